From an optimization exercise on the open Yosys and OpenROAD flow, aimed at small area; shortcuts taken in it are not production practice. Only simulation tests tie the RTL to the original design; equivalence was not proved. Order is by start time. A run may have started before the one above it ended, and the first run may already hold edits. The series may have gaps, and a smaller design here may also do less where the tests do not look. Power figures rest on the tool's default switching activity, not on a simulated workload. The clock port is modelled as an ideal driver; clocking choices that lean on that would not hold on a real chip.

File: design.v
`default_nettype none
module ledscan (
    input  wire        clk,
    input  wire        rst,
    input  wire        cmd_start,
    input  wire [7:0]  cfg_tiles_x,
    input  wire [7:0]  cfg_tiles_y,
    input  wire        hw_grant,
    input  wire        stop_req,
    input  wire        rx_valid,
    input  wire [7:0]  rx_data,
    input  wire        rx_eof,
    output wire        rx_ready,
    output reg  [4:0]  row_addr,
    output reg  [31:0] col_reg,
    output reg         col_stb,
    output reg         lat,
    output reg         oe,
    output reg         pass_done,
    output reg         pub_stb,
    output reg  [1:0]  mode,
    output reg         exit_valid,
    output reg  [7:0]  exit_code,
    output reg         owned
);
    localparam [1:0] M_IDLE = 2'd0, M_RUN = 2'd1, M_HALT = 2'd2;
    localparam [2:0] P_SELECT  = 3'd0,
                     P_SHIFT   = 3'd1,
                     P_LATCH   = 3'd2,
                     P_ON      = 3'd3,
                     P_OFF     = 3'd4,
                     P_ADVANCE = 3'd5,
                     P_RELEASE = 3'd6;
    localparam integer BANK_BYTES = 128;
    localparam [39:0] HWLINE = {5'd30, 5'd27, 5'd22, 5'd17, 5'd12, 5'd9, 5'd6, 5'd3};
    reg  [7:0] tilesx, tilesy;
    reg        rx_open;
    reg        ever;
    reg        stop_flag;
    reg        term_seen;
    reg        eof_seen;
    reg  [7:0] rxcnt;                  
    reg  [7:0] fb0 [0:BANK_BYTES-1];   
    reg  [7:0] fb1 [0:BANK_BYTES-1];   
    reg  [7:0] brt0, brt1;
    reg        front;
    reg  [2:0] phase;
    reg  [4:0] row;
    reg  [2:0] byteidx;
    reg  [7:0] rowbuf [0:7];
    reg  [7:0] brt;
    reg  [7:0] pwmcnt;
    assign rx_ready = rx_open;
    wire        two_wide   = (tilesx == 8'd2);
    wire        two_high   = (tilesy == 8'd2);
    wire [3:0]  row_bytes  = two_wide ? 4'd8 : 4'd4;
    wire [7:0]  packed_sz  = (two_wide || two_high) ? 8'd128 : 8'd64;
    wire [4:0]  last_row   = two_high ? 5'd31 : 5'd15;
    wire [7:0]  last_rxcnt = packed_sz;             
    wire cfg_ok = (cfg_tiles_x != 8'd0) && (cfg_tiles_y != 8'd0) &&
                  ((cfg_tiles_x == 8'd1 && cfg_tiles_y <= 8'd2) ||
                   (cfg_tiles_x == 8'd2 && cfg_tiles_y == 8'd1));
    wire [7:0]  shift_byte = rowbuf[byteidx];
    reg  [31:0] table_word;
    integer p;
    always @* begin
        table_word = 32'd0;
        for (p = 0; p < 8; p = p + 1)
            table_word[HWLINE[p*5 +: 5]] = shift_byte[p];
    end
    wire [6:0] row_base = two_wide ? {row[3:0], 3'b000} : {row, 2'b00};
    wire [7:0] snap_byte [0:7];
    genvar k;
    generate
        for (k = 0; k < 8; k = k + 1) begin : g_snap
            wire [6:0] addr = row_base + k;
            assign snap_byte[k] = front ? fb1[addr] : fb0[addr];
        end
    endgenerate
    wire ingest_active = (mode == M_RUN) && rx_open;
    wire rx_close      = ingest_active && stop_flag;
    wire rx_accept     = ingest_active && !stop_flag && rx_valid;
    wire rx_end        = ingest_active && !stop_flag && !rx_valid && rx_eof;
    wire rx_is_brt     = rx_accept && (rxcnt == 8'd0);
    wire rx_is_data    = rx_accept && (rxcnt != 8'd0);
    wire rx_is_last    = rx_accept && (rxcnt == last_rxcnt);
    wire [6:0] wr_addr = rxcnt[6:0] - 7'd1;
    integer i;
    always @(posedge clk) begin
        if (rst) begin
            tilesx     <= 8'd0;
            tilesy     <= 8'd0;
            mode       <= M_IDLE;
            exit_valid <= 1'b0;
            exit_code  <= 8'd0;
            owned      <= 1'b0;
            rx_open    <= 1'b0;
            ever       <= 1'b0;
            stop_flag  <= 1'b0;
            term_seen  <= 1'b0;
            eof_seen   <= 1'b0;
            rxcnt      <= 8'd0;
            front      <= 1'b0;
            brt0       <= 8'd0;
            brt1       <= 8'd0;
            for (i = 0; i < BANK_BYTES; i = i + 1) begin
                fb0[i] <= 8'd0;
                fb1[i] <= 8'd0;
            end
            phase      <= P_SELECT;
            row        <= 5'd0;
            byteidx    <= 3'd0;
            for (i = 0; i < 8; i = i + 1)
                rowbuf[i] <= 8'd0;
            brt        <= 8'd0;
            pwmcnt     <= 8'd0;
            row_addr   <= 5'd0;
            col_reg    <= 32'd0;
            col_stb    <= 1'b0;
            lat        <= 1'b0;
            oe         <= 1'b0;
            pass_done  <= 1'b0;
            pub_stb    <= 1'b0;
        end else begin
            col_stb   <= 1'b0;
            lat       <= 1'b0;
            pass_done <= 1'b0;
            pub_stb   <= 1'b0;
            if (mode == M_IDLE && cmd_start) begin
                if (!cfg_ok) begin
                    mode       <= M_HALT;
                    exit_valid <= 1'b1;
                    exit_code  <= 8'd2;
                end else if (!hw_grant) begin
                    mode       <= M_HALT;
                    exit_valid <= 1'b1;
                    exit_code  <= 8'd3;
                end else begin
                    tilesx    <= cfg_tiles_x;
                    tilesy    <= cfg_tiles_y;
                    front     <= 1'b0;
                    rxcnt     <= 8'd0;
                    ever      <= 1'b0;
                    stop_flag <= 1'b0;
                    term_seen <= 1'b0;
                    eof_seen  <= 1'b0;
                    phase     <= P_SELECT;
                    row       <= 5'd0;
                    byteidx   <= 3'd0;
                    pwmcnt    <= 8'd0;
                    brt       <= 8'd0;
                    row_addr  <= 5'd0;
                    col_reg   <= 32'd0;
                    oe        <= 1'b0;
                    owned     <= 1'b1;
                    rx_open   <= 1'b1;
                    mode      <= M_RUN;
                end
            end
            if (mode == M_RUN && stop_req) begin
                stop_flag <= 1'b1;
                term_seen <= 1'b1;
            end
            if (rx_close)
                rx_open <= 1'b0;
            if (rx_end) begin
                eof_seen  <= 1'b1;
                stop_flag <= 1'b1;
                rx_open   <= 1'b0;
            end
            if (rx_is_brt) begin
                if (front) brt0 <= rx_data;
                else       brt1 <= rx_data;
                rxcnt <= 8'd1;
            end
            if (rx_is_data) begin
                if (front) fb0[wr_addr] <= rx_data;
                else       fb1[wr_addr] <= rx_data;
                if (rx_is_last) begin
                    front   <= ~front;
                    rxcnt   <= 8'd0;
                    ever    <= 1'b1;
                    pub_stb <= 1'b1;
                end else begin
                    rxcnt <= rxcnt + 8'd1;
                end
            end
            if (mode == M_RUN) begin
                case (phase)
                    P_SELECT: begin
                        row_addr <= row;
                        for (i = 0; i < 8; i = i + 1)
                            rowbuf[i] <= snap_byte[i];
                        brt      <= front ? brt1 : brt0;
                        byteidx  <= 3'd0;
                        phase    <= P_SHIFT;
                    end
                    P_SHIFT: begin
                        col_reg <= table_word;
                        col_stb <= 1'b1;
                        if ({1'b0, byteidx} == row_bytes - 4'd1) begin
                            byteidx <= 3'd0;
                            phase   <= P_LATCH;
                        end else begin
                            byteidx <= byteidx + 3'd1;
                        end
                    end
                    P_LATCH: begin
                        lat    <= 1'b1;
                        pwmcnt <= 8'd0;
                        phase  <= (brt != 8'd0) ? P_ON : P_OFF;
                    end
                    P_ON: begin
                        oe <= 1'b1;
                        if (pwmcnt + 8'd1 == brt) begin
                            pwmcnt <= 8'd0;
                            phase  <= (brt != 8'd255) ? P_OFF : P_ADVANCE;
                        end else begin
                            pwmcnt <= pwmcnt + 8'd1;
                        end
                    end
                    P_OFF: begin
                        oe <= 1'b0;
                        if (pwmcnt + 8'd1 == 8'd255 - brt) begin
                            pwmcnt <= 8'd0;
                            phase  <= P_ADVANCE;
                        end else begin
                            pwmcnt <= pwmcnt + 8'd1;
                        end
                    end
                    P_ADVANCE: begin
                        oe <= 1'b0;
                        if (row == last_row) begin
                            row       <= 5'd0;
                            pass_done <= 1'b1;
                            phase     <= stop_flag ? P_RELEASE : P_SELECT;
                        end else begin
                            row   <= row + 5'd1;
                            phase <= P_SELECT;
                        end
                    end
                    P_RELEASE: begin
                        row_addr   <= 5'd0;
                        col_reg    <= 32'd0;
                        oe         <= 1'b0;
                        owned      <= 1'b0;
                        rx_open    <= 1'b0;
                        mode       <= M_HALT;
                        exit_valid <= 1'b1;
                        exit_code  <= (eof_seen && !ever) ? 8'd1 : 8'd0;
                    end
                    default: ;
                endcase
            end
        end
    end
endmodule
`default_nettype wire
File: run.sh
#!/bin/bash
# synth_recipe.tcl (not shown) runs the flow's synth.tcl, then flattens the netlist and writes it again
# the make line also repeats each setting of config.mk as NAME=value (left out here)
make -C /OpenROAD-flow-scripts/flow DESIGN_CONFIG=/design/flow/config.mk WORK_HOME=/design/flow/orfs CLKGATE_MAP_FILE= SYNTH_SCRIPT=/design/flow/synth_recipe.tcl finish
File: config.mk
export PLATFORM = sky130hd
export DESIGN_NAME = ledscan
export DESIGN_NICKNAME = ledscan
export VERILOG_FILES = /design/flow/design.v
export SDC_FILE = /design/flow/constraint.sdc
export NUM_CORES = 4
export LEC_CHECK = 0
export CAP_MARGIN = 20
export CORE_MARGIN = 2
export CORE_UTILIZATION = 30
export SLEW_MARGIN = 20
File: constraint.sdc
create_clock -name core_clock -period 10.0 [get_ports {clk}]
set_input_delay 2.0000 -clock core_clock [delete_from_list [all_inputs] [get_ports {clk}]]
set_output_delay 2.0000 -clock core_clock [all_outputs]
set_load 0.01 [all_outputs]
==> results.toml, run 1 <==
[status]
outcome = "complete, no violations"

[synth]
yosys_warnings = 2
synth_area_leaders = "edfxtp_1, and2_1, mux4_2, nand2_1, dfxtp_1"
syn_inst = 10590
synth_edf_count = 2048
synth.largest_area_cell = "edfxtp_1"
syn_avg_cell_area_um2 = 11.25
synth-main-ff-cell = "edfxtp_1"
synth_compound_area_frac = 0.04751
synthAdderAreaFrac = 0.001156
synthesis.area_mm2 = 0.1191
yosysSeqAreaShare = 0.5483
yosys.area_share.simple = 0.2472
synth_comb_area_leader = "simple AND/OR/NAND/NOR gates"
synthMuxAreaShare = 0.1218
async_flop_share = 0
synth_xor_xnor_area_share = 0.002469
synth-seq-cells = 2238
synth_top_area_frac = 0.5164
ys_types = 71

[floorplanning]
coreArea_mm2 = 0.3957
io-pin-count = 86
die_h_um = 634.1
num_rows = 231
die_area_mm2 = 0.4020
die_w_um = 634.1
floorplan.initialDensity = 0.3010

[clocking]
clockRootBuffer = "clkbuf_16"
htree_num_levels = 4
cts_hold_buffers = 0
post-cts-setup-buffer-count = 0
cts_made_buffers = 244
cts_max_path_buffers = 4
cts_tree = "done"
clkLatencyLatePin_ns = 0.94
cts_resized = 0
clk_pin_slew_worst_paths_ns = 0.06
clock_sinks = 2238

[setup_path]
cp_max_fo = 115
cp.required_ns = 10.84
worstReg2RegEnd = "rowbuf[4][4]"
r2r_slack_ns = 4.46
crit_end = "rowbuf[4][4]"
startpoint = "tilesx[7]"
worst_ep_arrival_time_ns = 6.38
worst-setup-path-type = "flip-flop to flip-flop"
r2r_cells = 13
rr_startpoint = "tilesx[7]"
cp-start-kind = "flip-flop"
endpoint_kind = "flip-flop"

[place]
hpwl_um = 249000
pre_cts_slack_ns = 4.221
io_buffer_count = 85
gp_congestion = 0.8935

[layout]
syn_to_final_growth_pct = 11.28
num-fill-cells = 38880
layout_common_cells = "nand2_1, and2_1, edfxtp_1"
multiInputGateArea_mm2 = 0.05029
layout_commonest_cell = "nand2_1"
nNetsFinal = 10230
layout.area.seq_mm2 = 0.06530
drive_gt1_frac = 0.1300

[drt]
vias_per_cell = 5.465
vias = 85510
drc_errors = 0
ant_nets = 0
wl_per_cell_um = 25.60
routed_wl_um = 400600
drt-initial-drc-count = 11720
drt-pass1-iter-count = 8

[global_route]
grt_start_max_net_pins = 161
grt.total_usage = 0.1943
grt_pass1_wl_um = 578900
first_global_vias = 80150
antenna_found_initial = 20
grt_overflow_total = 0

[timing]
hold_viol = 0
fmax_ghz = 0.1806
skew_ns = 0.06671
max-slew-margin-rel = 0.1464
fin_crit_sh = 0.5538
finalCriticalPeriod_ns = 5.538
tns_ns = 0
finalSetupViolCount = 0
tightest_slew_ns = 1.280
setup_ws_ns = 4.462
rsz0062_at_grt = "false"
slew_viol_final = 0

[worst_hold_path]
holdCritPathClass = "flip-flop to flip-flop"

[job]
max-cap-violations = 0

[power]
p_leak_nw = 46.79
power_density_mw_per_mm2 = 157.1
vdd_drop_max_mv = 0.1462
through the flow:
stage	power, mW	utilization	cell area [um2]	hold WS [ns]	cells
6_report	20.82	0.3349	132500	0.4477	15650
5_1_grt	21.31	0.3349	132500	0.4669	15640
4_1_cts	20.86	0.3348	132500	0.4507	15640
3_5_place_dp	11.76	0.3146	124500	0.4373	15180
3_3_place_gp	11.75	0.3146	124500	0.4297	15180
2_1_floorplan	11.37	-	119100	0.4172	10590
critical path, stage by stage, from the launching register on:
cell and delay (ns):
dfxtp_1 0.32, or4b_1 0.62, o21ai_4 0.39, inv_8 0.26
ha_4 0.27, nor2b_1 0.14, o211a_1 0.28, nor2_4 0.15
buf_12 0.44, buf_4 0.75, mux2i_1 0.35, a32oi_1 0.32
nand4_1 0.37, a311oi_1 0.37
cell type report:
class | instances | area share
clock inverters | 140 | 0.01040
clock buffers | 312 | 0.05009
flip-flops and latches | 2238 | 0.4928
inverters | 14 | 0.0004532
well taps | 5242 | 0.04949
multi-input cells | 7458 | 0.3795
repair buffers | 233 | 0.01714
diodes | 9 | 0.0001699
layer usage:
metal | track usage | up-vias | routed length [um]
li1 | - | 37310 | -
met1 | 0.2671 | 42490 | 161700
met2 | 0.2982 | 4824 | 177300
met3 | 0.03985 | 871 | 43240
met4 | 0.07898 | 17 | 18170
met5 | 0 | - | 170
logic make-up after synthesis:
kind of cell,after synthesis
compound gates,767
xor+xnor,27
buf+inv,894
flops,2238
simple gates,5843
mux,810
fa+ha+maj,11
worst min path at each step:
stage	start	to	slack (ns)	cells past startpoint
after floorplan	rowbuf[5][0]	rowbuf[5][0]	0.42	2
after global placement	rowbuf[6][4]	rowbuf[6][4]	0.43	2
final	exit_valid	exit_valid	0.45	2
after global routing	col_reg[18]	col_reg[18]	0.47	1
after detailed placement	rowbuf[6][4]	rowbuf[6][4]	0.44	2
after CTS	rowbuf[6][4]	rowbuf[6][4]	0.45	2
synthesized netlist by cell type (all sizes together) (5+ instances only):
cell    number
nand2     2132
and2      2098
edfxtp    2048
nand3      729
clkbuf     577
mux4       510
nor2       355
buf        303
a31oi      301
mux2i      290
a32oi      265
or2        260
dfxtp      190
nand4       59
nor4        44
nor3        42
a21oi       41
and3        41
o21ai       41
a221o       26
or3         21
o22ai       18
nor2b       16
or4         16
inv         14
xnor2       14
nand2b      13
ha          11
mux2        10
a22oi        9
xor2         9
a222oi       8
a21o         7
a311oi       6
a32o         6
a41o         6
o41ai        5
where the power goes:
| part | switching, mW | internal, mW |
|---|---|---|
| Sequential | 0.237 | 10.5 |
| Combinational | 0.538 | 0.263 |
| Clock | 3.97 | 5.27 |
| Total | 4.74 | 16.1 |
==> inputs of run 2 (changes only) <==
==> design.v (replaced) <==
`default_nettype none
module ledscan (
    input  wire        clk,
    input  wire        rst,
    input  wire        cmd_start,
    input  wire [7:0]  cfg_tiles_x,
    input  wire [7:0]  cfg_tiles_y,
    input  wire        hw_grant,
    input  wire        stop_req,
    input  wire        rx_valid,
    input  wire [7:0]  rx_data,
    input  wire        rx_eof,
    output wire        rx_ready,
    output reg  [4:0]  row_addr,
    output wire [31:0] col_reg,
    output reg         col_stb,
    output reg         lat,
    output reg         oe,
    output reg         pass_done,
    output reg         pub_stb,
    output wire [1:0]  mode,
    output wire        exit_valid,
    output wire [7:0]  exit_code,
    output wire        owned
);
    localparam [2:0] P_SELECT  = 3'd0,
                     P_SHIFT   = 3'd1,
                     P_LATCH   = 3'd2,
                     P_ON      = 3'd3,
                     P_OFF     = 3'd4,
                     P_ADVANCE = 3'd5,
                     P_RELEASE = 3'd6;
    reg        run, halt;              
    reg  [1:0] ecode;
    reg        two_wide, two_high;
    reg        rx_open;
    reg        ever;
    reg        stop_flag;
    reg        eof_seen;
    reg        got_brt;                
    reg  [6:0] wptr;                   
    reg  [7:0] mem [0:255];            
    reg  [7:0] brt0, brt1;
    reg        front;
    reg  [2:0] phase;
    reg  [6:0] rptr;                   
    reg        rbank;                  
    reg        rvalid;                 
    reg  [7:0] brt;
    reg  [7:0] pwmcnt;
    reg  [7:0] col;
    assign rx_ready   = rx_open;
    assign mode       = {halt, run};
    assign owned      = run;
    assign exit_valid = halt;
    assign exit_code  = {6'd0, ecode};
    assign col_reg    = {1'b0, col[7], 2'b0, col[6], 4'b0, col[5], 4'b0, col[4],
                         4'b0, col[3], 2'b0, col[2], 2'b0, col[1], 2'b0, col[0], 3'b0};
    wire cfg_ok = (cfg_tiles_x != 8'd0) && (cfg_tiles_y != 8'd0) &&
                  ((cfg_tiles_x == 8'd1 && cfg_tiles_y <= 8'd2) ||
                   (cfg_tiles_x == 8'd2 && cfg_tiles_y == 8'd1));
    wire big = two_wide | two_high;    
    wire ingest_active = run && rx_open;
    wire rx_accept     = ingest_active && !stop_flag && rx_valid;
    wire rx_end        = ingest_active && !stop_flag && !rx_valid && rx_eof;
    wire rx_is_brt     = rx_accept && !got_brt;
    wire rx_is_data    = rx_accept && got_brt;
    wire rx_is_last    = (wptr[5:0] == 6'h3f) && (wptr[6] || !big);
    wire [7:0] rd_byte  = mem[{rbank, rptr[6] & big, rptr[5:0]}];
    wire       row_last = two_wide ? (rptr[2:0] == 3'd7) : (rptr[1:0] == 2'd3);
    wire       pass_end = (rptr[5:0] == 6'd0) && (!rptr[6] || !big);
    always @(posedge clk) begin
        if (rx_is_data)
            mem[{~front, wptr}] <= rx_data;
        if (rx_is_brt) begin
            if (front) brt0 <= rx_data;
            else       brt1 <= rx_data;
        end
    end
    always @(posedge clk) begin
        if (rst) begin
            run        <= 1'b0;
            halt       <= 1'b0;
            ecode      <= 2'd0;
            rx_open    <= 1'b0;
            row_addr   <= 5'd0;
            col        <= 8'd0;
            col_stb    <= 1'b0;
            lat        <= 1'b0;
            oe         <= 1'b0;
            pass_done  <= 1'b0;
            pub_stb    <= 1'b0;
        end else begin
            col_stb   <= 1'b0;
            lat       <= 1'b0;
            pass_done <= 1'b0;
            pub_stb   <= 1'b0;
            if (!run && !halt && cmd_start) begin
                if (!cfg_ok) begin
                    halt  <= 1'b1;
                    ecode <= 2'd2;
                end else if (!hw_grant) begin
                    halt  <= 1'b1;
                    ecode <= 2'd3;
                end else begin
                    two_wide  <= (cfg_tiles_x == 8'd2);
                    two_high  <= (cfg_tiles_y == 8'd2);
                    front     <= 1'b0;
                    got_brt   <= 1'b0;
                    wptr      <= 7'd0;
                    ever      <= 1'b0;
                    stop_flag <= 1'b0;
                    eof_seen  <= 1'b0;
                    phase     <= P_SELECT;
                    rptr      <= 7'd0;
                    run       <= 1'b1;
                    rx_open   <= 1'b1;
                end
            end
            if (run && stop_req)
                stop_flag <= 1'b1;
            if (ingest_active && stop_flag)
                rx_open <= 1'b0;
            if (rx_end) begin
                eof_seen  <= 1'b1;
                stop_flag <= 1'b1;
                rx_open   <= 1'b0;
            end
            if (rx_is_brt)
                got_brt <= 1'b1;
            if (rx_is_data) begin
                wptr <= wptr + 7'd1;
                if (rx_is_last) begin
                    front   <= ~front;
                    got_brt <= 1'b0;
                    wptr    <= 7'd0;
                    ever    <= 1'b1;
                    pub_stb <= 1'b1;
                end
            end
            if (run) begin
                case (phase)
                    P_SELECT: begin
                        row_addr <= two_wide ? {1'b0, rptr[6:3]} : {rptr[6] & two_high, rptr[5:2]};
                        rbank    <= front;
                        rvalid   <= ever;
                        brt      <= ever ? (front ? brt1 : brt0) : 8'd0;
                        phase    <= P_SHIFT;
                    end
                    P_SHIFT: begin
                        col     <= rvalid ? rd_byte : 8'd0;
                        col_stb <= 1'b1;
                        rptr    <= rptr + 7'd1;
                        if (row_last)
                            phase <= P_LATCH;
                    end
                    P_LATCH: begin
                        lat    <= 1'b1;
                        pwmcnt <= 8'd0;
                        phase  <= (brt != 8'd0) ? P_ON : P_OFF;
                    end
                    P_ON: begin
                        oe <= 1'b1;
                        if (pwmcnt + 8'd1 == brt) begin
                            pwmcnt <= 8'd0;
                            phase  <= (brt != 8'd255) ? P_OFF : P_ADVANCE;
                        end else begin
                            pwmcnt <= pwmcnt + 8'd1;
                        end
                    end
                    P_OFF: begin
                        oe <= 1'b0;
                        if (pwmcnt + 8'd1 == 8'd255 - brt) begin
                            pwmcnt <= 8'd0;
                            phase  <= P_ADVANCE;
                        end else begin
                            pwmcnt <= pwmcnt + 8'd1;
                        end
                    end
                    P_ADVANCE: begin
                        oe <= 1'b0;
                        if (pass_end) begin
                            rptr      <= 7'd0;
                            pass_done <= 1'b1;
                            phase     <= stop_flag ? P_RELEASE : P_SELECT;
                        end else begin
                            phase <= P_SELECT;
                        end
                    end
                    P_RELEASE: begin
                        row_addr <= 5'd0;
                        col      <= 8'd0;
                        oe       <= 1'b0;
                        rx_open  <= 1'b0;
                        run      <= 1'b0;
                        halt     <= 1'b1;
                        ecode    <= (eof_seen && !ever) ? 2'd1 : 2'd0;
                    end
                    default: ;
                endcase
            end
        end
    end
endmodule
`default_nettype wire
==> results.toml, run 2 <==
[global_route]
grt.total_usage = 0.1566
first_global_vias = 41580
grt_pass1_wl_um = 322400
grt_start_max_net_pins = 159
antenna_found_initial = 6
grt_overflow_total = 0

[synth]
ys_types = 70
synth-main-ff-cell = "edfxtp_1"
yosysSeqAreaShare = 0.7622
synthesis.area_mm2 = 0.08358
yosysMostFrequentCell = "edfxtp_1"
synth-seq-cells = 2129
syn_inst = 4081
synth.largest_area_cell = "edfxtp_1"
syn_avg_cell_area_um2 = 20.48
async_flop_share = 0
synth_edf_count = 2106
yosys_warnings = 1
synth_top_area_frac = 0.7566
synth_area_leaders = "edfxtp_1, mux4_2, mux2i_1, nor2_1, nand2_1"
synth_common_cells = "edfxtp_1, mux4_2, nor2_1, mux2i_1, nand2_1"

[clocking]
post-cts-setup-buffer-count = 0
clockRootBuffer = "clkbuf_16"
cts_hold_buffers = 0
cts_tree = "done"
clkLatencyLatePin_ns = 0.87
cts_resized = 0
htree_num_levels = 4
clock_sinks = 2129
cts_max_path_buffers = 3
clk_pin_slew_worst_paths_ns = 0.06
cts_made_buffers = 215

[timing]
tns_ns = 0
finalCriticalPeriod_ns = 5.020
rsz0062_at_grt = "false"
slew_viol_final = 0
finalSetupViolCount = 0
max-slew-margin-rel = 0.2466
tightest_slew_ns = 1.102
skew_ns = 0.05567
fin_crit_sh = 0.5020
fmax_ghz = 0.1992
hold_viol = 0

[worst_hold_path]
holdCritPathClass = "flip-flop to flip-flop"
hp-start = "row_addr[2]"

[power]
p_leak_nw = 29.19
vdd_drop_max_mv = 0.1562
power_density_mw_per_mm2 = 198.4

[setup_path]
crit_buf_inv = 1
worst_ep_arrival_time_ns = 5.50
worstReg2RegEnd = "mem[124][5]"
startpoint = "rx_valid"
endpoint_kind = "flip-flop"
path_cells = "clkdlybuf4s50_1 > nand3_1 > nor2_2 > nand3_1 > nor2_1"
cp.depth = 5
rr_startpoint = "run"
cp_top_family = "simple AND/OR/NAND/NOR gates"
cp_max_fo = 16
crit_end = "mem[124][5]"
r2r_slack_ns = 5.00
path_common_cell = "nand3_1"
cp.required_ns = 10.48
slowest_stage = "nor2_2"
r2r_cells = 6
cp-start-kind = "input port"
worst-setup-path-type = "input port to flip-flop"
max_stage_delay_ns = 0.82

[drt]
vias_per_cell = 5.191
drc_errors = 0
wl_per_cell_um = 27.88
drt-initial-drc-count = 5668
vias = 42000
ant_nets = 0
drt-pass1-iter-count = 5
routed_wl_um = 225600

[place]
hpwl_um = 133900
dp.cells = 7688
gp_congestion = 0.8579
io_buffer_count = 55

[layout]
stdcell_count = 8091
syn_to_final_growth_pct = 14.41
layout_commonest_cell = "edfxtp_1"
top_register = "mem"
nNetsFinal = 4240
drive_gt1_frac = 0.2196
layout_common_cells = "edfxtp_1, mux4_2, nor2_1"
largest_reg_flops = 2048

[floorplanning]
floorplan.initialDensity = 0.3020
die_w_um = 531.8
die_area_mm2 = 0.2828
io-pin-count = 86
num_rows = 193
die_h_um = 531.8
coreArea_mm2 = 0.2767

[job]
max-cap-violations = 0

[status]
outcome = "complete, no violations"
-- run 2: changes by cell type after synthesis, moves of 129 or more --
cell	change
and2_1	-2092
clkbuf_1	-461
mux2i_1	-129
nand2_1	-2002
buf_2	-154
dfxtp_1	-167
a31oi_1	-290
or2_2	-257
a32oi_1	-264
nand3_1	-698
-- run 2: final cells by class --
cell class / count / area, um2
timing repair buffer: 148 / 1428
multi-input combinational: 1693 / 18490
tap: 3705 / 4636
inverter: 14 / 57.56
clock buffer: 249 / 5550
fill: 25610 / 181100
antenna: 5 / 12.51
sequential: 2129 / 63700
clock inverter: 148 / 1749
-- run 2: tightest hold or removal path: cells and delay by family (launching register included) --
kind,cells,cell delay [ns]
compound gates,1,0.05
flops,1,0.32
simple gates,1,0.05
-- run 2: logic make-up (layout without fill, tap and decap cells) --
group / count (synthesis) / count (layout) / share of synthesized area
fa+ha+maj: 8 / 8 / 0.001198
compound gates: 369 / 369 / 0.03115
buf+inv: 288 / 559 / 0.01918
other cells: 1 / 35 / 0.00004487
xor+xnor: 20 / 20 / 0.003129
flops: 2129 / 2129 / 0.7622
simple gates: 607 / 607 / 0.03138
mux: 659 / 659 / 0.1518
-- run 2: worst min-delay path by stage --
| stage | to | slack [ns] | cells after the start |
|---|---|---|---|
| after floorplan | rbank | 0.42 | 0 |
| after global placement | row_addr[3] | 0.45 | 2 |
| after detailed placement | row_addr[2] | 0.45 | 2 |
| after CTS | row_addr[2] | 0.46 | 2 |
| after global routing | row_addr[2] | 0.51 | 2 |
| final | row_addr[2] | 0.46 | 2 |
-- run 2: per-stage QoR --
| stage | hold slack, ns | util | instance area, um2 | setup slack, ns | power, mW |
|---|---|---|---|---|---|
| 2_1_floorplan | 0.4244 | - | 83690 | 6.176 | 10.47 |
| 3_3_place_gp | 0.4507 | 0.3191 | 88300 | 3.858 | 10.85 |
| 3_5_place_dp | 0.4485 | 0.3191 | 88310 | 4.149 | 10.86 |
| 4_1_cts | 0.4635 | 0.3455 | 95610 | 5.078 | 19.07 |
| 5_1_grt | 0.5064 | 0.3455 | 95620 | 4.847 | 19.47 |
| 6_report | 0.4576 | 0.3455 | 95630 | 4.980 | 18.97 |
-- run 2: layer usage --
| layer | GRT usage | share of wire | vias to the layer above |
|---|---|---|---|
| li1 | - | - | 17120 |
| met1 | 0.2218 | 0.42 | 22240 |
| met2 | 0.2453 | 0.47 | 2338 |
| met3 | 0.03270 | 0.093 | 303 |
| met4 | 0.03962 | 0.023 | 2 |
| met5 | 0 | 0.000062 | - |
-- run 2: where the power goes --
group          switching (mW)  internal (mW)  leakage (nW)  total (mW)
Sequential            0.00926           9.81          19.1        9.82
Combinational           0.561          0.292          6.53       0.853
Clock                    3.46           4.84          3.53        8.31
Total                    4.03           14.9          29.2        19.0
==> inputs of run 3 (changes only) <==
--- a/design.v
+++ b/design.v
@@ -41,3 +41,11 @@
     reg  [6:0] wptr;                   
-    reg  [7:0] mem [0:255];            
+    reg  [8*129-1:0] ring0, ring1;     
+    reg  [7:0] zpos;                   
+    reg        skip_due;               
+    reg        skipping;               
+    reg  [7:0] fifo [0:7];             
+    reg  [2:0] rp;                     
+    reg  [3:0] cnt;                    
+    reg  [6:0] haddr;                  
+    reg        hbank;                  
     reg  [7:0] brt0, brt1;
@@ -68,3 +76,43 @@
     wire rx_is_last    = (wptr[5:0] == 6'h3f) && (wptr[6] || !big);
-    wire [7:0] rd_byte  = mem[{rbank, rptr[6] & big, rptr[5:0]}];
+    wire       skip_go  = skip_due && !skipping && (zpos == 8'd0);
+    wire       short    = skipping || skip_go;    
+    wire [7:0] zpos_nx  = (zpos == 8'd0) ? (short ? 8'd127 : 8'd128) : zpos - 8'd1;
+    wire       short_nx = short && (zpos != 8'd1);
+    wire       fifo_any  = (cnt != 4'd0);
+    wire       head_ok   = run && (fifo_any || rx_is_data);
+    wire [7:0] head_data = fifo_any ? fifo[rp] : rx_data;
+    wire [8:0] hsum      = {1'b0, zpos_nx} + {2'b0, haddr};
+    wire [7:0] hstage    = (hsum >= (short_nx ? 9'd128 : 9'd129)) ?
+                           hsum[7:0] - (short_nx ? 8'd128 : 8'd129) : hsum[7:0];
+    wire       hit       = head_ok && (hstage[2:0] == 3'd7);
+    wire       pop       = hit && fifo_any;
+    wire       push      = rx_is_data && !(hit && !fifo_any);
+    wire       hlast     = (haddr[5:0] == 6'h3f) && (haddr[6] || !big);
+    reg  [8*129-1:0] ring0_nx, ring1_nx;
+    integer k;
+    always @* begin
+        for (k = 0; k < 129; k = k + 1) begin
+            if (k == 128) begin
+                ring0_nx[8*k +: 8] = ring0[7:0];
+                ring1_nx[8*k +: 8] = ring1[7:0];
+            end else if (k == 127) begin
+                ring0_nx[8*k +: 8] = short ? ring0[7:0] : ring0[8*128 +: 8];
+                ring1_nx[8*k +: 8] = short ? ring1[7:0] : ring1[8*128 +: 8];
+            end else begin
+                ring0_nx[8*k +: 8] = ring0[8*(k+1) +: 8];
+                ring1_nx[8*k +: 8] = ring1[8*(k+1) +: 8];
+            end
+            if (k % 8 == 7 && hit && hstage[6:3] == k / 8) begin
+                if (!hbank) ring0_nx[8*k +: 8] = head_data;
+                else        ring1_nx[8*k +: 8] = head_data;
+            end
+        end
+    end
+    wire [6:0] raddr   = {rptr[6] & big, rptr[5:0]};
+    wire       tap65   = rptr[6] & !big;
+    wire [7:0] tap_b   = rbank ? (tap65 ? ring1[8*65 +: 8] : ring1[7:0])
+                               : (tap65 ? ring0[8*65 +: 8] : ring0[7:0]);
+    wire [7:0] rdiff   = {1'b0, raddr} - {1'b0, haddr};
+    wire       byp     = (hbank == rbank) && !rdiff[7] && ({1'b0, rdiff[6:0]} < {4'd0, cnt});
+    wire [7:0] rd_byte = byp ? fifo[rp + rdiff[2:0]] : tap_b;
     wire       row_last = two_wide ? (rptr[2:0] == 3'd7) : (rptr[1:0] == 2'd3);
@@ -72,4 +120,6 @@
     always @(posedge clk) begin
-        if (rx_is_data)
-            mem[{~front, wptr}] <= rx_data;
+        ring0 <= ring0_nx;
+        ring1 <= ring1_nx;
+        if (push)
+            fifo[rp + cnt[2:0]] <= rx_data;
         if (rx_is_brt) begin
@@ -115,2 +165,8 @@
                     rptr      <= 7'd0;
+                    skip_due  <= 1'b0;
+                    skipping  <= 1'b0;
+                    zpos      <= 8'd1;
+                    cnt       <= 4'd0;
+                    haddr     <= 7'd0;
+                    hbank     <= 1'b1;
                     run       <= 1'b1;
@@ -141,2 +197,16 @@
             if (run) begin
+                zpos     <= zpos_nx;
+                skipping <= short_nx;
+                if (skip_go)
+                    skip_due <= 1'b0;
+                cnt <= cnt + {3'd0, push} - {3'd0, pop};
+                if (pop)
+                    rp <= rp + 3'd1;
+                if (hit) begin
+                    haddr <= hlast ? 7'd0 : haddr + 7'd1;
+                    if (hlast)
+                        hbank <= ~hbank;
+                end
+            end
+            if (run) begin
                 case (phase)
@@ -153,2 +223,4 @@
                         rptr    <= rptr + 7'd1;
+                        if (rptr == 7'd127)
+                            skip_due <= 1'b1;
                         if (row_last)
@@ -182,3 +254,2 @@
                         if (pass_end) begin
-                            rptr      <= 7'd0;
                             pass_done <= 1'b1;
==> results.toml, run 3 <==
[layout]
layout_common_cells = "dfxtp_1, mux2_2, clkbuf_16"
layout_commonest_cell = "dfxtp_1"
drive_gt1_frac = 0.1738
num-fill-cells = 16830
nNetsFinal = 3594
syn_to_final_growth_pct = 18.18

[global_route]
first_global_vias = 23070
grt_start_max_net_pins = 33
grt_overflow_total = 0
antenna_found_initial = 6
grt.total_usage = 0.09549
grt_pass1_wl_um = 135700

[timing]
finalSetupViolCount = 0
slew_viol_final = 0
hold_ws_ns = 0.2892
max-slew-margin-rel = 0.3144
fin_crit_sh = 0.6890
tns_ns = 0
hold_viol = 0
tightest_slew_ns = 1.024
finalCriticalPeriod_ns = 6.890
skew_ns = 0.05076
fmax_ghz = 0.1451
rsz0062_at_grt = "false"

[drt]
wl_per_cell_um = 14.79
drt-pass1-iter-count = 5
vias = 23700
drt-initial-drc-count = 1524
routed_wl_um = 89560
ant_nets = 0
drc_errors = 0
vias_per_cell = 3.915

[synth]
synth_common_cells = "dfxtp_1, mux2_2, edfxtp_1, nor2_1, nand2_1"
async_flop_share = 0
syn_avg_cell_area_um2 = 16.53
synth-main-ff-cell = "dfxtp_1"
yosys_warnings = 1
synth_edf_count = 147
synth_top_area_frac = 0.7625
synthesis.area_mm2 = 0.05487
ys_types = 73
yosysSeqAreaShare = 0.8430
synth.largest_area_cell = "dfxtp_1"
synth_area_leaders = "dfxtp_1, edfxtp_1, mux2_2, mux4_2, ha_1"
syn_inst = 3320
yosysMostFrequentCell = "dfxtp_1"
synth-seq-cells = 2237

[power]
power_switching_mw = 3.232
p_sw_frac = 0.1952
share_seq_of_total_power = 0.544
p_leak_nw = 25.28
vdd_drop_max_mv = 0.1751
power_density_mw_per_mm2 = 255.4
combPwrFrac = 0.009
pwr-share-clk = 0.446
p_int_mw = 13.33

[setup_path]
slowest_stage = "nor2_1"
cp_max_fo = 10
rr_startpoint = "zpos[2]"
r2r_cells = 22
cp-start-kind = "flip-flop"
crit_end = "cnt[2]"
crit_buf_inv = 3
worstReg2RegEnd = "cnt[2]"
worst_ep_arrival_time_ns = 7.44
cp.depth = 22
path_cells = "or4_4 > nor3_2 > nand2_1 > nor3_1 > a21oi_1 > ha_1 > inv_1 > fa_1 > xor2_1 > and3_1 > o221ai_1 > nor4b_1 > nor3_1 > nor2_1 > o21ai_1 > ha_1 > inv_1 > ha_1 > inv_1 > fa_1 > xor2_1 > nor2_1"
startpoint = "zpos[2]"
endpoint_kind = "flip-flop"
cp.required_ns = 10.54
worst-setup-path-type = "flip-flop to flip-flop"
cp_top_family = "simple AND/OR/NAND/NOR gates"
max_stage_delay_ns = 0.76
r2r_slack_ns = 3.11

[place]
gp_congestion = 0.7924
io_buffer_count = 55
hpwl_um = 52620

[job]
max-cap-violations = 0

[clocking]
clockRootBuffer = "clkbuf_16"
cts_tree = "done"
post-cts-setup-buffer-count = 0
cts_hold_buffers = 0
clock_sinks = 2237
cts_resized = 0
htree_num_levels = 4
clk_pin_slew_worst_paths_ns = 0.06
clkLatencyLatePin_ns = 0.80
cts_max_path_buffers = 3
cts_made_buffers = 193

[floorplanning]
die_h_um = 431.7
coreArea_mm2 = 0.1813
floorplan.initialDensity = 0.3026
die_area_mm2 = 0.1863
num_rows = 156
io-pin-count = 86
die_w_um = 431.7

[status]
outcome = "complete, no violations"

[worst_hold_path]
holdCritPathClass = "flip-flop to flip-flop"
## run 3: cell count changes after synthesis, moves of 62 or more
cell	previous run	this run
mux4_2	484	40
mux2_2	13	226
mux2i_1	161	31
dfxtp_1	23	2090
edfxtp_1	2106	147
nor2_1	320	96
clkbuf_1	116	54
## run 3: metal layers
metal  global-route usage  vias to the layer above  routed length [um]
li1                     -                    11460                   -
met1               0.1299                    11500               43050
met3              0.02388                      200                4492
met4              0.03474                        0                2453
met2               0.1468                      546               39560
met5                    0                        -                   0
## run 3: worst min path at each step
stage / to / cells after the start / slack, ns / startpoint
floorplan: ring0[0] / 0 / 0.31 / ring0[8]
global placement: ring1[116] / 0 / 0.31 / ring1[124]
detailed placement: ring0[489] / 0 / 0.31 / ring0[497]
CTS: ring0[1010] / 0 / 0.29 / ring0[1018]
global route: ring0[982] / 0 / 0.30 / ring0[990]
finish: ring0[1010] / 0 / 0.29 / ring0[1018]
## run 3: power groups by stage
| stage | combinational (mW) | clock (mW) | sequential [mW] |
|---|---|---|---|
| floorplan | 0.107 | 0 | 9.21 |
| global placement | 0.153 | 0 | 9.22 |
| detailed placement | 0.156 | 0 | 9.22 |
| CTS | 0.156 | 7.59 | 9.02 |
| global route | 0.168 | 7.95 | 9.01 |
| finish | 0.154 | 7.39 | 9.02 |
## run 3: metrics by stage
| stage | utilization | setup WS [ns] | cells | power (mW) | instance area, um2 |
|---|---|---|---|---|---|
| 6_report | 0.3576 | 3.110 | 6055 | 16.56 | 64840 |
| 5_1_grt | 0.3576 | 2.545 | 6052 | 17.13 | 64840 |
| 4_1_cts | 0.3575 | 3.223 | 6052 | 16.76 | 64820 |
| 3_5_place_dp | 0.3214 | 3.200 | 5696 | 9.372 | 58280 |
| 3_3_place_gp | 0.3213 | 3.412 | 5696 | 9.369 | 58260 |
| 2_1_floorplan | - | 4.300 | 3349 | 9.319 | 54980 |
## run 3: area by class of cell
| class | count | area (um2) | area share |
|---|---|---|---|
| Antenna cell | 3 | 7.507 | 0.0001158 |
| Clock inverter | 68 | 834.6 | 0.01287 |
| Inverter | 54 | 202.7 | 0.003126 |
| Timing Repair Buffer | 78 | 723.2 | 0.01115 |
| Sequential cell | 2237 | 46250 | 0.7133 |
| Clock buffer | 288 | 5710 | 0.08806 |
| Tap cell | 2370 | 2965 | 0.04573 |
| Multi-Input combinational cell | 957 | 8147 | 0.1256 |
## run 3: kinds of logic after synthesis
| logic type | Yosys count | share of synthesized area |
|---|---|---|
| AO/OA/AOI/OAI | 172 | 0.02162 |
| XOR/XNOR | 40 | 0.006385 |
| adder cells (fa/ha/maj) | 42 | 0.01026 |
| buffers and inverters | 155 | 0.01297 |
| AND/OR/NAND/NOR | 366 | 0.03514 |
| flip-flops | 2237 | 0.8430 |
| multiplexers | 307 | 0.07060 |
| other | 1 | 0.00006834 |
==> inputs of run 4 (changes only) <==
--- a/config.mk
+++ b/config.mk
@@ -9,3 +9,4 @@
 export CORE_MARGIN = 2
-export CORE_UTILIZATION = 30
+export CORE_UTILIZATION = 60
+export CTS_BUF_LIST = sky130_fd_sc_hd__clkbuf_4 sky130_fd_sc_hd__clkbuf_8
 export SLEW_MARGIN = 20
==> results.toml, run 4 <==
[setup_path]
worst-setup-path-type = "flip-flop to flip-flop"
worst_ep_arrival_time_ns = 7.49
slowest_stage = "nor2_1"
cp-start-kind = "flip-flop"
path_cells = "or4_4 > nor3_2 > nand2_1 > nor3_1 > a21oi_1 > ha_1 > inv_1 > fa_1 > xor2_1 > and3_1 > o221ai_1 > nor4b_1 > nor3_1 > nor2_1 > o21ai_1 > ha_1 > inv_1 > ha_1 > inv_1 > fa_1 > xor2_1 > nor2_1"
cp.required_ns = 10.62
startpoint = "zpos[2]"
rr_startpoint = "zpos[2]"
max_stage_delay_ns = 0.71
endpoint_kind = "flip-flop"
r2r_cells = 22
cp_max_fo = 10

[status]
outcome = "complete, no violations"

[timing]
rsz0062_at_grt = "false"
tightest_slew_ns = 1.023
slew_viol_final = 0
max-slew-margin-rel = 0.3152
finalSetupViolCount = 0
fmax_ghz = 0.1454
finalCriticalPeriod_ns = 6.878
skew_ns = 0.07962
fin_crit_sh = 0.6878
hold_viol = 0
tns_ns = 0

[synth]
synth_comb_area_leader = "multiplexers"
async_flop_share = 0
synth-seq-cells = 2237
synthesis.area_mm2 = 0.05487
synthMuxAreaShare = 0.07060
ys_types = 73
synth-main-ff-cell = "dfxtp_1"
synth_top_area_frac = 0.7625
synth.largest_area_cell = "dfxtp_1"
yosysSeqAreaShare = 0.8430
synth_edf_count = 147
synth_compound_area_frac = 0.02162
synth_xor_xnor_area_share = 0.006385
yosysMostFrequentCell = "dfxtp_1"
synth_area_leaders = "dfxtp_1, edfxtp_1, mux2_2, mux4_2, ha_1"
yosys_warnings = 1
synthAdderAreaFrac = 0.01026
syn_avg_cell_area_um2 = 16.53
synth_common_cells = "dfxtp_1, mux2_2, edfxtp_1, nor2_1, nand2_1"
yosys.area_share.simple = 0.03514
syn_inst = 3320

[global_route]
first_global_vias = 25790
grt_pass1_wl_um = 146300
grt.total_usage = 0.2050
grt_overflow_total = 0
grt_start_max_net_pins = 30
antenna_found_initial = 7

[clocking]
cts_resized = 0
clk_pin_slew_worst_paths_ns = 0.07
clockRootBuffer = "clkbuf_8"
htree_num_levels = 5
cts_made_buffers = 332
cts_hold_buffers = 0
post-cts-setup-buffer-count = 0
clock_sinks = 2237
cts_tree = "done"
clkLatencyLatePin_ns = 0.94
cts_max_path_buffers = 4

[layout]
layout_commonest_cell = "dfxtp_1"
nNetsFinal = 3737
layout_common_cells = "dfxtp_1, clkbuf_8, mux2_2"
stdcell_count = 5078
fin_area_mm2 = 0.06381
num-fill-cells = 5923
syn_to_final_growth_pct = 16.29
drive_gt1_frac = 0.2312

[floorplanning]
coreArea_mm2 = 0.09029
die_area_mm2 = 0.09389
die_h_um = 306.4
die_w_um = 306.4
num_rows = 110
io-pin-count = 86
floorplan.initialDensity = 0.6077

[drt]
drc_errors = 0
ant_nets = 0
drt-initial-drc-count = 1316
wl_per_cell_um = 18.56
routed_wl_um = 94230
vias = 24660
vias_per_cell = 4.855
drt-pass1-iter-count = 5

[power]
combPwrFrac = 0.009
share_seq_of_total_power = 0.544
p_sw_frac = 0.1958
p_leak_nw = 25.81
power_switching_mw = 3.249
vdd_drop_max_mv = 0.1967
p_int_mw = 13.35
pwr-share-clk = 0.447
power_density_mw_per_mm2 = 260.1

[worst_hold_path]
hp-start = "ring1[36]"
holdCritPathClass = "flip-flop to flip-flop"
hold-path-cell-count = 0

[place]
dpl_cell_area_mm2 = 0.05683
dp.cells = 4506
gp_congestion = 0.7984
hpwl_um = 54810
io_buffer_count = 55

[job]
max-cap-violations = 0
-- run 4: area by class of cell --
type / count / area [um2] / share of cell area
multi-input combinational: 957 / 8135 / 0.1275
tap: 1176 / 1471 / 0.02306
clock buffer: 525 / 6581 / 0.1031
inverter: 54 / 202.7 / 0.003176
timing repair buffer: 82 / 777.0 / 0.01218
clock inverter: 46 / 386.6 / 0.006059
antenna: 1 / 2.502 / 0.00003922
sequential: 2237 / 46250 / 0.7249
-- run 4: power groups by stage --
stage	Combinational, mW	Sequential [mW]	Clock (mW)
2_1_floorplan	0.107	9.21	0
3_3_place_gp	0.149	9.22	0
3_5_place_dp	0.154	9.22	0
4_1_cts	0.154	9.02	7.62
5_1_grt	0.168	9.01	8.02
6_report	0.155	9.02	7.42
-- run 4: logic make-up after synthesis --
group | after synthesis
AO/OA/AOI/OAI | 172
adder cells (fa/ha/maj) | 42
XOR/XNOR | 40
AND/OR/NAND/NOR | 366
buffers and inverters | 155
multiplexers | 307
other | 1
flip-flops | 2237
-- run 4: final timing paths --
path               end  slack, ns
max reg2reg     cnt[2]       3.12
max             cnt[2]       3.12
min reg2reg  ring1[28]       0.28
min          ring1[28]       0.28
-- run 4: worst max-delay path: cells and delay by family (launching register included) --
family	cells	cell delay [ns]
compound gates	3	0.74
xor+xnor	2	0.45
fa+ha+maj	5	1.36
buf+inv	3	0.19
flops	1	0.47
simple gates	9	3.41
-- run 4: metrics by stage --
step / hold WS (ns) / utilization / total power [mW] / worst slack, ns
floorplan: 0.3096 / - / 9.319 / 4.300
global placement: 0.3095 / 0.6289 / 9.365 / 3.505
detailed placement: 0.3121 / 0.6294 / 9.371 / 3.320
CTS: 0.2808 / 0.7066 / 16.79 / 3.275
global route: 0.2900 / 0.7068 / 17.20 / 2.490
finish: 0.2772 / 0.7068 / 16.60 / 3.122
-- run 4: layer usage --
metal,global-route usage,vias to the layer above,wire [um]
met3,0.04106,210,3876
met2,0.3237,586,44120
met4,0.08835,0,2558
met1,0.2776,12070,43680
met5,0,-,0
li1,-,11790,-
==> inputs of run 5 (changes only) <==
--- a/config.mk
+++ b/config.mk
@@ -9,4 +9,5 @@
 export CORE_MARGIN = 2
-export CORE_UTILIZATION = 60
-export CTS_BUF_LIST = sky130_fd_sc_hd__clkbuf_4 sky130_fd_sc_hd__clkbuf_8
+export CORE_UTILIZATION = 30
+export CTS_CLUSTER_DIAMETER = 100
+export CTS_CLUSTER_SIZE = 30
 export SLEW_MARGIN = 20
==> results.toml, run 5 <==
[synth]
synth_common_cells = "dfxtp_1, mux2_2, edfxtp_1, nor2_1, nand2_1"
yosysMostFrequentCell = "dfxtp_1"
synth_top_area_frac = 0.7625
async_flop_share = 0
synth_area_leaders = "dfxtp_1, edfxtp_1, mux2_2, mux4_2, ha_1"
yosys_warnings = 1
yosysSeqAreaShare = 0.8430
synth.largest_area_cell = "dfxtp_1"
ys_types = 73
synthesis.area_mm2 = 0.05487
synth_edf_count = 147
syn_avg_cell_area_um2 = 16.53
synth-main-ff-cell = "dfxtp_1"
synth-seq-cells = 2237
syn_inst = 3320

[setup_path]
worst-setup-path-type = "flip-flop to flip-flop"
cp_top_family = "simple AND/OR/NAND/NOR gates"
worst_ep_arrival_time_ns = 7.39
cp.required_ns = 10.48
endpoint_kind = "flip-flop"
path_cells = "or4_4 > nor3_2 > nand2_1 > nor3_1 > a21oi_1 > ha_1 > inv_1 > fa_1 > xor2_1 > and3_1 > o221ai_1 > nor4b_1 > nor3_1 > nor2_1 > o21ai_1 > ha_1 > inv_1 > ha_1 > inv_1 > fa_1 > xor2_1 > nor2_1"
crit_buf_inv = 3
cp_max_fo = 10
slowest_stage = "nor2_1"
max_stage_delay_ns = 0.77
rr_startpoint = "zpos[2]"
startpoint = "zpos[2]"
cp-start-kind = "flip-flop"

[clocking]
clkLatencyLatePin_ns = 0.73
post-cts-setup-buffer-count = 0
clock_sinks = 2237
cts_hold_buffers = 0
clockRootBuffer = "clkbuf_16"
cts_resized = 0
cts_tree = "done"
cts_made_buffers = 86
clk_pin_slew_worst_paths_ns = 0.11
cts_max_path_buffers = 3
htree_num_levels = 3

[place]
hpwl_um = 52620
io_buffer_count = 55
dpl_cell_area_mm2 = 0.05828
gp_congestion = 0.7924

[timing]
fmax_ghz = 0.1448
slew_viol_final = 0
max-slew-margin-rel = 0.3136
hold_viol = 0
finalSetupViolCount = 0
rsz0062_at_grt = "false"
tightest_slew_ns = 1.030
tns_ns = 0
finalCriticalPeriod_ns = 6.907
skew_ns = 0.05851
fin_crit_sh = 0.6907

[global_route]
first_global_vias = 21630
antenna_found_initial = 6
grt_start_max_net_pins = 33
grt.total_usage = 0.09149
grt_overflow_total = 0
grt_pass1_wl_um = 130500

[power]
vdd_drop_max_mv = 0.1390
combPwrFrac = 0.012
p_int_mw = 10.71
pwr-share-clk = 0.312
power_density_mw_per_mm2 = 219.4
p_leak_nw = 23.26
share_seq_of_total_power = 0.676
power_switching_mw = 2.622
p_sw_frac = 0.1967

[drt]
vias_per_cell = 3.924
drt-initial-drc-count = 1605
wl_per_cell_um = 14.94
drc_errors = 0
ant_nets = 0
drt-pass1-iter-count = 5
routed_wl_um = 86700
vias = 22770

[floorplanning]
floorplan.initialDensity = 0.3026
coreArea_mm2 = 0.1813
die_area_mm2 = 0.1863
die_w_um = 431.7
die_h_um = 431.7
io-pin-count = 86
num_rows = 156

[worst_hold_path]
hp-start = "ring1[543]"
holdCritPathClass = "flip-flop to flip-flop"

[layout]
layout_commonest_cell = "dfxtp_1"
fin_area_mm2 = 0.06074
nNetsFinal = 3487
n_antenna_cell = 0
layout_common_cells = "dfxtp_1, mux2_2, edfxtp_1"
syn_to_final_growth_pct = 10.70
drive_gt1_frac = 0.1256

[status]
outcome = "complete, no violations"

[job]
max-cap-violations = 0
## run 5: worst paths after layout
check | end | cells past startpoint | slack (ns)
max | cnt[2] | 22 | 3.09
min | ring1[535] | 0 | 0.31
max reg2reg | cnt[2] | 22 | 3.09
min reg2reg | ring1[535] | 0 | 0.31
## run 5: per-layer routing
| metal | global-route usage | vias to the layer above | share of wire |
|---|---|---|---|
| li1 | - | 11090 | - |
| met1 | 0.1296 | 11090 | 0.49 |
| met2 | 0.1430 | 471 | 0.44 |
| met3 | 0.01517 | 118 | 0.046 |
| met4 | 0.02769 | 2 | 0.020 |
| met5 | 0 | - | 0.00015 |
## run 5: power groups by stage
| stage | logic, mW | registers [mW] | clock network (mW) |
|---|---|---|---|
| floorplan | 0.107 | 9.21 | 0 |
| global placement | 0.153 | 9.22 | 0 |
| detailed placement | 0.156 | 9.22 | 0 |
| CTS | 0.156 | 9.01 | 4.32 |
| global route | 0.168 | 9.02 | 4.63 |
| finish | 0.154 | 9.01 | 4.16 |
## run 5: cell families (layout without fill, tap and decap cells)
family | Yosys count | after routing | share of synthesized area
flip-flops | 2237 | 2237 | 0.8430
XOR/XNOR | 40 | 40 | 0.006385
AND/OR/NAND/NOR | 366 | 366 | 0.03514
AO/OA/AOI/OAI | 172 | 172 | 0.02162
multiplexers | 307 | 307 | 0.07060
adder cells (fa/ha/maj) | 42 | 42 | 0.01026
other | 1 | 30 | 0.00006834
buffers and inverters | 155 | 238 | 0.01297
## run 5: final cells by class
type / instances / area (um2)
clock buffer: 95 / 2228
sequential: 2237 / 46250
tap: 2370 / 2965
timing repair buffer: 78 / 723.2
multi-input combinational: 957 / 8147
inverter: 54 / 202.7
fill: 17220 / 120600
clock inverter: 11 / 224.0
## run 5: per-stage QoR
step / total power, mW / instances / setup slack [ns] / hold WS (ns) / utilization
2_1_floorplan: 9.319 / 3349 / 4.300 / 0.3096 / -
5_1_grt: 13.81 / 5802 / 2.516 / 0.3143 / 0.3350
3_3_place_gp: 9.369 / 5696 / 3.412 / 0.3096 / 0.3213
6_report: 13.33 / 5802 / 3.093 / 0.3127 / 0.3350
4_1_cts: 13.49 / 5802 / 3.198 / 0.3078 / 0.3349
3_5_place_dp: 9.372 / 5696 / 3.200 / 0.3121 / 0.3214
==> inputs of run 6 (changes only) <==
==> flow/run.sh (new file) <==
#!/bin/bash
# Standard layout, with clock tree synthesis told to make larger sink
# clusters and to add no dummy loads. Ports get the smallest buffer.
set -euo pipefail
cat >> config.mk <<'EOT'
export CTS_ARGS = -sink_clustering_enable -repair_clock_nets -dont_use_dummy_load -sink_clustering_size 36 -sink_clustering_max_diameter 60
export BUFFER_PORTS_ARGS = -buffer_cell sky130_fd_sc_hd__buf_1
EOT
bash standard.sh > standard.log 2>&1
==> standard.sh (new file) <==
#!/bin/bash
# synth_recipe.tcl (not shown) runs the flow's synth.tcl, then flattens the netlist and writes it again
# the make line also repeats each setting of config.mk as NAME=value (left out here)
make -C /OpenROAD-flow-scripts/flow DESIGN_CONFIG=/design/flow/config.mk WORK_HOME=/design/flow/orfs CLKGATE_MAP_FILE= SYNTH_SCRIPT=/design/flow/synth_recipe.tcl "${@:-finish}"
--- a/config.mk
+++ b/config.mk
@@ -10,4 +10,4 @@
 export CORE_UTILIZATION = 30
-export CTS_CLUSTER_DIAMETER = 100
-export CTS_CLUSTER_SIZE = 30
 export SLEW_MARGIN = 20
+export CTS_ARGS = -sink_clustering_enable -repair_clock_nets -dont_use_dummy_load -sink_clustering_size 36 -sink_clustering_max_diameter 60
+export BUFFER_PORTS_ARGS = -buffer_cell sky130_fd_sc_hd__buf_1
removed: run.sh
==> results.toml, run 6 <==
[timing]
finalSetupViolCount = 0
tns_ns = 0
setup_ws_ns = 2.840
slew_viol_final = 0
max-slew-margin-rel = 0.3132
fin_crit_sh = 0.7160
fmax_ghz = 0.1397
skew_ns = 0.1054
tightest_slew_ns = 1.029
finalCriticalPeriod_ns = 7.160
hold_ws_ns = 0.2410
rsz0062_at_grt = "false"
hold_viol = 0

[place]
dpl_cell_area_mm2 = 0.05792
pre_cts_slack_ns = 3.094
io_buffer_count = 55
hpwl_um = 52480
gp_congestion = 0.8015

[synth]
yosysMostFrequentCell = "dfxtp_1"
synth_common_cells = "dfxtp_1, mux2_2, edfxtp_1, nor2_1, nand2_1"
yosys_warnings = 1
synth_area_leaders = "dfxtp_1, edfxtp_1, mux2_2, mux4_2, ha_1"
synth.largest_area_cell = "dfxtp_1"
synth_top_area_frac = 0.7625
synth_compound_area_frac = 0.02162
syn_avg_cell_area_um2 = 16.53
syn_inst = 3320
ys_types = 73
synthesis.area_mm2 = 0.05487
synth_edf_count = 147
synth_comb_area_leader = "multiplexers"
synth-main-ff-cell = "dfxtp_1"
yosys.area_share.simple = 0.03514
yosysSeqAreaShare = 0.8430
synth-seq-cells = 2237
synthMuxAreaShare = 0.07060
async_flop_share = 0
synthAdderAreaFrac = 0.01026
synth_xor_xnor_area_share = 0.006385

[global_route]
grt_start_max_net_pins = 37
grt.total_usage = 0.09276
grt_pass1_wl_um = 131500
grt_overflow_total = 0
first_global_vias = 22120
antenna_found_initial = 11

[setup_path]
startpoint = "zpos[4]"
cp_top_family = "simple AND/OR/NAND/NOR gates"
cp-start-kind = "flip-flop"
cp.required_ns = 10.40
slowest_stage = "nor2_1"
r2r_slack_ns = 2.84
worst_ep_arrival_time_ns = 7.56
cp_max_fo = 10
crit_buf_inv = 3
path_cells = "or4_4 > nor3_2 > nand2_1 > nor3_1 > a21oi_1 > ha_1 > inv_1 > fa_1 > xor2_1 > and3_1 > o221ai_1 > nor4b_1 > nor3_1 > nor2_1 > o21ai_1 > ha_1 > inv_1 > ha_1 > inv_1 > fa_1 > xor2_1 > nor2_1"
worstReg2RegEnd = "cnt[2]"
max_stage_delay_ns = 0.79
endpoint_kind = "flip-flop"
r2r_cells = 22
worst-setup-path-type = "flip-flop to flip-flop"
cp.depth = 22
rr_startpoint = "zpos[4]"

[layout]
num-fill-cells = 17320
drive_gt1_frac = 0.1271
nNetsFinal = 3506
layout_common_cells = "dfxtp_1, mux2_2, edfxtp_1"
syn_to_final_growth_pct = 10.35
fin_area_mm2 = 0.06055
layout_commonest_cell = "dfxtp_1"

[floorplanning]
die_h_um = 431.7
floorplan.initialDensity = 0.3026
die_w_um = 431.7
io-pin-count = 86
coreArea_mm2 = 0.1813
die_area_mm2 = 0.1863
num_rows = 156

[status]
outcome = "complete, no violations"

[drt]
vias_per_cell = 3.942
wl_per_cell_um = 15.02
vias = 22870
met1_length_um = 42260
dr_wl_met3_um = 4667
drc_errors = 0
top_layer_used = "met5"
routed_wl_um = 87180
wl_met2_um = 37490
ant_nets = 0
drt-initial-drc-count = 1416
drt-pass1-iter-count = 7

[worst_hold_path]
hold-path-cell-count = 0
holdCritPathClass = "flip-flop to flip-flop"
hp-start = "ring1[407]"
hold_end = "ring1[399]"

[clocking]
clk_pin_slew_worst_paths_ns = 0.12
cts_resized = 0
cts_max_path_buffers = 3
clock_sinks = 2237
clockRootBuffer = "clkbuf_16"
htree_num_levels = 3
cts_made_buffers = 104
post-cts-setup-buffer-count = 0
cts_hold_buffers = 0
cts_tree = "done"
clkLatencyLatePin_ns = 0.76

[power]
p_leak_nw = 23.22
power_density_mw_per_mm2 = 222.5
total_power_mw = 13.47
vdd_drop_max_mv = 0.1477

[job]
max-cap-violations = 0
[run 6: cell types whose count changed in the layout (fill, tap and decap cells not counted), moves of 2 or more]
cell and change:
diode_2 +2, clkinv_16 -4, clkbuf_1 -7, clkdlybuf4s50_1 -55, inv_8 -2, buf_1 +55
clkbuf_16 +16, inv_16 -2
[run 6: worst register-to-register path, cell delays in order (launching register included)]
cell      delay [ns]
edfxtp_1        0.43
or4_4           0.57
nor3_2          0.30
nand2_1         0.28
nor3_1          0.57
a21oi_1         0.14
ha_1            0.25
inv_1           0.07
fa_1            0.19
xor2_1          0.35
and3_1          0.43
o221ai_1        0.23
nor4b_1         0.52
nor3_1          0.13
nor2_1          0.79
o21ai_1         0.41
ha_1            0.39
inv_1           0.06
ha_1            0.15
inv_1           0.06
fa_1            0.37
xor2_1          0.15
nor2_1          0.06
[run 6: layout make-up]
type / count / area [um2] / share of cell area
flip-flops and latches: 2237 / 46250 / 0.7639
multi-input cells: 957 / 8133 / 0.1343
well taps: 2370 / 2965 / 0.04897
clock buffers: 104 / 2603 / 0.04298
repair buffers: 79 / 386.6 / 0.006385
inverters: 54 / 202.7 / 0.003348
diodes: 2 / 5.005 / 0.00008266
[run 6: through the flow]
stage,utilization,std cells
CTS,0.3338,5801
global route,0.3339,5802
finish,0.3339,5803
detailed placement,0.3194,5697
global placement,0.3194,5697
floorplan,-,3349
[run 6: how the worst max path moves through the flow]
stage,to,slack (ns)
floorplan,fifo[6][0],4.30
global placement,cnt[2],3.37
detailed placement,cnt[2],3.09
CTS,cnt[2],3.09
global route,cnt[2],2.42
finish,cnt[2],2.84
[run 6: power by group]
group	total, mW	leakage (nW)	internal (mW)	switching, mW
Clock	4.32	1.28	1.85	2.46
Sequential	9.01	18.2	9.00	0.0120
Combinational	0.146	3.72	0.0540	0.0915
Total	13.5	23.2	10.9	2.57
[run 6: logic make-up after synthesis]
kind of cell	count (synthesis)
DFF	2237
and+or+nand+nor	366
muxes	307
AOI/OAI and AO/OA	172
buffers and inverters	155
adders and majority gates	42
xor gates and xnor gates	40
other	1
[run 6: routing by layer]
layer,global-route usage,vias up
li1,-,11110
met1,0.1273,11080
met2,0.1420,509
met3,0.02142,168
met4,0.03508,4
met5,0,-
==> inputs of run 7 (changes only) <==
--- a/design.v
+++ b/design.v
@@ -28,4 +28,3 @@
                      P_LATCH   = 3'd2,
-                     P_ON      = 3'd3,
-                     P_OFF     = 3'd4,
+                     P_PWM     = 3'd3,    
                      P_ADVANCE = 3'd5,
@@ -40,3 +39,2 @@
     reg        got_brt;                
-    reg  [6:0] wptr;                   
     reg  [8*129-1:0] ring0, ring1;     
@@ -75,2 +73,3 @@
     wire rx_is_data    = rx_accept && got_brt;
+    wire [6:0] wptr    = haddr + {3'd0, cnt};    
     wire rx_is_last    = (wptr[5:0] == 6'h3f) && (wptr[6] || !big);
@@ -159,3 +158,2 @@
                     got_brt   <= 1'b0;
-                    wptr      <= 7'd0;
                     ever      <= 1'b0;
@@ -186,11 +184,7 @@
                 got_brt <= 1'b1;
-            if (rx_is_data) begin
-                wptr <= wptr + 7'd1;
-                if (rx_is_last) begin
-                    front   <= ~front;
-                    got_brt <= 1'b0;
-                    wptr    <= 7'd0;
-                    ever    <= 1'b1;
-                    pub_stb <= 1'b1;
-                end
+            if (rx_is_data && rx_is_last) begin
+                front   <= ~front;
+                got_brt <= 1'b0;
+                ever    <= 1'b1;
+                pub_stb <= 1'b1;
             end
@@ -231,21 +225,9 @@
                         pwmcnt <= 8'd0;
-                        phase  <= (brt != 8'd0) ? P_ON : P_OFF;
-                    end
-                    P_ON: begin
-                        oe <= 1'b1;
-                        if (pwmcnt + 8'd1 == brt) begin
-                            pwmcnt <= 8'd0;
-                            phase  <= (brt != 8'd255) ? P_OFF : P_ADVANCE;
-                        end else begin
-                            pwmcnt <= pwmcnt + 8'd1;
-                        end
-                    end
-                    P_OFF: begin
-                        oe <= 1'b0;
-                        if (pwmcnt + 8'd1 == 8'd255 - brt) begin
-                            pwmcnt <= 8'd0;
-                            phase  <= P_ADVANCE;
-                        end else begin
-                            pwmcnt <= pwmcnt + 8'd1;
-                        end
+                        phase  <= P_PWM;
+                    end
+                    P_PWM: begin
+                        oe     <= (pwmcnt < brt);
+                        pwmcnt <= pwmcnt + 8'd1;
+                        if (pwmcnt == 8'd254)
+                            phase <= P_ADVANCE;
                     end
==> run.sh (new file) <==
#!/bin/bash
# synth_recipe.tcl (not shown) runs the flow's synth.tcl, then flattens the netlist and writes it again
# the make line also repeats each setting of config.mk as NAME=value (left out here)
make -C /OpenROAD-flow-scripts/flow DESIGN_CONFIG=/design/flow/config.mk WORK_HOME=/design/flow/orfs CLKGATE_MAP_FILE= SYNTH_SCRIPT=/design/flow/synth_recipe.tcl finish
--- a/config.mk
+++ b/config.mk
@@ -10,4 +10,4 @@
 export CORE_UTILIZATION = 30
+export CTS_CLUSTER_DIAMETER = 100
+export CTS_CLUSTER_SIZE = 32
 export SLEW_MARGIN = 20
-export CTS_ARGS = -sink_clustering_enable -repair_clock_nets -dont_use_dummy_load -sink_clustering_size 36 -sink_clustering_max_diameter 60
-export BUFFER_PORTS_ARGS = -buffer_cell sky130_fd_sc_hd__buf_1
removed: flow/run.sh
removed: standard.sh
==> results.toml, run 7 <==
[clocking]
cts_made_buffers = 79
cts_max_path_buffers = 3
clkLatencyLatePin_ns = 0.70
cts_resized = 0
cts_hold_buffers = 0
clockRootBuffer = "clkbuf_16"
htree_num_levels = 3
post-cts-setup-buffer-count = 0
clock_sinks = 2230
clk_pin_slew_worst_paths_ns = 0.12
cts_tree = "done"

[floorplanning]
floorplan.initialDensity = 0.3026
die_w_um = 431.7
num_rows = 156
die_h_um = 431.7
coreArea_mm2 = 0.1813
io-pin-count = 86
die_area_mm2 = 0.1864

[timing]
slew_viol_final = 0
hold_ws_ns = 0.3118
skew_ns = 0.03120
finalCriticalPeriod_ns = 6.348
finalSetupViolCount = 0
hold_viol = 0
fmax_ghz = 0.1575
tns_ns = 0
tightest_slew_ns = 0.9689
rsz0062_at_grt = "false"
fin_crit_sh = 0.6348
max-slew-margin-rel = 0.3413

[power]
vdd_drop_max_mv = 0.1531
p_leak_nw = 23.51
power_density_mw_per_mm2 = 216.3
total_power_mw = 13.08

[synth]
synth-main-ff-cell = "dfxtp_1"
ys_types = 78
synth_common_cells = "dfxtp_1, mux2_2, edfxtp_1, nor2_1, mux2_1"
syn_inst = 3253
synth-seq-cells = 2230
yosys_warnings = 1
yosysSeqAreaShare = 0.8391
async_flop_share = 0
synth_area_leaders = "dfxtp_1, edfxtp_1, mux2_2, mux2_1, mux4_2"
synth_edf_count = 140
synth.largest_area_cell = "dfxtp_1"
syn_avg_cell_area_um2 = 16.87
synthesis.area_mm2 = 0.05487
synth_top_area_frac = 0.7625
yosysMostFrequentCell = "dfxtp_1"

[job]
max-cap-violations = 0

[drt]
vias = 22040
ant_nets = 0
drt-initial-drc-count = 1329
drc_errors = 0
drt-pass1-iter-count = 5
vias_per_cell = 3.845
wl_per_cell_um = 15.09
routed_wl_um = 86500

[worst_hold_path]
hold_end = "ring1[203]"
holdCritPathClass = "flip-flop to flip-flop"
hp-start = "ring1[211]"
hold-path-cell-count = 0

[layout]
num-fill-cells = 17280
nNetsFinal = 3426
layout_commonest_cell = "dfxtp_1"
utilization = 0.3335
stdcell_count = 5731
drive_gt1_frac = 0.1228
layout_common_cells = "dfxtp_1, mux2_2, edfxtp_1"
syn_to_final_growth_pct = 10.19

[setup_path]
endpoint_kind = "flip-flop"
cp.required_ns = 10.44
rr_startpoint = "zpos[2]"
r2r_cells = 21
cp-start-kind = "flip-flop"
worst_ep_arrival_time_ns = 6.78
r2r_slack_ns = 3.65
worstReg2RegEnd = "cnt[2]"
cp_max_fo = 10
worst-setup-path-type = "flip-flop to flip-flop"

[global_route]
first_global_vias = 21520
grt_start_max_net_pins = 34
antenna_found_initial = 8
grt.total_usage = 0.09212
grt_overflow_total = 0
grt_pass1_wl_um = 131300

[place]
gp_congestion = 0.7780
hpwl_um = 51490
dp.cells = 5630
io_buffer_count = 55

[status]
outcome = "complete, no violations"
run 7: cell types whose count changed after synthesis, moves of 9 or more:
cell and change:
mux2_2 -43, nor2_1 -11, nor3_4 +9, nor2b_1 -9
o22ai_1 -11, nand3_1 -13, nand3_4 +9, ha_1 +10
mux2_4 +9, mux2_1 +74, o2bb2ai_1 -26, and3_1 -13
nand2_1 -15
run 7: area by class of cell:
class | count | area, um2 | share of cell area
Inverter | 51 | 191.4 | 0.003166
Tap cell | 2370 | 2965 | 0.04904
Antenna cell | 6 | 15.01 | 0.0002483
Clock buffer | 87 | 2028 | 0.03354
Multi-Input combinational cell | 907 | 8416 | 0.1392
Timing Repair Buffer | 73 | 683.2 | 0.01130
Clock inverter | 7 | 123.9 | 0.002049
Sequential cell | 2230 | 46040 | 0.7615
run 7: stage by stage:
stage | instance area (um2) | setup slack [ns]
global route | 60450 | 3.103
finish | 60470 | 3.652
detailed placement | 58290 | 3.806
global placement | 58260 | 3.812
floorplan | 54980 | 4.586
CTS | 60440 | 3.779
run 7: how the worst max path moves through the flow:
stage | start | slack, ns | end
2_1_floorplan | zpos[2] | 4.59 | cnt[2]
3_3_place_gp | zpos[2] | 3.81 | cnt[2]
3_5_place_dp | zpos[2] | 3.81 | cnt[2]
4_1_cts | zpos[2] | 3.78 | cnt[2]
5_1_grt | zpos[2] | 3.10 | cnt[2]
6_report | zpos[2] | 3.65 | cnt[2]
run 7: critical path, cell delays in order (launching register included):
cell	delay, ns
edfxtp_1	0.45
or4_4	0.60
nor3_1	0.39
nand2_1	0.22
a21oi_1	0.25
ha_1	0.23
inv_1	0.07
fa_1	0.39
xor2_1	0.36
nand4b_1	0.23
a221oi_1	0.27
nand3b_1	0.18
a21oi_4	0.35
mux2i_1	0.78
nor2_1	0.10
ha_1	0.32
inv_1	0.06
ha_1	0.16
inv_1	0.07
fa_1	0.39
xor2_1	0.17
nor2_1	0.05
run 7: report_power, final:
group	internal, mW	total [mW]	switching, mW
Combinational	0.0636	0.161	0.0972
Sequential	8.97	8.98	0.0112
Clock	1.51	3.94	2.43
Total	10.5	13.1	2.54
run 7: routing by layer:
metal	up-vias	part of all wire	global-route usage	wire (um)
met2	407	0.41	0.1355	35770
met4	0	0.024	0.02545	2037
li1	10800	-	-	-
met5	-	0	0	0
met1	10720	0.52	0.1368	44820
met3	110	0.045	0.01814	3875
run 7: cell families after synthesis:
family                   count (synthesis)  synth area share
AND/OR/NAND/NOR                        317           0.03454
other                                    1        0.00006834
XOR/XNOR                                32          0.005450
flip-flops                            2230            0.8391
AO/OA/AOI/OAI                          129           0.01646
multiplexers                           346           0.07910
adder cells (fa/ha/maj)                 53           0.01291
buffers and inverters                  145           0.01238
==> inputs of run 8 (changes only) <==
--- a/config.mk
+++ b/config.mk
@@ -11,3 +11,3 @@
 export CTS_CLUSTER_DIAMETER = 100
-export CTS_CLUSTER_SIZE = 32
+export CTS_CLUSTER_SIZE = 30
 export SLEW_MARGIN = 20
==> results.toml, run 8 <==
[status]
outcome = "complete, no violations"

[clocking]
cts_max_path_buffers = 3
post-cts-setup-buffer-count = 0
clkLatencyLatePin_ns = 0.71
cts_resized = 0
cts_hold_buffers = 0
clockRootBuffer = "clkbuf_16"
clk_pin_slew_worst_paths_ns = 0.11
cts_made_buffers = 84
htree_num_levels = 3
cts_tree = "done"
clock_sinks = 2230

[timing]
fin_crit_sh = 0.6346
tns_ns = 0
finalSetupViolCount = 0
slew_viol_final = 0
fmax_ghz = 0.1576
hold_ws_ns = 0.3145
finalCriticalPeriod_ns = 6.346
max-slew-margin-rel = 0.3498
rsz0062_at_grt = "false"
hold_viol = 0
skew_ns = 0.02381
tightest_slew_ns = 0.9564

[layout]
layout_common_cells = "dfxtp_1, mux2_2, edfxtp_1"
drive_gt1_frac = 0.1244
layout_commonest_cell = "dfxtp_1"
nNetsFinal = 3431
syn_to_final_growth_pct = 10.47
stdcell_count = 5735

[synth]
synth_top_area_frac = 0.7625
yosysSeqAreaShare = 0.8391
synth-seq-cells = 2230
yosysMostFrequentCell = "dfxtp_1"
syn_avg_cell_area_um2 = 16.87
syn_inst = 3253
synth_area_leaders = "dfxtp_1, edfxtp_1, mux2_2, mux2_1, mux4_2"
synth.largest_area_cell = "dfxtp_1"
synth-main-ff-cell = "dfxtp_1"
synthesis.area_mm2 = 0.05487
ys_types = 78
synth_edf_count = 140
synth_common_cells = "dfxtp_1, mux2_2, edfxtp_1, nor2_1, mux2_1"
async_flop_share = 0
yosys_warnings = 1

[setup_path]
r2r_cells = 21
endpoint_kind = "flip-flop"
crit_end = "cnt[2]"
r2r_slack_ns = 3.65
worst_ep_arrival_time_ns = 6.79
cp.required_ns = 10.44
cp-start-kind = "flip-flop"
worst-setup-path-type = "flip-flop to flip-flop"
cp_max_fo = 10
worstReg2RegEnd = "cnt[2]"
rr_startpoint = "zpos[2]"
startpoint = "zpos[2]"

[drt]
wl_per_cell_um = 15.11
routed_wl_um = 86680
ant_nets = 0
vias = 21980
drc_errors = 0
drt-pass1-iter-count = 5
drt-initial-drc-count = 1324
vias_per_cell = 3.833

[job]
max-cap-violations = 0

[place]
hpwl_um = 51490
dp.cells = 5630
gp_congestion = 0.7780
io_buffer_count = 55

[floorplanning]
num_rows = 156
io-pin-count = 86
die_w_um = 431.7
die_h_um = 431.7
floorplan.initialDensity = 0.3026
die_area_mm2 = 0.1864
coreArea_mm2 = 0.1813

[power]
vdd_drop_max_mv = 0.1587
p_leak_nw = 23.58
total_power_mw = 13.19
power_density_mw_per_mm2 = 217.6

[global_route]
first_global_vias = 21660
grt_overflow_total = 0
antenna_found_initial = 9
grt_pass1_wl_um = 132400
grt_start_max_net_pins = 33
grt.total_usage = 0.09277

[worst_hold_path]
holdCritPathClass = "flip-flop to flip-flop"
## run 8: cell counts after synthesis
No cell type changed its count.
## run 8: final cells by class
type	count	area, um2
repair buffers	73	683.2
inverters	51	191.4
clock buffers	91	2128
flip-flops and latches	2230	46040
fillers	17280	120700
clock inverters	9	178.9
diodes	4	10.01
multi-input cells	907	8416
well taps	2370	2965
## run 8: kinds of logic (layout without fill, tap and decap cells)
| group | after synthesis | after routing | share of synthesized area |
|---|---|---|---|
| simple gates | 317 | 317 | 0.03454 |
| other cells | 1 | 34 | 0.00006834 |
| compound gates | 129 | 129 | 0.01646 |
| buf+inv | 145 | 224 | 0.01238 |
| fa+ha+maj | 53 | 53 | 0.01291 |
| mux | 346 | 346 | 0.07910 |
| flops | 2230 | 2230 | 0.8391 |
| xor+xnor | 32 | 32 | 0.005450 |
## run 8: worst max-delay path, stage by stage (launching register included)
cell and delay (ns):
edfxtp_1 0.45, or4_4 0.60, nor3_1 0.39, nand2_1 0.22
a21oi_1 0.25, ha_1 0.24, inv_1 0.07, fa_1 0.39
xor2_1 0.35, nand4b_1 0.23, a221oi_1 0.26, nand3b_1 0.18
a21oi_4 0.35, mux2i_1 0.79, nor2_1 0.11, ha_1 0.33
inv_1 0.06, ha_1 0.16, inv_1 0.06, fa_1 0.39
xor2_1 0.17, nor2_1 0.05
## run 8: worst min-delay path by stage
stage | startpoint | to | cells past startpoint
finish | ring1[677] | ring1[669] | 0
global route | ring1[677] | ring1[669] | 0
CTS | ring1[200] | ring1[192] | 0
detailed placement | ring0[504] | ring0[496] | 0
global placement | ring0[373] | ring0[365] | 0
floorplan | ring0[8] | ring0[0] | 0
## run 8: layer usage
metal,vias up,track usage,share of wire
met2,385,0.1367,0.41
li1,10830,-,-
met1,10650,0.1367,0.51
met4,0,0.02614,0.026
met5,-,0,0
met3,122,0.01918,0.048
## run 8: through the flow
| step | setup slack [ns] | util | cell area [um2] |
|---|---|---|---|
| floorplan | 4.586 | - | 54980 |
| global placement | 3.812 | 0.3213 | 58260 |
| detailed placement | 3.806 | 0.3214 | 58290 |
| CTS | 3.779 | 0.3342 | 60590 |
| global route | 3.098 | 0.3342 | 60610 |
| finish | 3.654 | 0.3343 | 60620 |
## run 8: power breakdown
| group | internal (mW) | switching, mW |
|---|---|---|
| registers | 8.97 | 0.0109 |
| logic | 0.0635 | 0.0966 |
| clock network | 1.57 | 2.49 |
==> inputs of run 9 (changes only) <==
--- a/config.mk
+++ b/config.mk
@@ -7,2 +7,3 @@
 export LEC_CHECK = 0
+export ABC_AREA = 1
 export CAP_MARGIN = 20
==> results.toml, run 9 <==
[clocking]
post-cts-setup-buffer-count = 0
cts_tree = "done"
clockRootBuffer = "clkbuf_16"
cts_max_path_buffers = 3
clock_sinks = 2230
htree_num_levels = 3
clk_pin_slew_worst_paths_ns = 0.11
clkLatencyLatePin_ns = 0.75
cts_resized = 0
cts_made_buffers = 87
cts_hold_buffers = 0

[global_route]
first_global_vias = 29010
antenna_found_initial = 8
grt_start_max_net_pins = 139
grt.total_usage = 0.1140
grt_pass1_wl_um = 172800
grt_overflow_total = 0

[job]
max-cap-violations = 0

[floorplanning]
coreArea_mm2 = 0.1922
num_rows = 161
die_area_mm2 = 0.1967
die_h_um = 443.5
die_w_um = 443.5
floorplan.initialDensity = 0.3016
io-pin-count = 86

[power]
combPwrFrac = 0.024
vdd_drop_max_mv = 0.1293
share_seq_of_total_power = 0.662
power_switching_mw = 2.846
p_sw_frac = 0.2092
p_leak_nw = 26.30
pwr-share-clk = 0.314
power_density_mw_per_mm2 = 214.0
p_int_mw = 10.76

[setup_path]
startpoint = "zpos[0]"
rr_startpoint = "zpos[0]"
worst_ep_arrival_time_ns = 6.25
cp_max_fo = 80
worst-setup-path-type = "flip-flop to flip-flop"
endpoint_kind = "flip-flop"
cp-start-kind = "flip-flop"
cp.required_ns = 10.63

[timing]
slew_viol_final = 0
finalSetupViolCount = 0
fin_crit_sh = 0.5623
finalCriticalPeriod_ns = 5.623
tns_ns = 0
fmax_ghz = 0.1778
hold_viol = 0
max-slew-margin-rel = 0.2546
skew_ns = 0.04564
rsz0062_at_grt = "false"
tightest_slew_ns = 1.114

[layout]
layout_commonest_cell = "dfxtp_1"
nNetsFinal = 4863
utilization = 0.3307
drive_gt1_frac = 0.04419
syn_to_final_growth_pct = 9.641
layout_common_cells = "dfxtp_1, nand2_1, nand3_1"

[synth]
yosysSeqAreaShare = 0.7944
synth_top_area_frac = 0.7219
syn_avg_cell_area_um2 = 12.15
async_flop_share = 0
synthesis.area_mm2 = 0.05796
synth-main-ff-cell = "dfxtp_1"
yosys_warnings = 1
synth_edf_count = 140
synth_common_cells = "dfxtp_1, nand2_1, nand3_1, inv_1"
synth.largest_area_cell = "dfxtp_1"
synth-seq-cells = 2230
syn_inst = 4769
synth_area_leaders = "dfxtp_1, nand2_1, edfxtp_1, nand3_1, inv_1"
yosysMostFrequentCell = "dfxtp_1"
ys_types = 50

[drt]
routed_wl_um = 114200
vias = 30710
ant_nets = 0
drt-pass1-iter-count = 6
wl_per_cell_um = 15.59
drt-initial-drc-count = 2888
vias_per_cell = 4.191
drc_errors = 0

[worst_hold_path]
holdCritPathClass = "flip-flop to flip-flop"
hp-start = "ring1[921]"

[status]
outcome = "complete, no violations"

[place]
gp_congestion = 0.8229
hpwl_um = 69340
io_buffer_count = 55
run 9: cell count changes after synthesis, sizes merged, moves of 76 or more:
cell   change
nor2      +77
o21ai     +76
nand3    +264
mux2     -274
inv      +127
nand2   +1225
run 9: final timing paths:
path | end | slack, ns | cells past startpoint
worst min-delay path | ring1[913] | 0.31 | 0
worst min register to register | ring1[913] | 0.31 | 0
worst max-delay path | ring0[760] | 4.38 | 26
worst max register to register | ring0[760] | 4.38 | 26
run 9: area by class of cell:
type	count	area (um2)
Tap cell	2526	3161
Inverter	180	680.7
Multi-Input combinational cell	2207	10440
Timing Repair Buffer	73	698.2
Clock buffer	91	2213
Sequential cell	2230	46040
Fill cell	18850	128600
Antenna cell	5	12.51
Clock inverter	16	304.0
run 9: cells by family (layout without fill, tap and decap cells):
logic type | count (synthesis) | after routing | share of synthesized area
fa+ha+maj | 53 | 53 | 0.01222
compound gates | 257 | 257 | 0.02493
simple gates | 1838 | 1838 | 0.1355
other cells | 1 | 35 | 0.00006470
mux | 3 | 3 | 0.0005181
flops | 2230 | 2230 | 0.7944
buf+inv | 361 | 360 | 0.02808
xor+xnor | 26 | 26 | 0.004253
run 9: critical path, stage by stage, from the launching register on:
cell and delay, ns:
edfxtp_1 0.45, inv_1 0.14, ha_1 0.18, nand2_1 0.14, nor2_4 0.20, o21ai_0 0.14
inv_1 0.09, ha_1 0.19, inv_1 0.07, fa_1 0.46, inv_1 0.10, nand3_1 0.11
nand2_1 0.12, nand2_1 0.05, nand2_1 0.09, nand3_1 0.12, nor2_1 0.11, nand3_1 0.13
nand2_4 0.15, nand3_1 0.08, nand2_1 0.13, inv_2 0.06, nor2_4 0.42, buf_4 0.77
nand3_2 0.64, nand2_1 0.21, nand2_1 0.07
run 9: power by group through the flow:
stage	logic, mW	clock network [mW]	registers (mW)
final	0.330	4.27	9.00
after CTS	0.328	4.42	9.00
after global routing	0.357	4.73	9.01
after global placement	0.321	0	9.20
after detailed placement	0.327	0	9.20
after floorplan	0.214	0	9.20
run 9: layer usage:
metal | share of wire | vias up | global-route usage
li1 | - | 15010 | -
met1 | 0.48 | 14700 | 0.1584
met2 | 0.44 | 817 | 0.1795
met3 | 0.054 | 187 | 0.01832
met4 | 0.028 | 0 | 0.03938
met5 | 0 | - | 0
run 9: metrics by stage:
step	area (um2)	setup slack (ns)	hold slack (ns)	total power [mW]	instances
finish	63550	4.377	0.3117	13.60	7328
global route	63540	3.810	0.3128	14.09	7324
CTS	63540	4.345	0.3123	13.75	7323
detailed placement	61020	4.348	0.3121	9.531	7216
global placement	61020	4.382	0.3097	9.525	7216
floorplan	58070	5.574	0.3096	9.410	4798
==> inputs of run 10 (changes only) <==
==> flow/run.sh (new file) <==
#!/bin/bash
# The standard layout (standard.sh, unchanged synthesis) with two changes:
# clock tree synthesis makes sink clusters of up to 30 flip-flops within
# 100 um and adds no dummy loads, and the port buffers use the smallest
# buffer cell. The make output goes to standard.log; ORFS keeps each tool's
# log under orfs/logs.
set -euo pipefail
cat >> config.mk <<'EOT'
export CTS_ARGS = -sink_clustering_enable -repair_clock_nets -dont_use_dummy_load -sink_clustering_size 30 -sink_clustering_max_diameter 100
export BUFFER_PORTS_ARGS = -buffer_cell sky130_fd_sc_hd__buf_1
EOT
bash standard.sh > standard.log 2>&1
==> standard.sh (new file) <==
#!/bin/bash
# synth_recipe.tcl (not shown) runs the flow's synth.tcl, then flattens the netlist and writes it again
# the make line also repeats each setting of config.mk as NAME=value (left out here)
make -C /OpenROAD-flow-scripts/flow DESIGN_CONFIG=/design/flow/config.mk WORK_HOME=/design/flow/orfs CLKGATE_MAP_FILE= SYNTH_SCRIPT=/design/flow/synth_recipe.tcl "${@:-finish}"
--- a/config.mk
+++ b/config.mk
@@ -7,3 +7,2 @@
 export LEC_CHECK = 0
-export ABC_AREA = 1
 export CAP_MARGIN = 20
@@ -11,4 +10,4 @@
 export CORE_UTILIZATION = 30
-export CTS_CLUSTER_DIAMETER = 100
-export CTS_CLUSTER_SIZE = 30
 export SLEW_MARGIN = 20
+export CTS_ARGS = -sink_clustering_enable -repair_clock_nets -dont_use_dummy_load -sink_clustering_size 30 -sink_clustering_max_diameter 100
+export BUFFER_PORTS_ARGS = -buffer_cell sky130_fd_sc_hd__buf_1
removed: run.sh
==> results.toml, run 10 <==
[status]
outcome = "complete, no violations"

[power]
power_density_mw_per_mm2 = 217.2
vdd_drop_max_mv = 0.1442
p_leak_nw = 23.36

[setup_path]
path_cells = "or4_4 > nor3_1 > nand2_1 > a21oi_1 > ha_1 > inv_1 > fa_1 > xor2_1 > nand4b_1 > a221oi_1 > nand3b_1 > a21oi_4 > mux2i_1 > nor2_1 > ha_1 > inv_1 > ha_1 > inv_1 > fa_1 > xor2_1 > nor2_1"
max_stage_delay_ns = 0.83
worst-setup-path-type = "flip-flop to flip-flop"
worst_ep_arrival_time_ns = 6.70
cp-start-kind = "flip-flop"
r2r_slack_ns = 3.70
slowest_stage = "mux2i_1"
cp_max_fo = 10
cp.required_ns = 10.40
endpoint_kind = "flip-flop"

[timing]
hold_viol = 0
slew_viol_final = 0
max-slew-margin-rel = 0.3050
skew_ns = 0.06272
finalSetupViolCount = 0
finalCriticalPeriod_ns = 6.303
rsz0062_at_grt = "false"
tns_ns = 0
fin_crit_sh = 0.6303
hold_ws_ns = 0.2923
tightest_slew_ns = 1.035
fmax_ghz = 0.1587

[layout]
layout_commonest_cell = "dfxtp_1"
fin_area_mm2 = 0.06005
stdcell_count = 5718
multiInputGateArea_mm2 = 0.008394
syn_to_final_growth_pct = 9.437
drive_gt1_frac = 0.1225
nNetsFinal = 3432
num-fill-cells = 17230
utilization = 0.3312
layout_common_cells = "dfxtp_1, mux2_2, edfxtp_1"
layout.area.seq_mm2 = 0.04605

[global_route]
antenna_found_initial = 10
grt.total_usage = 0.09206
grtUsageMet1 = 0.1339
top_usage_layer = "met2"
grt_start_max_net_pins = 33
first_global_vias = 21800
grt_overflow_total = 0
grt_pass1_wl_um = 131600
use_met2 = 0.1374
met3_usage = 0.02084

[drt]
wl_per_cell_um = 15.18
drt-initial-drc-count = 1562
ant_nets = 0
vias = 22100
vias_per_cell = 3.864
routed_wl_um = 86820
drc_errors = 0
drt-pass1-iter-count = 6

[place]
hpwl_um = 51180
io_buffer_count = 55
gp_congestion = 0.7956
dp.cells = 5632
dpl_cell_area_mm2 = 0.05794

[clocking]
clock_sinks = 2230
cts_max_path_buffers = 3
post-cts-setup-buffer-count = 0
cts_made_buffers = 84
clkLatencyLatePin_ns = 0.72
htree_num_levels = 3
clockRootBuffer = "clkbuf_16"
cts_hold_buffers = 0
cts_tree = "done"
clk_pin_slew_worst_paths_ns = 0.11
cts_resized = 0

[synth]
yosysSeqAreaShare = 0.8391
yosys_warnings = 1
synth_top_area_frac = 0.7625
ys_types = 78
async_flop_share = 0
synth.largest_area_cell = "dfxtp_1"
syn_avg_cell_area_um2 = 16.87
synth-main-ff-cell = "dfxtp_1"
synth_common_cells = "dfxtp_1, mux2_2, edfxtp_1, nor2_1, mux2_1"
synth-seq-cells = 2230
synthesis.area_mm2 = 0.05487
syn_inst = 3253
synth_edf_count = 140
yosysMostFrequentCell = "dfxtp_1"
synth_area_leaders = "dfxtp_1, edfxtp_1, mux2_2, mux2_1, mux4_2"

[floorplanning]
num_rows = 156
die_h_um = 431.7
io-pin-count = 86
die_w_um = 431.7
floorplan.initialDensity = 0.3026
die_area_mm2 = 0.1864
coreArea_mm2 = 0.1813

[worst_hold_path]
holdCritPathClass = "flip-flop to flip-flop"

[job]
max-cap-violations = 0
[run 10: layout make-up]
class,instances,area share
sequential,2230,0.7668
multi-input combinational,907,0.1398
tap,2370,0.04938
clock buffer,84,0.03500
timing repair buffer,74,0.005813
inverter,51,0.003188
antenna,2,0.00008334
[run 10: power breakdown]
group          total [mW]  leakage [nW]  internal (mW)  switching (mW)
clock network        3.92          1.04           1.52            2.40
registers            8.98          18.1           8.97          0.0108
logic               0.153          4.21         0.0553          0.0975
total                13.0          23.4           10.5            2.50
[run 10: cell families (layout without fill, tap and decap cells)]
kind of cell / after synthesis / count (layout) / share of synthesized area
flip-flops: 2230 / 2230 / 0.8391
multiplexers: 346 / 346 / 0.07910
AND/OR/NAND/NOR: 317 / 317 / 0.03454
buffers and inverters: 145 / 209 / 0.01238
AO/OA/AOI/OAI: 129 / 129 / 0.01646
adder cells (fa/ha/maj): 53 / 53 / 0.01291
XOR/XNOR: 32 / 32 / 0.005450
other: 1 / 32 / 0.00006834
[run 10: stage by stage]
step	power (mW)	setup slack [ns]
after floorplan	9.285	4.586
after global placement	9.334	3.927
after detailed placement	9.337	3.855
after CTS	13.19	3.774
after global routing	13.52	3.155
final	13.05	3.697
[run 10: critical path, delay by kind of cell, from the launching register on]
family          cells  cell delay [ns]
flops               1             0.46
xor+xnor            2             0.53
fa+ha+maj           5             1.49
mux                 1             0.83
buf+inv             3             0.20
compound gates      3             0.83
simple gates        7             1.69
[run 10: per-layer routing]
layer / vias up / wire, um
met5: - / 19
met4: 2 / 1973
met3: 117 / 4393
met2: 412 / 36630
met1: 10770 / 43800
li1: 10800 / -
[run 10: path summary, 6_finish.rpt]
kind / from / end / cells after the start
worst max-delay path: zpos[3] / cnt[2] / 21
worst min-delay path: ring1[600] / ring1[592] / 0
worst max register to register: zpos[3] / cnt[2] / 21
worst min register to register: ring1[600] / ring1[592] / 0
==> inputs of run 11 (changes only) <==
--- a/design.v
+++ b/design.v
@@ -44,3 +44,2 @@
     reg  [7:0] fifo [0:7];             
-    reg  [2:0] rp;                     
     reg  [3:0] cnt;                    
@@ -73,3 +72,4 @@
     wire rx_is_data    = rx_accept && got_brt;
-    wire [6:0] wptr    = haddr + {3'd0, cnt};    
+    wire [7:0] wsum    = {1'b0, haddr} + {4'd0, cnt};
+    wire [6:0] wptr    = wsum[6:0];               
     wire rx_is_last    = (wptr[5:0] == 6'h3f) && (wptr[6] || !big);
@@ -81,3 +81,3 @@
     wire       head_ok   = run && (fifo_any || rx_is_data);
-    wire [7:0] head_data = fifo_any ? fifo[rp] : rx_data;
+    wire [7:0] head_data = fifo_any ? fifo[haddr[2:0]] : rx_data;
     wire [8:0] hsum      = {1'b0, zpos_nx} + {2'b0, haddr};
@@ -103,5 +103,9 @@
             end
-            if (k % 8 == 7 && hit && hstage[6:3] == k / 8) begin
-                if (!hbank) ring0_nx[8*k +: 8] = head_data;
-                else        ring1_nx[8*k +: 8] = head_data;
+            if (k % 8 == 7) begin
+                ring0_nx[8*k +: 8] = ~ring0_nx[8*k +: 8];
+                ring1_nx[8*k +: 8] = ~ring1_nx[8*k +: 8];
+                if (hit && hstage[6:3] == k / 8) begin
+                    if (!hbank) ring0_nx[8*k +: 8] = (k / 8) % 2 ? ~head_data : head_data;
+                    else        ring1_nx[8*k +: 8] = (k / 8) % 2 ? ~head_data : head_data;
+                end
             end
@@ -113,5 +117,4 @@
                                : (tap65 ? ring0[8*65 +: 8] : ring0[7:0]);
-    wire [7:0] rdiff   = {1'b0, raddr} - {1'b0, haddr};
-    wire       byp     = (hbank == rbank) && !rdiff[7] && ({1'b0, rdiff[6:0]} < {4'd0, cnt});
-    wire [7:0] rd_byte = byp ? fifo[rp + rdiff[2:0]] : tap_b;
+    wire       byp     = (hbank == front) && (rbank == front) && (raddr >= haddr);
+    wire [7:0] rd_byte = byp ? fifo[raddr[2:0]] : tap_b;
     wire       row_last = two_wide ? (rptr[2:0] == 3'd7) : (rptr[1:0] == 2'd3);
@@ -122,3 +125,3 @@
         if (push)
-            fifo[rp + cnt[2:0]] <= rx_data;
+            fifo[wptr[2:0]] <= rx_data;
         if (rx_is_brt) begin
@@ -196,4 +199,2 @@
                 cnt <= cnt + {3'd0, push} - {3'd0, pop};
-                if (pop)
-                    rp <= rp + 3'd1;
                 if (hit) begin
==> results.toml, run 11 <==
[global_route]
grt_pass1_wl_um = 133900
first_global_vias = 21700
grt_overflow_total = 0
grt.total_usage = 0.09591
grt_start_max_net_pins = 31
antenna_found_initial = 4

[layout]
layout_commonest_cell = "dfxtp_1"
syn_to_final_growth_pct = 9.777
nNetsFinal = 3421
utilization = 0.3311
layout_common_cells = "dfxtp_1, mux2i_1, edfxtp_1"
drive_gt1_frac = 0.08077

[synth]
synth_xor_xnor_area_share = 0.003056
synth_area_leaders = "dfxtp_1, edfxtp_1, mux2i_1, mux4_2, ha_1"
synth_edf_count = 137
synth_top_area_frac = 0.7695
synth_compound_area_frac = 0.02029
ys_types = 86
synthMuxAreaShare = 0.07489
yosysMostFrequentCell = "dfxtp_1"
synth-main-ff-cell = "dfxtp_1"
syn_inst = 3229
synth-seq-cells = 2230
yosys.area_share.simple = 0.03502
synthAdderAreaFrac = 0.01075
syn_avg_cell_area_um2 = 16.86
synth_common_cells = "dfxtp_1, mux2i_1, edfxtp_1, nor2_1, nand2_1"
synthesis.area_mm2 = 0.05445
synth_comb_area_leader = "multiplexers"
yosys_warnings = 1
async_flop_share = 0
synth.largest_area_cell = "dfxtp_1"
yosysSeqAreaShare = 0.8450

[timing]
max-slew-margin-rel = 0.2306
fmax_ghz = 0.1459
finalSetupViolCount = 0
fin_crit_sh = 0.6854
tns_ns = 0
slew_viol_final = 0
skew_ns = 0.07015
hold_viol = 0
tightest_slew_ns = 1.154
hold_ws_ns = 0.2784
finalCriticalPeriod_ns = 6.854
rsz0062_at_grt = "false"

[floorplanning]
io-pin-count = 86
die_area_mm2 = 0.1849
die_h_um = 430.0
num_rows = 156
die_w_um = 430.0
coreArea_mm2 = 0.1805
floorplan.initialDensity = 0.3016

[drt]
vias_per_cell = 3.871
routed_wl_um = 89590
ant_nets = 0
drt-initial-drc-count = 1177
vias = 22130
wl_per_cell_um = 15.67
drc_errors = 0
drt-pass1-iter-count = 5

[setup_path]
crit_end = "cnt[2]"
r2r_slack_ns = 3.15
cp.required_ns = 10.41
cp-start-kind = "flip-flop"
endpoint_kind = "flip-flop"
worstReg2RegEnd = "cnt[2]"
cp_max_fo = 12
worst_ep_arrival_time_ns = 7.26
r2r_cells = 21
rr_startpoint = "zpos[3]"
worst-setup-path-type = "flip-flop to flip-flop"
startpoint = "zpos[3]"

[clocking]
cts_resized = 0
cts_made_buffers = 85
post-cts-setup-buffer-count = 0
cts_tree = "done"
clock_sinks = 2230
clk_pin_slew_worst_paths_ns = 0.12
htree_num_levels = 3
cts_max_path_buffers = 3
clkLatencyLatePin_ns = 0.70
clockRootBuffer = "clkbuf_16"
cts_hold_buffers = 0

[power]
power_density_mw_per_mm2 = 219.9
vdd_drop_max_mv = 0.1214
p_leak_nw = 23.57

[worst_hold_path]
holdCritPathClass = "flip-flop to flip-flop"

[status]
outcome = "complete, no violations"

[place]
gp_congestion = 0.7905
io_buffer_count = 55
hpwl_um = 54410

[job]
max-cap-violations = 0
-- run 11: cell count changes after synthesis, sizes merged, moves of 9 or more --
cell	before	now
inv	50	41
a21o	13	22
nand3	30	20
o21ai	36	45
a21oi	29	40
nor2b	5	15
nor2	85	98
mux2i	32	287
clkbuf	54	36
or2	15	2
mux2	274	27
-- run 11: final cells by class --
| cell class | instances | area (um2) |
|---|---|---|
| multi-input cells | 906 | 8107 |
| diodes | 4 | 10.01 |
| clock buffers | 85 | 2127 |
| well taps | 2370 | 2965 |
| repair buffers | 80 | 394.1 |
| fillers | 17240 | 120800 |
| inverters | 42 | 157.7 |
| flip-flops and latches | 2230 | 46020 |
-- run 11: worst min path at each step --
stage	startpoint	to	slack, ns	depth (start not counted)
after floorplan	ring0[8]	ring0[0]	0.31	0
after global placement	ring0[155]	ring0[147]	0.31	0
after detailed placement	ring0[340]	ring0[332]	0.31	0
after CTS	ring0[933]	ring0[925]	0.28	0
after global routing	ring0[933]	ring0[925]	0.28	0
final	ring0[933]	ring0[925]	0.28	0
-- run 11: critical path, cell delays in order, from the launching register on --
cell and delay [ns]:
edfxtp_1 0.45, or4_4 0.57, nor3_1 0.41, nand2_1 0.29
nor3_1 0.56, a21oi_1 0.12, ha_1 0.24, inv_1 0.08
fa_1 0.21, xor2_1 0.40, and4b_1 0.25, o221ai_1 0.16
a2111o_2 0.52, nor4b_4 0.17, nor2_1 0.60, o21bai_1 0.32
ha_1 0.37, inv_1 0.04, ha_1 0.21, fa_1 0.42
xnor2_1 0.14, nor2_1 0.05
-- run 11: through the flow --
step	power, mW	setup WS (ns)	std cells	cell area [um2]
final	13.14	3.146	5717	59780
after global routing	13.61	2.663	5714	59770
after floorplan	9.295	4.282	3258	54560
after detailed placement	9.412	3.320	5628	57630
after global placement	9.409	3.483	5628	57600
after CTS	13.28	3.297	5713	59750
-- run 11: power by group --
group          switching, mW  internal [mW]
Clock                   2.41           1.54
Combinational          0.159         0.0575
Sequential            0.0197           8.97
-- run 11: logic make-up (layout without fill, tap and decap cells) --
group	Yosys count	in the layout
AO/OA/AOI/OAI	159	159
flip-flops	2230	2230
adder cells (fa/ha/maj)	45	45
XOR/XNOR	19	19
other	1	34
buffers and inverters	122	207
AND/OR/NAND/NOR	299	299
multiplexers	354	354
-- run 11: layer usage --
metal | routed length, um | vias to the layer above | global-route usage
met5 | 0 | - | 0
met4 | 2916 | 0 | 0.03498
met3 | 3288 | 141 | 0.01619
met2 | 38880 | 367 | 0.1473
met1 | 44500 | 10810 | 0.1355
li1 | - | 10810 | -
==> inputs of run 12 (changes only) <==
==> run.sh (new file) <==
#!/bin/bash
# synth_recipe.tcl (not shown) runs the flow's synth.tcl, then flattens the netlist and writes it again
# the make line also repeats each setting of config.mk as NAME=value (left out here)
make -C /OpenROAD-flow-scripts/flow DESIGN_CONFIG=/design/flow/config.mk WORK_HOME=/design/flow/orfs CLKGATE_MAP_FILE= SYNTH_SCRIPT=/design/flow/synth_recipe.tcl finish
--- a/config.mk
+++ b/config.mk
@@ -10,4 +10,4 @@
 export CORE_UTILIZATION = 30
+export CTS_CLUSTER_DIAMETER = 100
+export CTS_CLUSTER_SIZE = 30
 export SLEW_MARGIN = 20
-export CTS_ARGS = -sink_clustering_enable -repair_clock_nets -dont_use_dummy_load -sink_clustering_size 30 -sink_clustering_max_diameter 100
-export BUFFER_PORTS_ARGS = -buffer_cell sky130_fd_sc_hd__buf_1
removed: flow/run.sh
removed: standard.sh
==> results.toml, run 12 <==
[setup_path]
worst_ep_arrival_time_ns = 7.30
cp_max_fo = 12
endpoint_kind = "flip-flop"
worst-setup-path-type = "flip-flop to flip-flop"
cp.required_ns = 10.47
cp-start-kind = "flip-flop"

[synth]
yosys.area_share.simple = 0.03502
synth_xor_xnor_area_share = 0.003056
synth-main-ff-cell = "dfxtp_1"
synth.largest_area_cell = "dfxtp_1"
async_flop_share = 0
syn_avg_cell_area_um2 = 16.86
synthMuxAreaShare = 0.07489
synth_area_leaders = "dfxtp_1, edfxtp_1, mux2i_1, mux4_2, ha_1"
synthAdderAreaFrac = 0.01075
synth_edf_count = 137
synth-seq-cells = 2230
syn_inst = 3229
synth_compound_area_frac = 0.02029
ys_types = 86
synth_comb_area_leader = "multiplexers"
yosysMostFrequentCell = "dfxtp_1"
yosysSeqAreaShare = 0.8450
synthesis.area_mm2 = 0.05445
yosys_warnings = 1
synth_common_cells = "dfxtp_1, mux2i_1, edfxtp_1, nor2_1, nand2_1"
synth_top_area_frac = 0.7695

[clocking]
cts_made_buffers = 86
cts_resized = 0
clk_pin_slew_worst_paths_ns = 0.12
clockRootBuffer = "clkbuf_16"
post-cts-setup-buffer-count = 0
clkLatencyLatePin_ns = 0.71
htree_num_levels = 3
cts_max_path_buffers = 3
cts_hold_buffers = 0
clock_sinks = 2230
cts_tree = "done"

[floorplanning]
die_w_um = 430.0
io-pin-count = 86
num_rows = 156
coreArea_mm2 = 0.1805
die_h_um = 430.0
die_area_mm2 = 0.1849
floorplan.initialDensity = 0.3016

[timing]
rsz0062_at_grt = "false"
fmax_ghz = 0.1466
fin_crit_sh = 0.6822
hold_viol = 0
max-slew-margin-rel = 0.2274
tightest_slew_ns = 1.159
tns_ns = 0
finalCriticalPeriod_ns = 6.822
finalSetupViolCount = 0
skew_ns = 0.05005
setup_ws_ns = 3.178
slew_viol_final = 0

[global_route]
antenna_found_initial = 7
grt_overflow_total = 0
grt.total_usage = 0.09626
first_global_vias = 21610
grt_start_max_net_pins = 32
grt_pass1_wl_um = 134200

[layout]
syn_to_final_growth_pct = 10.82
nNetsFinal = 3415
layout_commonest_cell = "dfxtp_1"
layout_common_cells = "dfxtp_1, mux2i_1, edfxtp_1"
drive_gt1_frac = 0.08309

[power]
vdd_drop_max_mv = 0.1209
power_density_mw_per_mm2 = 221.0
p_leak_nw = 23.80

[drt]
drt-pass1-iter-count = 5
wl_per_cell_um = 15.77
drc_errors = 0
drt-initial-drc-count = 1261
vias = 22020
vias_per_cell = 3.841
ant_nets = 0
routed_wl_um = 90400

[place]
gp_congestion = 0.7695
hpwl_um = 55360
pre_cts_slack_ns = 3.316
io_buffer_count = 55

[worst_hold_path]
holdCritPathClass = "flip-flop to flip-flop"

[status]
outcome = "complete, no violations"

[job]
max-cap-violations = 0
==> run 12: cell counts after synthesis <==
Identical to the previous run, type by type.
==> run 12: kinds of logic after synthesis <==
kind of cell,Yosys count
DFF,2230
xor gates and xnor gates,19
muxes,354
buffers and inverters,122
and+or+nand+nor,299
AOI/OAI and AO/OA,159
adders and majority gates,45
other,1
==> run 12: area by class of cell <==
class / instances / area, um2
fillers: 17220 / 120200
flip-flops and latches: 2230 / 46020
multi-input cells: 906 / 8107
well taps: 2370 / 2965
clock buffers: 94 / 2203
repair buffers: 73 / 685.7
clock inverters: 13 / 200.2
inverters: 42 / 157.7
diodes: 4 / 10.01
==> run 12: through the flow <==
stage	total power, mW	instance area [um2]	util	std cells	hold slack (ns)
3_5_place_dp	9.420	57920	0.3208	5621	0.3121
2_1_floorplan	9.295	54560	-	3258	0.3096
5_1_grt	13.81	60340	0.3342	5731	0.3162
6_report	13.34	60350	0.3342	5732	0.3180
3_3_place_gp	9.418	57890	0.3207	5621	0.3096
4_1_cts	13.50	60320	0.3341	5728	0.3148
==> run 12: worst paths after layout <==
check / start / endpoint / slack, ns / cells after the start
max: zpos[4] / cnt[2] / 3.18 / 21
min: ring1[172] / ring1[164] / 0.32 / 0
max reg2reg: zpos[4] / cnt[2] / 3.18 / 21
min reg2reg: ring1[172] / ring1[164] / 0.32 / 0
==> run 12: worst max-delay path: stages (launching register included) <==
cell	delay, ns
edfxtp_1	0.43
or4_4	0.59
nor3_1	0.41
nand2_1	0.30
nor3_1	0.57
a21oi_1	0.12
ha_1	0.24
inv_1	0.08
fa_1	0.22
xor2_1	0.41
and4b_1	0.25
o221ai_1	0.15
a2111o_2	0.51
nor4b_4	0.17
nor2_1	0.56
o21bai_1	0.31
ha_1	0.36
inv_1	0.04
ha_1	0.20
fa_1	0.41
xnor2_1	0.18
nor2_1	0.05
==> run 12: report_power, final <==
part | internal [mW] | switching (mW)
Sequential | 8.97 | 0.0220
Clock | 1.63 | 2.50
Combinational | 0.0646 | 0.157
Total | 10.7 | 2.68
==> run 12: routing by layer <==
metal / routed length, um / GRT usage
met5: 0 / 0
met4: 2494 / 0.03377
met3: 3008 / 0.01511
met2: 39540 / 0.1487
met1: 45360 / 0.1365
==> inputs of run 13 (changes only) <==
==> flow/run.sh (new file) <==
#!/bin/bash
# The standard layout (standard.sh, unchanged synthesis) with two changes:
# clock tree synthesis makes sink clusters of up to 30 flip-flops within
# 100 um and adds no dummy loads, and the port buffers use the smallest
# buffer cell. The make output goes to standard.log; ORFS keeps each tool's
# log under orfs/logs.
set -euo pipefail
cat >> config.mk <<'EOT'
export CTS_ARGS = -sink_clustering_enable -repair_clock_nets -dont_use_dummy_load -sink_clustering_size 30 -sink_clustering_max_diameter 100
export BUFFER_PORTS_ARGS = -buffer_cell sky130_fd_sc_hd__buf_1
EOT
bash standard.sh > standard.log 2>&1
==> standard.sh (new file) <==
#!/bin/bash
# synth_recipe.tcl (not shown) runs the flow's synth.tcl, then flattens the netlist and writes it again
# the make line also repeats each setting of config.mk as NAME=value (left out here)
make -C /OpenROAD-flow-scripts/flow DESIGN_CONFIG=/design/flow/config.mk WORK_HOME=/design/flow/orfs CLKGATE_MAP_FILE= SYNTH_SCRIPT=/design/flow/synth_recipe.tcl "${@:-finish}"
--- a/config.mk
+++ b/config.mk
@@ -9,5 +9,5 @@
 export CORE_MARGIN = 2
-export CORE_UTILIZATION = 30
-export CTS_CLUSTER_DIAMETER = 100
-export CTS_CLUSTER_SIZE = 30
+export CORE_UTILIZATION = 55
 export SLEW_MARGIN = 20
+export CTS_ARGS = -sink_clustering_enable -repair_clock_nets -dont_use_dummy_load -sink_clustering_size 30 -sink_clustering_max_diameter 100
+export BUFFER_PORTS_ARGS = -buffer_cell sky130_fd_sc_hd__buf_1
removed: run.sh
==> results.toml, run 13 <==
[status]
outcome = "complete, no violations"

[timing]
slew_viol_final = 0
rsz0062_at_grt = "false"
tns_ns = 0
fin_crit_sh = 0.7027
fmax_ghz = 0.1423
finalCriticalPeriod_ns = 7.027
finalSetupViolCount = 0
skew_ns = 0.05986
hold_viol = 0
tightest_slew_ns = 1.139
max-slew-margin-rel = 0.2410

[global_route]
antenna_found_initial = 4
grt_overflow_total = 0
grt_pass1_wl_um = 134000
grt.total_usage = 0.1762
first_global_vias = 21950
grt_start_max_net_pins = 31

[clocking]
clkLatencyLatePin_ns = 0.69
htree_num_levels = 3
clock_sinks = 2230
clk_pin_slew_worst_paths_ns = 0.10
cts_resized = 0
cts_made_buffers = 85
cts_hold_buffers = 0
post-cts-setup-buffer-count = 0
clockRootBuffer = "clkbuf_16"
cts_tree = "done"
cts_max_path_buffers = 3

[floorplanning]
die_w_um = 318.7
die_area_mm2 = 0.1015
coreArea_mm2 = 0.09828
die_h_um = 318.7
floorplan.initialDensity = 0.5541
num_rows = 115
io-pin-count = 86

[synth]
synth_common_cells = "dfxtp_1, mux2i_1, edfxtp_1, nor2_1, nand2_1"
async_flop_share = 0
synth_top_area_frac = 0.7695
yosysMostFrequentCell = "dfxtp_1"
synth_area_leaders = "dfxtp_1, edfxtp_1, mux2i_1, mux4_2, ha_1"
ys_types = 86
synth-seq-cells = 2230
synth.largest_area_cell = "dfxtp_1"
syn_inst = 3229
yosysSeqAreaShare = 0.8450
synthesis.area_mm2 = 0.05445
syn_avg_cell_area_um2 = 16.86
yosys_warnings = 1
synth-main-ff-cell = "dfxtp_1"
synth_edf_count = 137

[place]
gp_congestion = 0.8401
dp.cells = 4537
hpwl_um = 52730
io_buffer_count = 55

[layout]
utilization = 0.5938
syn_to_final_growth_pct = 7.167
layout_common_cells = "dfxtp_1, mux2i_1, edfxtp_1"
layout_commonest_cell = "dfxtp_1"
drive_gt1_frac = 0.07826
stdcell_count = 4623
nNetsFinal = 3413

[job]
max-cap-violations = 0

[drt]
ant_nets = 0
wl_per_cell_um = 19.30
drc_errors = 0
vias = 22070
vias_per_cell = 4.773
routed_wl_um = 89240
drt-initial-drc-count = 1293
drt-pass1-iter-count = 5

[worst_hold_path]
hp-start = "ring0[121]"
hold-path-cell-count = 0
holdCritPathClass = "flip-flop to flip-flop"

[power]
power_density_mw_per_mm2 = 225.1
p_leak_nw = 23.53
vdd_drop_max_mv = 0.1812

[setup_path]
cp.depth = 21
slowest_stage = "nor2_1"
r2r_slack_ns = 2.97
cp_top_family = "simple AND/OR/NAND/NOR gates"
cp.required_ns = 10.39
endpoint_kind = "flip-flop"
r2r_cells = 21
path_common_cell = "ha_1"
cp-start-kind = "flip-flop"
max_stage_delay_ns = 0.59
cp_max_fo = 12
worst_ep_arrival_time_ns = 7.42
path_cells = "or4_4 > nor3_1 > nand2_1 > nor3_1 > a21oi_1 > ha_1 > inv_1 > fa_1 > xor2_1 > and4b_1 > o221ai_1 > a2111o_2 > nor4b_4 > nor2_1 > o21bai_1 > ha_1 > inv_1 > ha_1 > fa_1 > xnor2_1 > nor2_1"
startpoint = "zpos[3]"
worst-setup-path-type = "flip-flop to flip-flop"
rr_startpoint = "zpos[3]"
crit_buf_inv = 2
[run 13: cell counts after synthesis]
No cell type changed its count.
[run 13: cell families after synthesis]
| kind of cell | count (synthesis) | synth area share |
|---|---|---|
| muxes | 354 | 0.07489 |
| adders and majority gates | 45 | 0.01075 |
| buffers and inverters | 122 | 0.01089 |
| xor gates and xnor gates | 19 | 0.003056 |
| and+or+nand+nor | 299 | 0.03502 |
| other | 1 | 0.00006887 |
| DFF | 2230 | 0.8450 |
| AOI/OAI and AO/OA | 159 | 0.02029 |
[run 13: worst register-to-register path, cell delays in order, from the launching register on]
cell and delay, ns:
edfxtp_1 0.47, or4_4 0.58, nor3_1 0.40, nand2_1 0.30
nor3_1 0.58, a21oi_1 0.14, ha_1 0.24, inv_1 0.07
fa_1 0.21, xor2_1 0.42, and4b_1 0.27, o221ai_1 0.18
a2111o_2 0.54, nor4b_4 0.18, nor2_1 0.59, o21bai_1 0.35
ha_1 0.38, inv_1 0.04, ha_1 0.20, fa_1 0.42
xnor2_1 0.14, nor2_1 0.05
[run 13: layout make-up]
class                           instances  area, um2
Multi-Input combinational cell        906       8108
Inverter                               42      157.7
Tap cell                             1287       1610
Fill cell                            7394      39920
Timing Repair Buffer                   72      334.1
Antenna cell                            1      2.502
Sequential cell                      2230      46020
Clock buffer                           85       2127
[run 13: worst paths after layout]
path / to
hold / removal: ring0[113]
hold reg to reg: ring0[113]
setup / recovery: cnt[2]
setup reg to reg: cnt[2]
[run 13: metal layers]
layer | global-route usage | share of wire
met5 | 0 | 0
met3 | 0.02716 | 0.039
met1 | 0.2615 | 0.50
met4 | 0.05729 | 0.026
met2 | 0.2661 | 0.43
[run 13: metrics by stage]
step           power (mW)  area [um2]  worst slack (ns)  hold WS (ns)
6_report            13.14       58350             2.973        0.2951
5_1_grt             13.58       58350             2.346        0.2966
4_1_cts             13.26       58320             3.112        0.2980
3_5_place_dp        9.411       56190             3.154        0.3121
3_3_place_gp        9.408       56180             3.360        0.3095
2_1_floorplan       9.295       54560             4.282        0.3096
[run 13: power by group]
part           switching, mW  internal, mW
registers             0.0196          8.97
logic                  0.162        0.0553
clock network           2.40          1.54
==> inputs of run 14 (changes only) <==
==> flow/run.sh (replaced) <==
#!/bin/bash
# The standard layout (standard.sh, unchanged synthesis) with two changes:
# clock tree synthesis makes sink clusters of up to 34 flip-flops within
# 100 um and adds no dummy loads, and the port buffers use the smallest
# buffer cell. The make output goes to standard.log; ORFS keeps each tool's
# log under orfs/logs.
set -euo pipefail
cat >> config.mk <<'EOT'
export CTS_ARGS = -sink_clustering_enable -repair_clock_nets -dont_use_dummy_load -sink_clustering_size 34 -sink_clustering_max_diameter 100
export BUFFER_PORTS_ARGS = -buffer_cell sky130_fd_sc_hd__buf_1
EOT
bash standard.sh > standard.log 2>&1
--- a/config.mk
+++ b/config.mk
@@ -11,3 +11,3 @@
 export SLEW_MARGIN = 20
-export CTS_ARGS = -sink_clustering_enable -repair_clock_nets -dont_use_dummy_load -sink_clustering_size 30 -sink_clustering_max_diameter 100
+export CTS_ARGS = -sink_clustering_enable -repair_clock_nets -dont_use_dummy_load -sink_clustering_size 34 -sink_clustering_max_diameter 100
 export BUFFER_PORTS_ARGS = -buffer_cell sky130_fd_sc_hd__buf_1
==> results.toml, run 14 <==
[synth]
yosysMostFrequentCell = "dfxtp_1"
synth_top_area_frac = 0.7695
synth_common_cells = "dfxtp_1, mux2i_1, edfxtp_1, nor2_1, nand2_1"
synth.largest_area_cell = "dfxtp_1"
synthesis.area_mm2 = 0.05445
synth_area_leaders = "dfxtp_1, edfxtp_1, mux2i_1, mux4_2, ha_1"
syn_avg_cell_area_um2 = 16.86
async_flop_share = 0
syn_inst = 3229
yosysSeqAreaShare = 0.8450
synth_edf_count = 137
yosys_warnings = 1
synth-seq-cells = 2230
synth-main-ff-cell = "dfxtp_1"
ys_types = 86

[power]
combPwrFrac = 0.017
share_seq_of_total_power = 0.693
total_power_mw = 12.97
p_int_mw = 10.43
pwr-share-clk = 0.290
p_sw_frac = 0.1961
power_switching_mw = 2.543
power_density_mw_per_mm2 = 223.0
p_leak_nw = 23.43
vdd_drop_max_mv = 0.1545

[setup_path]
cp_max_fo = 12
cp-start-kind = "flip-flop"
r2r_slack_ns = 2.91
worst-setup-path-type = "flip-flop to flip-flop"
rr_startpoint = "zpos[3]"
worst_ep_arrival_time_ns = 7.45
r2r_cells = 21
cp.required_ns = 10.36
endpoint_kind = "flip-flop"
worstReg2RegEnd = "cnt[2]"

[clocking]
cts_made_buffers = 77
clk_pin_slew_worst_paths_ns = 0.11
cts_hold_buffers = 0
htree_num_levels = 3
cts_resized = 0
post-cts-setup-buffer-count = 0
clkLatencyLatePin_ns = 0.70
clock_sinks = 2230
clockRootBuffer = "clkbuf_16"
cts_tree = "done"
cts_max_path_buffers = 3

[layout]
n_antenna_cell = 0
layout_commonest_cell = "dfxtp_1"
num-fill-cells = 7415
nNetsFinal = 3405
syn_to_final_growth_pct = 6.795
drive_gt1_frac = 0.07604
layout_common_cells = "dfxtp_1, mux2i_1, edfxtp_1"

[global_route]
grt_overflow_total = 0
grt.total_usage = 0.1753
grt_start_max_net_pins = 35
antenna_found_initial = 5
first_global_vias = 21780
grt_pass1_wl_um = 133500

[floorplanning]
num_rows = 115
io-pin-count = 86
coreArea_mm2 = 0.09828
floorplan.initialDensity = 0.5541
die_w_um = 318.7
die_area_mm2 = 0.1015
die_h_um = 318.7

[worst_hold_path]
hold-path-cell-count = 0
hold_end = "ring0[858]"
holdCritPathClass = "flip-flop to flip-flop"
hp-start = "ring0[866]"

[timing]
finalSetupViolCount = 0
tns_ns = 0
slew_viol_final = 0
tightest_slew_ns = 1.102
hold_viol = 0
finalCriticalPeriod_ns = 7.093
fin_crit_sh = 0.7093
max-slew-margin-rel = 0.2650
skew_ns = 0.08798
fmax_ghz = 0.1410
rsz0062_at_grt = "false"

[drt]
vias = 21950
routed_wl_um = 88780
vias_per_cell = 4.757
ant_nets = 0
wl_per_cell_um = 19.24
drt-initial-drc-count = 1104
drt-pass1-iter-count = 5
drc_errors = 0

[place]
hpwl_um = 52730
gp_congestion = 0.8401
io_buffer_count = 55

[job]
max-cap-violations = 0

[status]
outcome = "complete, no violations"
run 14: critical path: stages (launching register included):
cell,delay (ns)
edfxtp_1,0.48
or4_4,0.57
nor3_1,0.40
nand2_1,0.30
nor3_1,0.58
a21oi_1,0.15
ha_1,0.24
inv_1,0.07
fa_1,0.21
xor2_1,0.42
and4b_1,0.27
o221ai_1,0.18
a2111o_2,0.53
nor4b_4,0.18
nor2_1,0.61
o21bai_1,0.35
ha_1,0.38
inv_1,0.04
ha_1,0.20
fa_1,0.42
xnor2_1,0.14
nor2_1,0.05
run 14: worst max path at each step:
stage            start          to
2_1_floorplan  zpos[4]      cnt[1]
3_3_place_gp   zpos[4]      cnt[2]
3_5_place_dp   zpos[3]  fifo[4][2]
4_1_cts        zpos[3]  fifo[4][3]
5_1_grt        zpos[3]      cnt[2]
6_report       zpos[3]      cnt[2]
run 14: kinds of logic (layout without fill, tap and decap cells):
logic type               after synthesis  count (layout)  share of synthesized area
AO/OA/AOI/OAI                        159             159                    0.02029
XOR/XNOR                              19              19                   0.003056
adder cells (fa/ha/maj)               45              45                    0.01075
buffers and inverters                122             191                    0.01089
flip-flops                          2230            2230                     0.8450
multiplexers                         354             354                    0.07489
other                                  1              30                 0.00006887
AND/OR/NAND/NOR                      299             299                    0.03502
run 14: power groups by stage:
| stage | Sequential, mW | Combinational [mW] | Clock, mW |
|---|---|---|---|
| floorplan | 9.18 | 0.119 | 0 |
| global placement | 9.19 | 0.217 | 0 |
| detailed placement | 9.19 | 0.220 | 0 |
| CTS | 8.99 | 0.220 | 3.89 |
| global route | 8.99 | 0.228 | 4.18 |
| finish | 8.99 | 0.216 | 3.76 |
run 14: metrics by stage:
| step | std cells | cell area (um2) | setup WS (ns) | hold slack [ns] | util |
|---|---|---|---|---|---|
| final | 4614 | 58150 | 2.907 | 0.2727 | 0.5917 |
| after global routing | 4614 | 58150 | 2.326 | 0.2713 | 0.5917 |
| after CTS | 4614 | 58120 | 3.104 | 0.2772 | 0.5914 |
| after detailed placement | 4537 | 56190 | 3.154 | 0.3121 | 0.5718 |
| after global placement | 4537 | 56180 | 3.360 | 0.3095 | 0.5717 |
| after floorplan | 3258 | 54560 | 4.282 | 0.3096 | - |
run 14: layer usage:
layer / vias up / GRT usage / share of wire
met5: - / 0 / 0
met4: 0 / 0.04929 / 0.025
met3: 115 / 0.02766 / 0.037
met2: 368 / 0.2667 / 0.43
met1: 10690 / 0.2613 / 0.50
li1: 10780 / - / -
run 14: cell type report:
| cell class | instances | area [um2] | area share |
|---|---|---|---|
| clock buffer | 77 | 1927 | 0.03313 |
| tap | 1287 | 1610 | 0.02769 |
| inverter | 42 | 157.7 | 0.002711 |
| timing repair buffer | 72 | 334.1 | 0.005745 |
| multi-input combinational | 906 | 8108 | 0.1394 |
| sequential | 2230 | 46020 | 0.7913 |

[afterwards: timing with drivers on the ports]
The flow's constraints put no driver on any port. The routed layouts listed below were extracted and timed again, unchanged, in two steps.
Step 1 (the two cells are an assumption about what drives the block):
set clk [get_ports {clk}]
set_driving_cell -lib_cell sky130_fd_sc_hd__clkbuf_16 $clk
set_driving_cell -lib_cell sky130_fd_sc_hd__buf_2 [delete_from_list [all_inputs] $clk]
Step 2 also shifts input and output timing later by t, the mid clock arrival at the registers, as if the neighbouring blocks saw the same clock.
a / b / c = ideal ports / drivers / drivers and shift; a / b = the first two.
run | shift t [ns] | setup slack, ns | clock arrival spread, ns
run 1 | 1.018 | 4.462 / 4.462 / 4.003 | 0.081 / 0.081
run 2 | 0.941 | 4.980 / 5.003 / 4.098 | 0.060 / 0.059
run 3 | 0.861 | 3.110 / 3.110 / 3.110 | 0.052 / 0.052
run 4 | 0.960 | 3.122 / 3.122 / 3.122 | 0.082 / 0.082
run 5 | 0.784 | 3.093 / 3.093 / 3.093 | 0.061 / 0.061
run 6 | 0.779 | 2.840 / 2.840 / 2.840 | 0.122 / 0.122
run 7 | 0.753 | 3.652 / 3.652 / 3.652 | 0.036 / 0.036
run 8 | 0.764 | 3.654 / 3.654 / 3.654 | 0.032 / 0.031
run 9 | 0.809 | 4.377 / 4.377 / 4.328 | 0.046 / 0.046
run 10 | 0.747 | 3.697 / 3.697 / 3.697 | 0.070 / 0.070
run 11 | 0.742 | 3.146 / 3.146 / 3.146 | 0.073 / 0.073
run 12 | 0.770 | 3.178 / 3.178 / 3.178 | 0.051 / 0.051
run 13 | 0.725 | 2.973 / 2.973 / 2.973 | 0.060 / 0.060
run 14 | 0.715 | 2.907 / 2.907 / 2.907 | 0.088 / 0.088
After both steps setup and hold are still met in every run listed. For run 2, which loses most, drivers alone change the setup slack by +0.023 ns; drivers and shift together by -0.882 ns.
